Source: an optimization exercise on an open RTL-to-GDS flow (aim: small area, a short achievable clock period and few clock cycles per item). Production flows keep margins and buffers that such runs may drop. Function was checked by simulation only, so behaviour that the tests miss may differ from the original. The runs stand in the order in which they began. Some may have run side by side, so a run need not build on the results above it, and the first need not be the original design. Not every run is shown, and edits may drop behaviour that the tests do not exercise.

==> flow/design.v <==
module jntub_qknob #(
    parameter NV = 4,           
    parameter H  = 5            
) (
    input  wire       clk,
    input  wire       rst,
    input  wire       upd,      
    input  wire [9:0] raw,
    output reg  [3:0] idx,      
    output reg  [9:0] last_raw,
    output reg  [9:0] lo,       
    output reg  [9:0] hi        
);
    localparam integer STEP = 1024 / NV;
    localparam integer HI0  = (STEP + H > 1023) ? 1023 : (STEP + H);
    wire [10:0] bucket   = {1'b0, raw} / STEP;
    wire [3:0]  new_idx  = (bucket > NV - 1) ? (NV - 1) : bucket[3:0];
    wire [11:0] base     = new_idx * STEP;
    wire [11:0] top      = base + STEP + H;
    wire [9:0]  new_lo   = (base < H) ? 10'd0 : (base - H);
    wire [9:0]  new_hi   = (top > 1023) ? 10'd1023 : top[9:0];
    wire        outside  = (raw < lo) || (raw > hi);
    always @(posedge clk) begin
        if (rst) begin
            idx      <= 4'd0;
            last_raw <= 10'd0;
            lo       <= 10'd0;
            hi       <= HI0;
        end else if (upd) begin
            if (outside) begin
                idx <= new_idx;
                lo  <= new_lo;
                hi  <= new_hi;
            end
            last_raw <= raw;
        end
    end
endmodule
module jntub_div (
    input  wire        clk,
    input  wire        rst,
    input  wire        start,
    input  wire [47:0] dividend,
    input  wire [31:0] divisor,
    output reg         done,
    output reg  [47:0] quotient,
    output reg  [31:0] remainder
);
    reg [31:0] dsr;
    reg [5:0]  cnt;
    reg        busy;
    wire [32:0] shifted = {remainder, quotient[47]};
    wire        fits    = shifted >= {1'b0, dsr};
    wire [32:0] diff    = shifted - {1'b0, dsr};
    always @(posedge clk) begin
        if (rst) begin
            dsr       <= 32'd0;
            cnt       <= 6'd0;
            busy      <= 1'b0;
            done      <= 1'b0;
            quotient  <= 48'd0;
            remainder <= 32'd0;
        end else if (start) begin
            dsr       <= divisor;
            quotient  <= dividend;
            remainder <= 32'd0;
            cnt       <= 6'd48;
            busy      <= 1'b1;
            done      <= 1'b0;
        end else if (busy) begin
            remainder <= fits ? diff[31:0] : shifted[31:0];
            quotient  <= {quotient[46:0], fits};
            cnt       <= cnt - 6'd1;
            if (cnt == 6'd1) begin
                busy <= 1'b0;
                done <= 1'b1;
            end
        end else begin
            done <= 1'b0;
        end
    end
endmodule
module jntub_mode_state #(
    parameter RUN0 = 1'b1       
) (
    input  wire        clk,
    input  wire        rst,
    input  wire        we,
    input  wire [31:0] d_period,
    input  wire [15:0] d_phase,
    input  wire        d_running,
    input  wire        d_prev,
    input  wire [31:0] d_rise,
    input  wire [31:0] d_obs,
    input  wire        d_ptrig,
    output reg  [31:0] period,      
    output reg  [15:0] phase,       
    output reg         running,     
    output reg         prev,        
    output reg  [31:0] rise,        
    output reg  [31:0] obs,         
    output reg         ptrig        
);
    always @(posedge clk) begin
        if (rst) begin
            period  <= 32'd0;
            phase   <= 16'd0;
            running <= RUN0;
            prev    <= 1'b0;
            rise    <= 32'd0;
            obs     <= 32'd0;
            ptrig   <= 1'b0;
        end else if (we) begin
            period  <= d_period;
            phase   <= d_phase;
            running <= d_running;
            prev    <= d_prev;
            rise    <= d_rise;
            obs     <= d_obs;
            ptrig   <= d_ptrig;
        end
    end
endmodule
module jntub_core (
    input  wire        clk,
    input  wire        rst,
    input  wire        in_valid,
    output wire        in_ready,
    input  wire [31:0] in_time,
    input  wire [9:0]  in_mode,
    input  wire [9:0]  in_rate,
    input  wire [9:0]  in_range,
    input  wire        in_trig,
    output reg         out_valid,
    output reg  [7:0]  out_level
);
    localparam [3:0] S_IDLE    = 4'd0,
                     S_MODE    = 4'd1,    
                     S_LOAD    = 4'd2,    
                     S_CURVE   = 4'd3,    
                     S_CURVE_W = 4'd4,    
                     S_UPD     = 4'd5,    
                     S_MOD     = 4'd6,    
                     S_PH      = 4'd7,    
                     S_POST    = 4'd8,    
                     S_FP      = 4'd9,    
                     S_OUT     = 4'd10;   
    reg [3:0] state;
    reg [31:0] f_time;
    reg [9:0]  f_mode, f_rate, f_range;
    reg        f_trig;
    wire [3:0] ms_idx;
    wire [9:0] ms_raw, ms_lo, ms_hi;
    jntub_qknob #(.NV(4), .H(5)) u_ms_mode (
        .clk(clk), .rst(rst), .upd(state == S_MODE), .raw(f_mode),
        .idx(ms_idx), .last_raw(ms_raw), .lo(ms_lo), .hi(ms_hi));
    wire [1:0] m = ms_idx[1:0];
    wire       knob_upd = (state == S_LOAD);
    wire [3:0] clk_rate_idx, clk_range_idx;
    wire [9:0] clk_rate_raw, clk_rate_lo, clk_rate_hi;
    wire [9:0] clk_range_raw, clk_range_lo, clk_range_hi;
    jntub_qknob #(.NV(4), .H(5)) u_clk_rate (
        .clk(clk), .rst(rst), .upd(knob_upd && m == 2'd0), .raw(f_rate),
        .idx(clk_rate_idx), .last_raw(clk_rate_raw), .lo(clk_rate_lo), .hi(clk_rate_hi));
    jntub_qknob #(.NV(3), .H(5)) u_clk_range (
        .clk(clk), .rst(rst), .upd(knob_upd && m == 2'd0), .raw(f_range),
        .idx(clk_range_idx), .last_raw(clk_range_raw), .lo(clk_range_lo), .hi(clk_range_hi));
    wire [3:0] bst_rate_idx, bst_rep_idx;
    wire [9:0] bst_rate_raw, bst_rate_lo, bst_rate_hi;
    wire [9:0] bst_rep_raw, bst_rep_lo, bst_rep_hi;
    jntub_qknob #(.NV(1), .H(0)) u_bst_rate (
        .clk(clk), .rst(rst), .upd(knob_upd && m == 2'd1), .raw(f_rate),
        .idx(bst_rate_idx), .last_raw(bst_rate_raw), .lo(bst_rate_lo), .hi(bst_rate_hi));
    jntub_qknob #(.NV(8), .H(5)) u_bst_repeat (
        .clk(clk), .rst(rst), .upd(knob_upd && m == 2'd1), .raw(f_range),
        .idx(bst_rep_idx), .last_raw(bst_rep_raw), .lo(bst_rep_lo), .hi(bst_rep_hi));
    wire [3:0] div_rate_idx, div_range_idx, mul_rate_idx, mul_range_idx;
    wire [9:0] div_rate_raw, div_rate_lo, div_rate_hi, div_range_raw, div_range_lo, div_range_hi;
    wire [9:0] mul_rate_raw, mul_rate_lo, mul_rate_hi, mul_range_raw, mul_range_lo, mul_range_hi;
    jntub_qknob #(.NV(8), .H(5)) u_div_rate (
        .clk(clk), .rst(rst), .upd(knob_upd && m == 2'd2), .raw(f_rate),
        .idx(div_rate_idx), .last_raw(div_rate_raw), .lo(div_rate_lo), .hi(div_rate_hi));
    jntub_qknob #(.NV(2), .H(5)) u_div_range (
        .clk(clk), .rst(rst), .upd(knob_upd && m == 2'd2), .raw(f_range),
        .idx(div_range_idx), .last_raw(div_range_raw), .lo(div_range_lo), .hi(div_range_hi));
    jntub_qknob #(.NV(8), .H(5)) u_mul_rate (
        .clk(clk), .rst(rst), .upd(knob_upd && m == 2'd3), .raw(f_rate),
        .idx(mul_rate_idx), .last_raw(mul_rate_raw), .lo(mul_rate_lo), .hi(mul_rate_hi));
    jntub_qknob #(.NV(2), .H(5)) u_mul_range (
        .clk(clk), .rst(rst), .upd(knob_upd && m == 2'd3), .raw(f_range),
        .idx(mul_range_idx), .last_raw(mul_range_raw), .lo(mul_range_lo), .hi(mul_range_hi));
    reg [1:0] clk_curve_sel;
    reg [31:0] w_period;
    reg [15:0] w_phase;
    reg        w_running;
    reg        w_prev;
    reg [31:0] w_rise;
    reg [31:0] w_obs;
    reg        w_ptrig;
    reg        w_adv;       
    reg [31:0] w_curve_a;   
    reg        w_curve_neg;
    wire w_state = w_running && !w_phase[15];
    wire [31:0] st_period  [0:3];
    wire [15:0] st_phase   [0:3];
    wire        st_running [0:3];
    wire        st_prev    [0:3];
    wire [31:0] st_rise    [0:3];
    wire [31:0] st_obs     [0:3];
    wire        st_ptrig   [0:3];
    genvar g;
    generate
        for (g = 0; g < 4; g = g + 1) begin : g_mode
            jntub_mode_state #(.RUN0(g == 1 ? 1'b0 : 1'b1)) u_state (
                .clk(clk), .rst(rst),
                .we(state == S_OUT && m == g),
                .d_period(w_period), .d_phase(w_phase), .d_running(w_running),
                .d_prev(w_prev), .d_rise(w_rise), .d_obs(w_obs), .d_ptrig(w_ptrig),
                .period(st_period[g]), .phase(st_phase[g]), .running(st_running[g]),
                .prev(st_prev[g]), .rise(st_rise[g]), .obs(st_obs[g]), .ptrig(st_ptrig[g]));
        end
    endgenerate
    reg [7:0]  bst_gates;
    reg [31:0] div_last_in;
    reg [31:0] mul_last_in;
    reg [31:0] clk_curve_a, clk_curve_b;
    always @(*) begin
        case ({clk_range_idx[1:0], clk_rate_idx[1:0]})
            4'h0: begin clk_curve_a = 32'd8000000; clk_curve_b = 32'd4000000; end
            4'h1: begin clk_curve_a = 32'd4000000; clk_curve_b = 32'd2000000; end
            4'h2: begin clk_curve_a = 32'd2000000; clk_curve_b = 32'd1000000; end
            4'h3: begin clk_curve_a = 32'd1000000; clk_curve_b = 32'd500000;  end
            4'h4: begin clk_curve_a = 32'd500000;  clk_curve_b = 32'd250000;  end
            4'h5: begin clk_curve_a = 32'd250000;  clk_curve_b = 32'd125000;  end
            4'h6: begin clk_curve_a = 32'd125000;  clk_curve_b = 32'd62500;   end
            4'h7: begin clk_curve_a = 32'd62500;   clk_curve_b = 32'd31250;   end
            4'h8: begin clk_curve_a = 32'd31250;   clk_curve_b = 32'd15625;   end
            4'h9: begin clk_curve_a = 32'd15625;   clk_curve_b = 32'd8000;    end
            4'hA: begin clk_curve_a = 32'd8000;    clk_curve_b = 32'd4000;    end
            4'hB: begin clk_curve_a = 32'd4000;    clk_curve_b = 32'd2000;    end
            default: begin clk_curve_a = 32'd0;    clk_curve_b = 32'd0;       end
        endcase
    end
    localparam [31:0] BST_CURVE0 = 32'd500000;
    localparam [31:0] BST_CURVE1 = 32'd10000;
    reg [7:0] bst_repeat;
    always @(*) begin
        case (bst_rep_idx[2:0])
            3'd0: bst_repeat = 8'd1;
            3'd1: bst_repeat = 8'd2;
            3'd2: bst_repeat = 8'd3;
            3'd3: bst_repeat = 8'd4;
            3'd4: bst_repeat = 8'd5;
            3'd5: bst_repeat = 8'd6;
            3'd6: bst_repeat = 8'd7;
            default: bst_repeat = 8'd8;
        endcase
    end
    reg [7:0] ratio_num, ratio_den;
    reg [3:0] ratio_t, ratio_r;
    always @(*) begin
        ratio_t = (m == 2'd2) ? div_range_idx : mul_range_idx;
        ratio_r = (m == 2'd2) ? div_rate_idx  : mul_rate_idx;
        ratio_num = 8'd1;
        if (ratio_t[0] == 1'b0) begin
            case (ratio_r[2:0])
                3'd0: ratio_den = 8'd1;
                3'd1: ratio_den = 8'd2;
                3'd2: ratio_den = 8'd3;
                3'd3: ratio_den = 8'd4;
                3'd4: ratio_den = 8'd5;
                3'd5: ratio_den = 8'd6;
                3'd6: ratio_den = 8'd7;
                default: ratio_den = 8'd8;
            endcase
        end else begin
            case (ratio_r[2:0])
                3'd0: ratio_den = 8'd1;
                3'd1: ratio_den = 8'd2;
                3'd2: ratio_den = 8'd4;
                3'd3: ratio_den = 8'd8;
                3'd4: ratio_den = 8'd16;
                3'd5: ratio_den = 8'd32;
                3'd6: ratio_den = 8'd64;
                default: ratio_den = 8'd128;
            endcase
        end
    end
    reg [31:0] cv_a, cv_b;
    reg [9:0]  cv_raw, cv_lo, cv_hi;
    always @(*) begin
        if (m == 2'd0) begin
            cv_a = clk_curve_a;  cv_b = clk_curve_b;
            cv_raw = clk_rate_raw; cv_lo = clk_rate_lo; cv_hi = clk_rate_hi;
        end else begin
            cv_a = BST_CURVE0;   cv_b = BST_CURVE1;
            cv_raw = bst_rate_raw; cv_lo = bst_rate_lo; cv_hi = bst_rate_hi;
        end
    end
    wire [9:0]  cv_r     = (cv_raw < cv_lo) ? cv_lo : ((cv_raw > cv_hi) ? cv_hi : cv_raw);
    wire        cv_neg   = cv_b < cv_a;
    wire [31:0] cv_delta = cv_neg ? (cv_a - cv_b) : (cv_b - cv_a);
    wire [41:0] cv_prod  = (cv_r - cv_lo) * cv_delta;
    wire [9:0]  cv_span  = cv_hi - cv_lo;
    reg         div_start;
    reg  [47:0] div_dividend;
    reg  [31:0] div_divisor;
    wire        div_done;
    wire [47:0] div_q;
    wire [31:0] div_r;
    jntub_div u_div (
        .clk(clk), .rst(rst), .start(div_start),
        .dividend(div_dividend), .divisor(div_divisor),
        .done(div_done), .quotient(div_q), .remainder(div_r));
    wire [31:0] dm_last_in = (m == 2'd2) ? div_last_in : mul_last_in;
    wire [31:0] dm_est     = f_time - dm_last_in;
    wire [7:0]  dm_mul     = (m == 2'd2) ? ratio_den : ratio_num;
    wire [7:0]  dm_dsr     = (m == 2'd2) ? ratio_num : ratio_den;
    wire [39:0] dm_prod    = dm_est * dm_mul;
    wire trig_rise = f_trig && !w_ptrig;
    wire trig_fall = !f_trig && w_ptrig;
    wire        b_running1 = trig_rise ? 1'b1 : w_running;
    wire [15:0] b_phase1   = trig_rise ? 16'd0 : w_phase;
    wire [7:0]  b_gates1   = trig_rise ? 8'd0 : bst_gates;
    wire        b_state1   = b_running1 && !b_phase1[15];
    wire        b_falling  = w_adv && w_prev && !b_state1;
    wire [7:0]  b_gates2   = b_gates1 + 8'd1;
    wire        b_stop     = b_falling && (b_gates2 >= bst_repeat);
    assign in_ready = (state == S_IDLE);
    always @(posedge clk) begin
        if (rst) begin
            state         <= S_IDLE;
            f_time        <= 32'd0;
            f_mode        <= 10'd0;
            f_rate        <= 10'd0;
            f_range       <= 10'd0;
            f_trig        <= 1'b0;
            clk_curve_sel <= 2'd0;
            w_period      <= 32'd0;
            w_phase       <= 16'd0;
            w_running     <= 1'b0;
            w_prev        <= 1'b0;
            w_rise        <= 32'd0;
            w_obs         <= 32'd0;
            w_ptrig       <= 1'b0;
            w_adv         <= 1'b0;
            w_curve_a     <= 32'd0;
            w_curve_neg   <= 1'b0;
            bst_gates     <= 8'd0;
            div_last_in   <= 32'd0;
            mul_last_in   <= 32'd0;
            div_start     <= 1'b0;
            div_dividend  <= 48'd0;
            div_divisor   <= 32'd0;
            out_valid     <= 1'b0;
            out_level     <= 8'd0;
        end else begin
            div_start <= 1'b0;
            out_valid <= 1'b0;
            case (state)
                S_IDLE: begin
                    if (in_valid) begin
                        f_time  <= in_time;
                        f_mode  <= in_mode;
                        f_rate  <= in_rate;
                        f_range <= in_range;
                        f_trig  <= in_trig;
                        state   <= S_MODE;
                    end
                end
                S_MODE: begin
                    state <= S_LOAD;
                end
                S_LOAD: begin
                    w_period  <= st_period[m];
                    w_phase   <= st_phase[m];
                    w_running <= st_running[m];
                    w_prev    <= st_prev[m];
                    w_rise    <= st_rise[m];
                    w_obs     <= st_obs[m];
                    w_ptrig   <= st_ptrig[m];
                    w_adv     <= 1'b0;
                    state     <= (m == 2'd0 || m == 2'd1) ? S_CURVE : S_UPD;
                end
                S_CURVE: begin
                    if (m == 2'd0)
                        clk_curve_sel <= clk_range_idx[1:0];
                    w_curve_a    <= cv_a;
                    w_curve_neg  <= cv_neg;
                    div_dividend <= {6'd0, cv_prod};
                    div_divisor  <= {22'd0, cv_span};
                    div_start    <= 1'b1;
                    state        <= S_CURVE_W;
                end
                S_CURVE_W: begin
                    if (div_done) begin
                        w_period <= w_curve_neg ? (w_curve_a - div_q[31:0])
                                                : (w_curve_a + div_q[31:0]);
                        state    <= S_UPD;
                    end
                end
                S_UPD: begin
                    if (w_running && w_period != 32'd0) begin
                        w_prev       <= w_state;
                        w_obs        <= f_time;
                        w_adv        <= 1'b1;
                        div_dividend <= {16'd0, f_time - w_rise};
                        div_divisor  <= w_period;
                        div_start    <= 1'b1;
                        state        <= S_MOD;
                    end else begin
                        state <= S_POST;
                    end
                end
                S_MOD: begin
                    if (div_done) begin
                        div_dividend <= {div_r, 16'd0};
                        div_divisor  <= w_period;
                        div_start    <= 1'b1;
                        state        <= S_PH;
                    end
                end
                S_PH: begin
                    if (div_done) begin
                        w_phase <= div_q[15:0];
                        if (!w_prev && w_running && !div_q[15])
                            w_rise <= f_time;
                        state <= S_POST;
                    end
                end
                S_POST: begin
                    w_ptrig <= f_trig;
                    state   <= S_OUT;
                    case (m)
                        2'd0: begin
                            if (trig_rise && w_running) begin
                                w_phase <= 16'd0;
                                w_rise  <= w_obs;
                            end
                        end
                        2'd1: begin
                            if (trig_rise) begin
                                w_running <= 1'b1;
                                w_phase   <= 16'd0;
                                w_rise    <= f_time;
                                w_obs     <= f_time;
                            end
                            if (b_falling) begin
                                if (b_stop) begin
                                    w_running <= 1'b0;
                                    w_phase   <= 16'd0;
                                    bst_gates <= 8'd0;
                                end else begin
                                    bst_gates <= b_gates2;
                                end
                            end else begin
                                bst_gates <= b_gates1;
                            end
                        end
                        default: begin
                            if (trig_rise) begin
                                if (m == 2'd2) div_last_in <= f_time;
                                else           mul_last_in <= f_time;
                                div_dividend <= {8'd0, dm_prod};
                                div_divisor  <= {24'd0, dm_dsr};
                                div_start    <= 1'b1;
                                state        <= S_FP;
                            end else if (trig_fall && w_running) begin
                                w_phase <= 16'd32768;
                                w_rise  <= w_obs - (w_period >> 1);
                            end
                        end
                    endcase
                end
                S_FP: begin
                    if (div_done) begin
                        w_period <= div_q[31:0];
                        if (w_running) begin
                            w_phase <= 16'd0;
                            w_rise  <= w_obs;
                        end
                        state <= S_OUT;
                    end
                end
                S_OUT: begin
                    out_level <= w_state ? 8'd255 : 8'd0;
                    out_valid <= 1'b1;
                    state     <= S_IDLE;
                end
                default: state <= S_IDLE;
            endcase
        end
    end
endmodule
==> flow/run.sh <==
#!/bin/bash
# synth_recipe.tcl (not shown) runs the flow's synth.tcl, then flattens the netlist and writes it again
# the make line also repeats each setting of config.mk as NAME=value (left out here)
make -C /OpenROAD-flow-scripts/flow DESIGN_CONFIG=/design/flow/config.mk WORK_HOME=/design/flow/orfs CLKGATE_MAP_FILE= SYNTH_SCRIPT=/design/flow/synth_recipe.tcl finish
==> flow/config.mk <==
export PLATFORM = sky130hd
export DESIGN_NAME = jntub_core
export DESIGN_NICKNAME = jntub_core
export VERILOG_FILES = /design/flow/design.v
export SDC_FILE = /design/flow/constraint.sdc
export NUM_CORES = 4
export LEC_CHECK = 0
export CAP_MARGIN = 20
export CORE_MARGIN = 2
export CORE_UTILIZATION = 40
export SLEW_MARGIN = 20
==> flow/constraint.sdc <==
create_clock -name core_clock -period 14.0 [get_ports {clk}]
set_input_delay 2.8000 -clock core_clock [delete_from_list [all_inputs] [get_ports {clk}]]
set_output_delay 2.8000 -clock core_clock [all_outputs]
set_load 0.01 [all_outputs]
==> results of run 1 <==
layout by cell type, fill, tap and decap left out, types with 35 or more instances in the layout:
cell type,Yosys,final
a211oi_1,72,72
o21ai_0,308,307
fa_1,621,619
mux2i_1,176,176
a221oi_1,75,75
mux4_2,100,100
a21oi_1,982,982
buf_4,8,148
nand2b_1,117,115
o21a_1,54,54
clkdlybuf4s50_1,0,74
xnor2_1,205,202
o21bai_1,36,35
and3_1,42,40
nand2_1,1677,1672
ha_1,560,560
a31oi_1,80,79
a21o_1,188,188
a311oi_1,47,47
or2_2,76,77
nand3_1,116,114
and2_1,36,36
dfxtp_1,941,937
inv_1,947,947
clkbuf_16,0,105
nor2b_1,52,51
nor3_1,104,98
xor2_1,107,106
nor2_1,793,777
final cells by class:
class	count	area, um^2
antenna	2	5.00
clock buffer	145	3010
clock inverter	47	797
fill	19009	108000
inverter	950	3570
multi-input combinational	7063	53100
sequential	941	18900
tap	2526	3160
timing repair buffer	227	1930
repair_timing:
item / in CTS / in global routing
resized for setup: 0 / 6
hold buffers: 0 / 0
setup endpoints to repair: 0 / 9
endpoints found under the hold margin: 0 / 0
sequential cells by signal, indices dropped and copies added, names as in the netlist, 23 cells and up:
register / flops
div_last_in: 32
div_divisor: 32
w_curve_a: 23
u_div.quotient: 48
g_mode.u_state.period: 128
u_div.dsr: 32
w_rise: 32
u_div.remainder: 32
w_obs: 32
f_time: 32
div_dividend: 48
w_period: 32
mul_last_in: 32
g_mode.u_state.obs: 128
g_mode.u_state.rise: 128
cell families (layout without fill, tap and decap cells):
logic type / count (synthesis) / after routing / synth area share [%]
and+or+nand+nor: 3150 / 3150 / 17.3
AOI/OAI and AO/OA: 2128 / 2128 / 16.9
buffers and inverters: 1501 / 1369 / 7.35
adders and majority gates: 1182 / 1182 / 25.1
DFF: 941 / 941 / 24.4
xor gates and xnor gates: 313 / 313 / 3.55
muxes: 290 / 290 / 5.39
other: 0 / 2 / 0
metal layers:
metal | up-vias | GRT usage, % | wire length (um)
met5 | - | 0 | 25
met4 | 4 | 9.20 | 9830
li1 | 31344 | - | -
met3 | 446 | 3.57 | 18800
met1 | 33520 | 35.4 | 112000
met2 | 2417 | 44.1 | 125000
worst max-delay path: cells and delay by family (launching register included):
family | cells | cell delay (ns)
AOI/OAI and AO/OA | 15 | 4.13
buffers and inverters | 9 | 1.30
DFF | 1 | 0.54
muxes | 1 | 0.39
adders and majority gates | 12 | 5.60
xor gates and xnor gates | 1 | 0.09
and+or+nand+nor | 4 | 0.98
synthesized netlist by cell type (36+ instances only):
cell type / number / area (um^2)
nor3_1: 104 / 521
o21bai_1: 36 / 270
a311oi_1: 47 / 412
clkbuf_1: 499 / 1870
a21oi_1: 982 / 4910
o21a_1: 54 / 405
nor2b_1: 52 / 325
a21o_1: 188 / 1410
nor2_1: 793 / 2980
nand2b_1: 117 / 732
xor2_1: 107 / 937
and2_1: 36 / 225
mux4_2: 100 / 2250
fa_1: 621 / 12400
or2_2: 76 / 475
inv_1: 947 / 3550
o21ai_0: 308 / 1540
ha_1: 560 / 7010
mux2i_1: 176 / 1760
xnor2_1: 205 / 1800
a211oi_1: 72 / 541
dfxtp_1: 941 / 18800
and3_1: 42 / 263
a221oi_1: 75 / 657
nand3_1: 116 / 581
a31oi_1: 80 / 500
nand2_1: 1677 / 6290
metrics by stage:
step	hold WS [ns]	util [%]	cells	setup WS [ns]	cell area [um^2]
after floorplan	0.410	-	9505	0.655	77400
after global placement	0.433	41.9	11706	0.502	80600
after detailed placement	0.438	41.9	11707	0.257	80600
after CTS	0.448	43.9	11899	0.216	84400
after global routing	0.467	43.9	11899	0.0124	84400
final	0.441	43.9	11901	0.915	84400
worst paths after layout:
path,depth (start not counted),end,startpoint,slack (ns)
setup / recovery,42,div_dividend[41]$_SDFFE_PP0P_,u_clk_rate.lo[7]$_SDFFE_PP0P_,0.91
setup reg to reg,42,div_dividend[41]$_SDFFE_PP0P_,u_clk_rate.lo[7]$_SDFFE_PP0P_,0.91
hold / removal,2,u_div.dsr[14]$_SDFFE_PP0P_,div_divisor[14]$_SDFFE_PP0P_,0.44
hold reg to reg,2,u_div.dsr[14]$_SDFFE_PP0P_,div_divisor[14]$_SDFFE_PP0P_,0.44
==> impl_metrics.csv, run 1 <==
group,metric,value,unit
synth,syn-cell-area,77400,um^2
synth,synth_ff_type,"dfxtp_1",
global_routing,grt_pass1_vias,66700,
sta,rsz0062_at_grt,"no",
synth,synth-edff-count,0,
synth,syn-instance-count,9505,
critical_path,arrival,13.75,ns
die,die_h,444,um
route,routed_via_density,5.69,
critical_path,critPathKind,"reg2reg",
route,num_vias,67731,
die,core_area,192000,um^2
global_routing,antenna_found_initial,10,
outcome,outcome,"no timing/DRC/antenna violations",
critical_path,endpoint_kind,"flop",
critical_path,crit_top_cell,"fa_1",
critical_path,max_stage_delay,0.70,ns
sta,finalSetupTns,0,ns
finish,num-nets-final,10534,
route,routed_wl,265,mm
placed_design,hpwl,193,mm
clocking,cts_max_level,3,
global_routing,grt_usage,26.6,%
die,die_area,197000,um^2
route,drt_iter0_drc,6520,
sta,slew-limit-headroom,16.9,%
clocking,cts_tree,"done",
sta,fin_worst_skew,0.0951,ns
route,dr.pass1.iters,8,
global_routing,grt_max_degree,239,
clocking,clk_path_buf_depth,3,
synth,ys_seq_elements,941,
die,initial_core_util,40.2,%
synth,ys_seq_area_share,24.4,%
route,ant_nets,0,
die,row_count,161,
critical_path,start_kind,"flop",
synth,synth.distinct_cells,94,
clocking,numCtsBuffers,104,
finish,layout-drive-gt1-share,6.40,%
sta,slew_violations,0,
sta,worstMarginPinSlew,1.25,ns
placed_design,port_buffers,75,
critical_path,critPathSlowestCell,"fa_1",
sta,timing.final.hold_violations,0,
route,drc,0,
clocking,cts_sinks,941,
synth,async_reset_ff_share,0,%
sta,fin_crit_sh,93.5,%
clocking,cts_setup_buffers,0,
synth,avgSynthCellArea,8.14,um^2
sta,min_period,13.09,ns
clocking,path_clk_slew,0.06,ns
sta,fmax,76.4,MHz
placed_design,gp_congestion,0.947,
clocking,cts_root_buf,"clkbuf_16",
flow_run,maxCapViolations,0,
global_routing,grt_overflow,0,
critical_path,required,14.67,ns
clocking,clock_latency,0.79,ns
die,die_x,444,um
route,wl_per_cell,22.3,um
critical_path,worstPathMaxFanout,24,
finish,area_growth,9.16,%
global_routing,grt_pass1_wl,407,mm
worst_hold_path,worstHoldPathType,"reg2reg",
synth,yosys_warnings,9,
sta,setup_violations,0,
die,io_pins,76,
Testbench counts, summed over its fixed seeds: cycles 2,611,218, frames 20,000.
Power of run 1 is left out: the tool's default activity adds up to more than one toggle a clock period on the data nets, which glitch-free logic cannot reach.
==> run 2, diff against run 1 <==
==> flow/design.v (replaced) <==
module jntub_qknob #(
    parameter NV = 4,           
    parameter H  = 5,           
    parameter W  = 2            
) (
    input  wire         clk,
    input  wire         rst,
    input  wire         upd,
    input  wire [9:0]   raw,
    output reg  [W-1:0] idx,
    output reg  [W-1:0] nidx,
    output reg  [9:0]   nlo       
);
    localparam integer STEP = 1024 / NV;
    function [9:0] lo_of(input integer i);
        lo_of = (i * STEP < H) ? 10'd0 : (i * STEP - H);
    endfunction
    function [9:0] hi_of(input integer i);
        hi_of = (i * STEP + STEP + H > 1023) ? 10'd1023 : (i * STEP + STEP + H);
    endfunction
    integer i;
    reg [W-1:0] bucket;
    reg         outside;
    always @(*) begin
        bucket = 0;
        for (i = 1; i < NV; i = i + 1)
            if (raw >= i * STEP) bucket = i;
        outside = 1'b0;
        for (i = 0; i < NV; i = i + 1)
            if (idx == i && (raw < lo_of(i) || raw > hi_of(i))) outside = 1'b1;
        nidx = outside ? bucket : idx;
        nlo = 10'd0;
        for (i = 0; i < NV; i = i + 1)
            if (nidx == i) nlo = lo_of(i);
    end
    always @(posedge clk) begin
        if (rst)
            idx <= 0;
        else if (upd)
            idx <= nidx;
    end
endmodule
module jntub_div #(
    parameter K = 2
) (
    input  wire [31:0]  r_in,
    input  wire [31:0]  d_in,
    input  wire [5:0]   sh,
    output wire [31:0]  r_out,
    output wire [K-1:0] q
);
    wire [31:0] r [0:K];
    wire [31:0] d [0:K];
    assign r[0] = r_in;
    assign d[0] = d_in;
    genvar i;
    generate
        for (i = 0; i < K; i = i + 1) begin : g_step
            wire [32:0] t = {1'b0, r[i]} - {1'b0, d[i]};
            wire        f = (sh >= i) && !t[32];
            assign r[i+1]   = f ? t[31:0] : r[i];
            assign d[i+1]   = {1'b0, d[i][31:1]};
            assign q[K-1-i] = f;
        end
    endgenerate
    assign r_out = r[K];
endmodule
module jntub_mode_state (
    input  wire [31:0] a,
    output reg  [5:0]  n
);
    integer i;
    always @(*) begin
        n = 6'd32;
        for (i = 0; i < 32; i = i + 1)
            if (a[i]) n = 6'd31 - i;
    end
endmodule
module jntub_core (
    input  wire        clk,
    input  wire        rst,
    input  wire        in_valid,
    output wire        in_ready,
    input  wire [31:0] in_time,
    input  wire [9:0]  in_mode,
    input  wire [9:0]  in_rate,
    input  wire [9:0]  in_range,
    input  wire        in_trig,
    output reg         out_valid,
    output wire [7:0]  out_level
);
    localparam DK = 3;        
    reg  sl_mod, sl_div;      
    reg  sl_fin;              
    reg  rp;                  
    assign in_ready = !(sl_mod || sl_div || sl_fin || rp);
    wire acc = in_valid && in_ready;
    wire [1:0] m_idx, m1;
    wire [9:0] m_nlo;
    jntub_qknob #(.NV(4), .H(5), .W(2)) u_mode (
        .clk(clk), .rst(rst), .upd(acc), .raw(in_mode),
        .idx(m_idx), .nidx(m1), .nlo(m_nlo));
    wire [1:0] cr_idx, cr_nidx, cg_idx, cg_nidx;
    wire [9:0] cr_nlo, cg_nlo;
    jntub_qknob #(.NV(4), .H(5), .W(2)) u_clk_rate (
        .clk(clk), .rst(rst), .upd(acc && m1 == 2'd0), .raw(in_rate),
        .idx(cr_idx), .nidx(cr_nidx), .nlo(cr_nlo));
    jntub_qknob #(.NV(3), .H(5), .W(2)) u_clk_range (
        .clk(clk), .rst(rst), .upd(acc && m1 == 2'd0), .raw(in_range),
        .idx(cg_idx), .nidx(cg_nidx), .nlo(cg_nlo));
    wire [2:0] br_idx, br_nidx;
    wire [9:0] br_nlo;
    jntub_qknob #(.NV(8), .H(5), .W(3)) u_bst_repeat (
        .clk(clk), .rst(rst), .upd(acc && m1 == 2'd1), .raw(in_range),
        .idx(br_idx), .nidx(br_nidx), .nlo(br_nlo));
    wire [2:0] dr_idx, dr_nidx, mr_idx, mr_nidx;
    wire [0:0] dg_idx, dg_nidx, mg_idx, mg_nidx;
    wire [9:0] dr_nlo, dg_nlo, mr_nlo, mg_nlo;
    jntub_qknob #(.NV(8), .H(5), .W(3)) u_div_rate (
        .clk(clk), .rst(rst), .upd(acc && m1 == 2'd2), .raw(in_rate),
        .idx(dr_idx), .nidx(dr_nidx), .nlo(dr_nlo));
    jntub_qknob #(.NV(2), .H(5), .W(1)) u_div_range (
        .clk(clk), .rst(rst), .upd(acc && m1 == 2'd2), .raw(in_range),
        .idx(dg_idx), .nidx(dg_nidx), .nlo(dg_nlo));
    jntub_qknob #(.NV(8), .H(5), .W(3)) u_mul_rate (
        .clk(clk), .rst(rst), .upd(acc && m1 == 2'd3), .raw(in_rate),
        .idx(mr_idx), .nidx(mr_nidx), .nlo(mr_nlo));
    jntub_qknob #(.NV(2), .H(5), .W(1)) u_mul_range (
        .clk(clk), .rst(rst), .upd(acc && m1 == 2'd3), .raw(in_range),
        .idx(mg_idx), .nidx(mg_nidx), .nlo(mg_nlo));
    reg  [31:0] s_t, s_p;
    reg         s_st, s_g;
    reg  [9:0]  s_raw;
    wire [1:0] m      = m_idx;
    wire       replay = (m1 != m_idx) ||
                        (m1 == 2'd0 && {cg_nidx, cr_nidx} != {cg_idx, cr_idx});
    wire       go     = (acc && !replay) || rp;
    wire [9:0] raw    = rp ? s_raw : in_rate;
    wire [3:0] cv_sel = {cg_idx, cr_idx};
    wire [40:0] cv_k =
        (m != 2'd0) ? 41'd32768065537 :
        (cv_sel == 4'h0) ? 41'd524288065537 :
        (cv_sel == 4'h1) ? 41'd385824787417 :
        (cv_sel == 4'h2) ? 41'd255984667117 :
        (cv_sel == 4'h3) ? 41'd161697543047 :
        (cv_sel == 4'h4) ? 41'd32768065537 :
        (cv_sel == 4'h5) ? 41'd24114110780 :
        (cv_sel == 4'h6) ? 41'd15999103516 :
        (cv_sel == 4'h7) ? 41'd10106158549 :
        (cv_sel == 4'h8) ? 41'd2048065537 :
        (cv_sel == 4'h9) ? 41'd1495598404 :
        (cv_sel == 4'hA) ? 41'd1024004065 :
        (cv_sel == 4'hB) ? 41'd646856149 :
        41'd0;
    wire [31:0] c1 =
        (m != 2'd0) ? 32'd31390655 :
        (cv_sel == 4'h0) ? 32'd1004383142 :
        (cv_sel == 4'h1) ? 32'd492751880 :
        (cv_sel == 4'h2) ? 32'd246375940 :
        (cv_sel == 4'h3) ? 32'd126030770 :
        (cv_sel == 4'h4) ? 32'd62773947 :
        (cv_sel == 4'h5) ? 32'd30796993 :
        (cv_sel == 4'h6) ? 32'd15398497 :
        (cv_sel == 4'h7) ? 32'd7876924 :
        (cv_sel == 4'h8) ? 32'd3923372 :
        (cv_sel == 4'h9) ? 32'd1878617 :
        (cv_sel == 4'hA) ? 32'd985504 :
        (cv_sel == 4'hB) ? 32'd504124 :
        32'd0;
    wire [31:0] c2 =
        (m != 2'd0) ? 32'd62781310 :
        (cv_sel == 4'h0) ? 32'd2008766284 :
        (cv_sel == 4'h1) ? 32'd985503760 :
        (cv_sel == 4'h2) ? 32'd492751880 :
        (cv_sel == 4'h3) ? 32'd252061540 :
        (cv_sel == 4'h4) ? 32'd125547894 :
        (cv_sel == 4'h5) ? 32'd61593986 :
        (cv_sel == 4'h6) ? 32'd30796994 :
        (cv_sel == 4'h7) ? 32'd15753848 :
        (cv_sel == 4'h8) ? 32'd7846744 :
        (cv_sel == 4'h9) ? 32'd3757234 :
        (cv_sel == 4'hA) ? 32'd1971008 :
        (cv_sel == 4'hB) ? 32'd1008248 :
        32'd0;
    wire [31:0] c3 =
        (m != 2'd0) ? 32'd94171965 :
        (cv_sel == 4'h0) ? 32'd3013149426 :
        (cv_sel == 4'h1) ? 32'd1478255640 :
        (cv_sel == 4'h2) ? 32'd739127820 :
        (cv_sel == 4'h3) ? 32'd378092310 :
        (cv_sel == 4'h4) ? 32'd188321841 :
        (cv_sel == 4'h5) ? 32'd92390979 :
        (cv_sel == 4'h6) ? 32'd46195491 :
        (cv_sel == 4'h7) ? 32'd23630772 :
        (cv_sel == 4'h8) ? 32'd11770116 :
        (cv_sel == 4'h9) ? 32'd5635851 :
        (cv_sel == 4'hA) ? 32'd2956512 :
        (cv_sel == 4'hB) ? 32'd1512372 :
        32'd0;
    function [31:0] pick(input [1:0] d, input [31:0] a1, input [31:0] a2, input [31:0] a3);
        pick = (d == 2'd0) ? 32'd0 : (d == 2'd1) ? a1 : (d == 2'd2) ? a2 : a3;
    endfunction
    function [81:0] csa(input [40:0] a, input [40:0] b, input [40:0] d);
        csa = {a ^ b ^ d, ((a & b) | (a & d) | (b & d)) << 1};
    endfunction
    wire [40:0] mr0 = {9'd0, pick(raw[1:0], c1, c2, c3)};
    wire [40:0] mr1 = {7'd0, pick(raw[3:2], c1, c2, c3), 2'd0};
    wire [40:0] mr2 = {5'd0, pick(raw[5:4], c1, c2, c3), 4'd0};
    wire [40:0] mr3 = {3'd0, pick(raw[7:6], c1, c2, c3), 6'd0};
    wire [40:0] mr4 = {1'd0, pick(raw[9:8], c1, c2, c3), 8'd0};
    wire [81:0] ms1 = csa(mr0, mr1, mr2);
    wire [81:0] ms2 = csa(ms1[81:41], ms1[40:0], mr3);
    wire [81:0] ms3 = csa(ms2[81:41], ms2[40:0], mr4);
    wire [81:0] ms4 = csa(cv_k, ~ms3[81:41], ~ms3[40:0]);
    wire [40:0] cv_z = ms4[81:41] + ms4[40:0];
    wire [22:0] p01 = cv_z[38:16];
    reg [3:0] aux;
    always @(*) begin
        case (m)
            2'd1:    aux = rp ? {1'b0, br_idx} : {1'b0, br_nidx};
            2'd2:    aux = rp ? {dg_idx, dr_idx} : {dg_nidx, dr_nidx};
            default: aux = rp ? {mg_idx, mr_idx} : {mg_nidx, mr_nidx};
        endcase
    end
    reg [3:0]  ph;           
    reg [3:0]  prev;         
    reg [3:0]  ptrig;        
    reg [31:0] rise0, rise1, rise2, rise3;
    reg        run1;         
    reg [2:0]  gates;
    reg [31:0] per2, per3;
    reg [31:0] obs2, obs3;
    reg [31:0] last2, last3;
    reg        lvl;
    reg [31:0] dv_r;
    reg [5:0]  dv_cnt;
    wire [31:0] t = rp ? s_t : in_time;
    wire        g = rp ? s_g : in_trig;
    reg  [31:0] rise_o, per_o, obs_o, last_o;
    always @(*) begin
        case (m)
            2'd0: rise_o = rise0;
            2'd1: rise_o = rise1;
            2'd2: rise_o = rise2;
            default: rise_o = rise3;
        endcase
        per_o  = m[0] ? per3  : per2;
        obs_o  = m[0] ? obs3  : obs2;
        last_o = m[0] ? last3 : last2;
    end
    wire [31:0] P       = m[1] ? per_o : {9'd0, p01};
    wire        running = (m == 2'd1) ? run1 : 1'b1;
    wire        upd     = running && (m[1] ? (per_o != 32'd0) : 1'b1);
    wire        ph_o    = ph[m];
    wire        prev_o  = prev[m];
    wire        ptrig_o = ptrig[m];
    wire        erise   = g && !ptrig_o;
    wire        efall   = !g && ptrig_o;
    wire        st_o    = running && !ph_o;
    wire        need_mod = upd && !(erise || (m[1] && efall));
    wire        d_rise = m[1] && erise;
    wire        d_fall = m[1] && efall;
    wire [31:0] sub_a  = (d_fall && !upd) ? obs_o : t;
    wire [31:0] sub_b  = d_rise ? last_o : (d_fall ? {1'b0, P[31:1]} : rise_o);
    wire [31:0] e_raw  = sub_a - sub_b;
    wire [31:0] est    = e_raw;
    wire [31:0] rise_f = e_raw;
    wire [40:0] zx1  = {2'b0, e_raw[22:0], 16'hFFFF};
    wire [40:0] zx2  = {2'b0, e_raw[21:0], 1'b0, 16'hFFFF};
    wire [81:0] zc1  = csa(ms4[81:41], ms4[40:0], ~zx1);
    wire [81:0] zc2  = csa(ms4[81:41], ms4[40:0], ~zx2);
    wire [40:0] zd1  = zc1[81:41] + zc1[40:0];
    wire [40:0] zd2  = zc2[81:41] + zc2[40:0];
    wire        ge1  = m[1] ? (e_raw >= per_o) : ((e_raw[31:23] != 9'd0) || zd1[40]);
    wire        h0   = m[1] ? ({e_raw, 1'b0} >= {1'b0, per_o}) : ((e_raw[31:22] != 10'd0) || zd2[40]);
    wire        ph_up = h0;
    wire        fast_ok = !need_mod || !ge1;
    wire        rt   = aux[3];
    wire [2:0]  rr   = aux[2:0];
    reg  [31:0] pn_a, pn_b;
    reg         d3_slow;
    reg  [2:0]  d3_den;
    always @(*) begin
        pn_b = 32'd0;
        d3_slow = 1'b0;
        d3_den = 3'd0;
        if (!m[0]) begin
            if (rt) pn_a = est << rr;
            else begin
                case (rr)
                    3'd0: pn_a = est;
                    3'd1: pn_a = est << 1;
                    3'd2: begin pn_a = est << 1; pn_b = est; end
                    3'd3: pn_a = est << 2;
                    3'd4: begin pn_a = est << 2; pn_b = est; end
                    3'd5: begin pn_a = est << 2; pn_b = est << 1; end
                    3'd6: begin pn_a = est << 3; pn_b = ~est + 32'd1; end
                    default: pn_a = est << 3;
                endcase
            end
        end else begin
            if (rt) pn_a = est >> rr;
            else begin
                case (rr)
                    3'd0: pn_a = est;
                    3'd1: pn_a = est >> 1;
                    3'd3: pn_a = est >> 2;
                    3'd7: pn_a = est >> 3;
                    default: begin
                        pn_a = 32'd0;
                        d3_slow = 1'b1;
                        d3_den = rr + 3'd1;
                    end
                endcase
            end
        end
    end
    wire [31:0] pnew = pn_a + pn_b;
    wire        div_go = m[1] && m[0] && erise && d3_slow && (est >= {29'd0, d3_den});
    wire start_mod = go && !fast_ok;
    wire start_div = go && fast_ok && div_go;
    wire commit    = go && fast_ok;
    wire        prev_n = upd ? st_o : prev_o;
    wire        ph_u   = upd ? ph_up : ph_o;
    wire [31:0] rise_u = (upd && !st_o && !ph_up) ? t : rise_o;
    wire [31:0] obs_u  = upd ? t : obs_o;
    reg        ph_n, run_n;
    reg [31:0] rise_n;
    reg [2:0]  gates_n;
    always @(*) begin
        ph_n    = ph_u;
        rise_n  = rise_u;
        run_n   = running;
        gates_n = gates;
        case (m)
            2'd0: begin
                if (erise) begin ph_n = 1'b0; rise_n = t; end
            end
            2'd1: begin
                if (erise) begin
                    run_n = 1'b1; ph_n = 1'b0; rise_n = t; gates_n = 3'd0;
                end else if (upd && st_o && ph_u) begin
                    if (gates >= aux[2:0]) begin
                        run_n = 1'b0; ph_n = 1'b0; gates_n = 3'd0;
                    end else begin
                        gates_n = gates + 3'd1;
                    end
                end
            end
            default: begin
                if (erise) begin ph_n = 1'b0; rise_n = obs_u; end
                else if (efall) begin ph_n = 1'b1; rise_n = rise_f; end
            end
        endcase
    end
    wire [31:0] nz_p = div_go ? {29'd0, d3_den} : P;
    wire [5:0]  lz_a, lz_b;
    jntub_mode_state u_lz_a (.a(e_raw), .n(lz_a));
    jntub_mode_state u_lz_b (.a(nz_p),  .n(lz_b));
    wire [31:0] dv_d0 = s_p << dv_cnt[4:0];
    wire [31:0] st_r;
    wire [DK-1:0] st_q;
    jntub_div #(.K(DK)) u_steps (
        .r_in(dv_r), .d_in(dv_d0), .sh(dv_cnt),
        .r_out(st_r), .q(st_q));
    wire dv_last = (dv_cnt < DK);
    wire fin_mod = sl_fin;
    wire        f_ph   = {1'b0, dv_r, 1'b0} >= {2'b0, s_p};
    wire        f_rise = !s_st && !f_ph;
    wire        f_fall = s_st && f_ph;
    wire        f_stop = (m_idx == 2'd1) && f_fall && (gates >= br_idx);
    wire        f_phn  = f_ph && !f_stop;
    wire        f_run  = (m_idx == 2'd1) ? (run1 && !f_stop) : 1'b1;
    assign out_level = {8{lvl}};
    always @(posedge clk) begin
        if (rst) begin
            ph <= 4'd0; prev <= 4'd0; ptrig <= 4'd0;
            rise0 <= 32'd0; rise1 <= 32'd0; rise2 <= 32'd0; rise3 <= 32'd0;
            run1 <= 1'b0; gates <= 3'd0;
            per2 <= 32'd0; per3 <= 32'd0; obs2 <= 32'd0; obs3 <= 32'd0;
            last2 <= 32'd0; last3 <= 32'd0;
            lvl <= 1'b0; out_valid <= 1'b0;
            sl_mod <= 1'b0; sl_div <= 1'b0; sl_fin <= 1'b0; rp <= 1'b0;
        end else begin
            out_valid <= (commit && !div_go) || sl_fin || (sl_div && dv_last);
            rp <= acc && replay;
            if (go) begin
                prev[m]  <= prev_n;
                ptrig[m] <= g;
                if (m == 2'd2) obs2 <= obs_u;
                if (m == 2'd3) obs3 <= obs_u;
            end
            if (commit) begin
                ph[m] <= ph_n;
                if (!div_go)
                    lvl <= run_n && !ph_n;
                case (m)
                    2'd0: rise0 <= rise_n;
                    2'd1: begin rise1 <= rise_n; run1 <= run_n; gates <= gates_n; end
                    2'd2: begin
                        rise2 <= rise_n;
                        if (erise) begin last2 <= t; per2 <= pnew; end
                    end
                    default: begin
                        rise3 <= rise_n;
                        if (erise) begin last3 <= t; per3 <= pnew; end
                    end
                endcase
            end
            if (fin_mod) begin
                ph[m_idx] <= f_phn;
                lvl       <= f_run && !f_phn;
                if (f_rise) begin
                    case (m_idx)
                        2'd0: rise0 <= s_t;
                        2'd1: rise1 <= s_t;
                        2'd2: rise2 <= s_t;
                        default: rise3 <= s_t;
                    endcase
                end
                if (m_idx == 2'd1) begin
                    run1 <= f_run;
                    if (f_fall) gates <= f_stop ? 3'd0 : gates + 3'd1;
                end
            end
            if (sl_div && dv_last)
                lvl <= 1'b1;
            sl_fin <= sl_mod && dv_last;
            if (start_mod || start_div) begin
                sl_mod <= start_mod;
                sl_div <= start_div;
            end else if (dv_last) begin
                sl_mod <= 1'b0;
                sl_div <= 1'b0;
            end
            if (start_div)
                per3 <= 32'd0;
            if (sl_div)
                per3 <= (per3 << (dv_last ? dv_cnt + 6'd1 : DK)) | (st_q >> (DK - (dv_last ? dv_cnt + 6'd1 : DK)));
        end
    end
    always @(posedge clk) begin
        if (acc) begin
            s_t    <= in_time;
            s_g    <= in_trig;
            s_raw  <= in_rate;
        end
        if (go) begin
            dv_r   <= e_raw;
            dv_cnt <= lz_b - lz_a;
            s_p    <= nz_p;
            s_st   <= st_o;
        end else begin
            dv_r   <= st_r;
            dv_cnt <= dv_cnt - DK;
        end
    end
endmodule
--- a/flow/config.mk
+++ b/flow/config.mk
@@ -7,5 +7,7 @@
 export LEC_CHECK = 0
 export CAP_MARGIN = 20
 export CORE_MARGIN = 2
-export CORE_UTILIZATION = 40
+export CORE_UTILIZATION = 60
+export PLACE_DENSITY = 0.7
+export SETUP_SLACK_MARGIN = 3
 export SLEW_MARGIN = 20
==> run 2 against run 1 <==
Still clean on timing, DRC and antenna. Global-route usage up 21 points. Fmax is 21% higher. Clock skew fell by 0.0073 ns. Utilization rose by 22 points. Via count is 8.6% lower. Die area decreased by 51%. Routed wire length decreased by 11%. Highest routed layer unchanged.
==> impl_metrics.csv, run 2 <==
group,metric,value,unit
outcome,outcome,"no timing/DRC/antenna violations",
route,drt_iter0_drc,9574,
global_routing,grt_max_degree,175,
route,routed_wl,236,mm
clocking,cts_sinks,469,
critical_path,arrival,11.41,ns
clocking,cts_max_level,2,
flow_run,maxCapViolations,0,
route,num_vias,61909,
die,die_area,96100,um^2
critical_path,worstPathMaxFanout,11,
global_routing,grt_pass1_wl,349,mm
finish,mostFrequentLayoutCells,"988 x nand2_1, 676 x nor2_1, 652 x a21oi_1",
critical_path,critPathKind,"in2reg",
finish,num-nets-final,8070,
synth,synth_most_common_cell,"nand2_1",
finish,stdcell_count,8724,
finish,multiInputGateArea,43500,um^2
die,die_h,310,um
critical_path,max_stage_delay,0.57,ns
route,dr.pass1.iters,15,
sta,fmax,92.3,MHz
sta,worstMarginPinSlew,1.26,ns
finish,final-seq-area,10200,um^2
sta,slew_violations,0,
finish,final.fill_count,8307,
synth,syn-cell-area,56200,um^2
clocking,clk_path_buf_depth,3,
synth,yosys_warnings,7,
clocking,cts_root_buf,"clkbuf_16",
sta,fin_worst_skew,0.0879,ns
synth,synthTopCellsByCount,"1001 x nand2_1, 686 x nor2_1, 670 x a21oi_1",
synth,ys_seq_elements,469,
synth,syn-instance-count,7521,
synth,synth-edff-count,76,
placed_design,pre_cts_ws,0.717,ns
clocking,cts_tree,"done",
clocking,cts_hold_buf,0,
critical_path,critPathSlowestCell,"fa_1",
sta,fin_crit_sh,77.4,%
synth,synth_ff_type,"dfxtp_1",
route,drc,0,
sta,rsz0062_at_grt,"yes",
synth,ys_seq_area_share,18.1,%
clocking,numCtsBuffers,55,
sta,finalSetupTns,0,ns
placed_design,gp_congestion,1.07,
placed_design,port_buffers,75,
die,core_area,93000,um^2
critical_path,worstSetupStartpoint,"in_trig",
die,initial_core_util,60.4,%
placed_design,hpwl,168,mm
die,io_pins,76,
synth,avgSynthCellArea,7.47,um^2
placed_design,dp.cells,8530,
worst_hold_path,hp-start,"obs2[16]$_SDFFE_PP0P_",
clocking,path_clk_slew,0.07,ns
synth,synth_area_leaders,"dfxtp_1 14%, ha_1 8.9%, mux2i_1 7.6%",
critical_path,required,14.57,ns
global_routing,grt_overflow,0,
global_routing,grt_usage,47.2,%
die,die_x,310,um
sta,slew-limit-headroom,13.5,%
synth,synth.distinct_cells,117,
finish,layout-drive-gt1-share,9.63,%
sta,timing.final.hold_violations,0,
global_routing,antenna_found_initial,4,
sta,timing.hold.ws,0.455,ns
sta,min_period,10.84,ns
route,routed_via_density,7.10,
sta,setup_ws,3.16,ns
die,row_count,112,
synth,synth_top_area_share,14.0,%
finish,area_growth,9.90,%
route,wl_per_cell,27.0,um
critical_path,r2r-start,"u_mode.idx[0]$_SDFFE_PP0P_",
critical_path,start_kind,"input pin",
route,ant_nets,0,
global_routing,grt_pass1_vias,57080,
synth,async_reset_ff_share,0,%
sta,setup_violations,0,
clocking,clock_latency,0.71,ns
finish,final_common_cell,"nand2_1",
synth,synth_top_area_cell,"dfxtp_1",
worst_hold_path,worstHoldPathType,"reg2reg",
critical_path,endpoint_kind,"flop",
run 2: path summary, 6_finish.rpt:
| kind | endpoint | slack, ns | cells after the start |
|---|---|---|---|
| setup reg to reg | rise3[23]$_SDFF_PP0_ | 3.29 | 35 |
| setup / recovery | rise3[23]$_SDFF_PP0_ | 3.16 | 32 |
| hold reg to reg | obs2[16]$_SDFFE_PP0P_ | 0.46 | 2 |
| hold / removal | obs2[16]$_SDFFE_PP0P_ | 0.46 | 2 |
run 2: layer usage:
layer  GRT usage (%)  share of wire [%]  up-vias
met5           0.556              0.035        -
met4            34.9                9.1        8
met3            13.2                 13     1226
met2            69.4                 41     4504
met1            58.8                 37    28855
li1                -                  -    27316
run 2: cells by family after synthesis:
| group | after synthesis | share of synthesized area, % |
|---|---|---|
| simple gates | 2411 | 19.1 |
| buf+inv | 887 | 6.13 |
| other cells | 1 | 0.00667 |
| xor+xnor | 160 | 2.61 |
| compound gates | 2495 | 28.8 |
| flops | 469 | 18.1 |
| fa+ha+maj | 583 | 15.4 |
| mux | 515 | 9.91 |
run 2: layout make-up:
class,instances,share of cell area (%)
well taps,1254,2.54
diodes,4,0.0162
repair buffers,375,5.23
clock buffers,82,2.55
flip-flops and latches,469,16.5
clock inverters,20,0.565
multi-input cells,6173,70.5
inverters,347,2.15
run 2: through the flow:
stage | utilization [%] | instance area [um^2]
2_1_floorplan | - | 56200
3_3_place_gp | 62.7 | 58400
3_5_place_dp | 62.7 | 58400
4_1_cts | 65.5 | 61000
5_1_grt | 66.4 | 61700
6_report | 66.4 | 61800
run 2: timing repair:
action                     4_1_cts  5_1_grt
setup endpoints to repair      194      195
setup buffers                   40       39
gates cloned                     5        4
gates resized for setup         70      112
pin swaps                       12       19
run 2: critical path, delay by kind of cell:
family	cells	cell delay (ns)
xor gates and xnor gates	2	0.70
AOI/OAI and AO/OA	12	3.10
muxes	3	0.56
adders and majority gates	3	1.32
and+or+nand+nor	7	1.52
buffers and inverters	5	1.36
Testbench counts for the RTL of run 2, summed over its fixed seeds: cycles 25,232, frames 20,000.
Power of run 2 is left out for the same reason.
==> run 3, diff against run 2 <==
--- a/flow/design.v
+++ b/flow/design.v
@@ -45,8 +45,9 @@
 ) (
     input  wire [31:0]  r_in,
     input  wire [31:0]  d_in,
-    input  wire [5:0]   sh,
+    input  wire [1:0]   n,
     output wire [31:0]  r_out,
+    output wire [31:0]  r_one,    
     output wire [K-1:0] q
 );
     wire [31:0] r [0:K];
@@ -57,13 +58,14 @@
     generate
         for (i = 0; i < K; i = i + 1) begin : g_step
             wire [32:0] t = {1'b0, r[i]} - {1'b0, d[i]};
-            wire        f = (sh >= i) && !t[32];
+            wire        f = (n > i) && !t[32];
             assign r[i+1]   = f ? t[31:0] : r[i];
             assign d[i+1]   = {1'b0, d[i][31:1]};
             assign q[K-1-i] = f;
         end
     endgenerate
     assign r_out = r[K];
+    assign r_one = r[1];
 endmodule
 module jntub_mode_state (
     input  wire [31:0] a,
@@ -91,9 +93,9 @@
 );
     localparam DK = 3;        
     reg  sl_mod, sl_div;      
-    reg  sl_fin;              
+    reg  sl_mul;              
     reg  rp;                  
-    assign in_ready = !(sl_mod || sl_div || sl_fin || rp);
+    assign in_ready = !(sl_mod || sl_div || sl_mul || rp);
     wire acc = in_valid && in_ready;
     wire [1:0] m_idx, m1;
     wire [9:0] m_nlo;
@@ -277,11 +279,11 @@
     wire        fast_ok = !need_mod || !ge1;
     wire        rt   = aux[3];
     wire [2:0]  rr   = aux[2:0];
-    reg  [31:0] pn_a, pn_b;
-    reg         d3_slow;
+    reg  [31:0] pn_a;
+    reg         d2_slow, d3_slow;
     reg  [2:0]  d3_den;
     always @(*) begin
-        pn_b = 32'd0;
+        d2_slow = 1'b0;
         d3_slow = 1'b0;
         d3_den = 3'd0;
         if (!m[0]) begin
@@ -290,12 +292,9 @@
                 case (rr)
                     3'd0: pn_a = est;
                     3'd1: pn_a = est << 1;
-                    3'd2: begin pn_a = est << 1; pn_b = est; end
                     3'd3: pn_a = est << 2;
-                    3'd4: begin pn_a = est << 2; pn_b = est; end
-                    3'd5: begin pn_a = est << 2; pn_b = est << 1; end
-                    3'd6: begin pn_a = est << 3; pn_b = ~est + 32'd1; end
-                    default: pn_a = est << 3;
+                    3'd7: pn_a = est << 3;
+                    default: begin pn_a = 32'd0; d2_slow = 1'b1; end
                 endcase
             end
         end else begin
@@ -315,10 +314,22 @@
             end
         end
     end
-    wire [31:0] pnew = pn_a + pn_b;
+    wire [31:0] pnew = pn_a;
+    reg  [31:0] pm_a, pm_b;
+    always @(*) begin
+        case (dr_idx)
+            3'd2:    begin pm_a = dv_r << 1; pm_b = dv_r; end
+            3'd4:    begin pm_a = dv_r << 2; pm_b = dv_r; end
+            3'd5:    begin pm_a = dv_r << 2; pm_b = dv_r << 1; end
+            default: begin pm_a = dv_r << 3; pm_b = ~dv_r + 32'd1; end
+        endcase
+    end
+    wire [31:0] pmul = pm_a + pm_b;
     wire        div_go = m[1] && m[0] && erise && d3_slow && (est >= {29'd0, d3_den});
     wire start_mod = go && !fast_ok;
     wire start_div = go && fast_ok && div_go;
+    wire mul_go    = (m == 2'd2) && erise && d2_slow;
+    wire start_mul = go && fast_ok && mul_go;
     wire commit    = go && fast_ok;
     wire        prev_n = upd ? st_o : prev_o;
     wire        ph_u   = upd ? ph_up : ph_o;
@@ -358,14 +369,17 @@
     jntub_mode_state u_lz_a (.a(e_raw), .n(lz_a));
     jntub_mode_state u_lz_b (.a(nz_p),  .n(lz_b));
     wire [31:0] dv_d0 = s_p << dv_cnt[4:0];
+    wire [1:0]  dv_m3 = dv_cnt % 3;
+    wire        dv_last = (dv_cnt == 6'd0);
+    wire [1:0]  dv_nc = dv_last ? 2'd1 : ((dv_m3 == 2'd0) ? 2'd3 : dv_m3);
+    wire [31:0] st_r1;
     wire [31:0] st_r;
     wire [DK-1:0] st_q;
     jntub_div #(.K(DK)) u_steps (
-        .r_in(dv_r), .d_in(dv_d0), .sh(dv_cnt),
-        .r_out(st_r), .q(st_q));
-    wire dv_last = (dv_cnt < DK);
-    wire fin_mod = sl_fin;
-    wire        f_ph   = {1'b0, dv_r, 1'b0} >= {2'b0, s_p};
+        .r_in(dv_r), .d_in(dv_d0), .n(dv_nc),
+        .r_out(st_r), .r_one(st_r1), .q(st_q));
+    wire fin_mod = sl_mod && dv_last;
+    wire        f_ph   = {1'b0, st_r1, 1'b0} >= {2'b0, s_p};
     wire        f_rise = !s_st && !f_ph;
     wire        f_fall = s_st && f_ph;
     wire        f_stop = (m_idx == 2'd1) && f_fall && (gates >= br_idx);
@@ -380,9 +394,9 @@
             per2 <= 32'd0; per3 <= 32'd0; obs2 <= 32'd0; obs3 <= 32'd0;
             last2 <= 32'd0; last3 <= 32'd0;
             lvl <= 1'b0; out_valid <= 1'b0;
-            sl_mod <= 1'b0; sl_div <= 1'b0; sl_fin <= 1'b0; rp <= 1'b0;
+            sl_mod <= 1'b0; sl_div <= 1'b0; sl_mul <= 1'b0; rp <= 1'b0;
         end else begin
-            out_valid <= (commit && !div_go) || sl_fin || (sl_div && dv_last);
+            out_valid <= (commit && !div_go && !mul_go) || ((sl_mod || sl_div) && dv_last) || sl_mul;
             rp <= acc && replay;
             if (go) begin
                 prev[m]  <= prev_n;
@@ -392,7 +406,7 @@
             end
             if (commit) begin
                 ph[m] <= ph_n;
-                if (!div_go)
+                if (!div_go && !mul_go)
                     lvl <= run_n && !ph_n;
                 case (m)
                     2'd0: rise0 <= rise_n;
@@ -423,9 +437,13 @@
                     if (f_fall) gates <= f_stop ? 3'd0 : gates + 3'd1;
                 end
             end
+            sl_mul <= start_mul;
+            if (sl_mul) begin
+                per2 <= pmul;
+                lvl  <= 1'b1;
+            end
             if (sl_div && dv_last)
                 lvl <= 1'b1;
-            sl_fin <= sl_mod && dv_last;
             if (start_mod || start_div) begin
                 sl_mod <= start_mod;
                 sl_div <= start_div;
@@ -436,7 +454,7 @@
             if (start_div)
                 per3 <= 32'd0;
             if (sl_div)
-                per3 <= (per3 << (dv_last ? dv_cnt + 6'd1 : DK)) | (st_q >> (DK - (dv_last ? dv_cnt + 6'd1 : DK)));
+                per3 <= (per3 << dv_nc) | (st_q >> (2'd3 - dv_nc));
         end
     end
     always @(posedge clk) begin
@@ -452,7 +470,7 @@
             s_st   <= st_o;
         end else begin
             dv_r   <= st_r;
-            dv_cnt <= dv_cnt - DK;
+            dv_cnt <= dv_cnt - dv_nc;
         end
     end
 endmodule
==> run 3 against run 2 <==
Non-clock buffer count is 47 lower. Critical path type unchanged. Sequential share of layout area is 0.14 points lower. Sequential cell count stayed put. Synthesized area is 2.5% higher. Global-route usage is 1.5 points higher. Fmax is 0.85% lower.
==> impl_metrics.csv, run 3 <==
group,metric,value,unit
critical_path,endpoint_kind,"flop",
die,row_count,113,
route,drc,0,
die,die_area,98500,um^2
global_routing,antenna_found_initial,14,
critical_path,cp_num_buf_inv,4,
die,io_pins,76,
global_routing,grt_pass1_vias,58923,
critical_path,start_kind,"input pin",
clocking,clk_path_buf_depth,3,
clocking,cts_tree,"done",
synth,synth_top_area_cell,"dfxtp_1",
synth,syn-cell-area,57600,um^2
clocking,cts_hold_buf,0,
sta,fin_crit_sh,78.1,%
critical_path,crit_top_cell,"o21ai_0",
critical_path,arrival,11.51,ns
synth,synth_top_area_share,13.7,%
finish,num-nets-final,8260,
sta,worstMarginPinSlew,1.36,ns
sta,rsz0062_at_grt,"yes",
clocking,numCtsBuffers,53,
route,ant_nets,0,
sta,min_period,10.93,ns
placed_design,port_buffers,75,
synth,ys_seq_elements,469,
critical_path,required,14.58,ns
sta,timing.final.hold_violations,0,
clocking,clock_latency,0.69,ns
global_routing,grt_pass1_wl,369,mm
sta,finalSetupTns,0,ns
synth,ys_seq_area_share,17.6,%
critical_path,r2r_cells,38,
critical_path,worstReg2RegEnd,"rise1[31]$_SDFF_PP0_",
sta,fin_worst_skew,0.0431,ns
route,routed_wl,252,mm
sta,fmax,91.5,MHz
synth,syn-instance-count,7812,
critical_path,r2r-start,"u_mode.idx[0]$_SDFFE_PP0P_",
critical_path,path_delay_family,"compound AO/OA/AOI/OAI gates",
critical_path,r2r_slack,3.15,ns
finish,final_common_cell,"nand2_1",
route,wl_per_cell,28.2,um
flow_run,maxCapViolations,0,
route,num_vias,64905,
synth,async_reset_ff_share,0,%
sta,setup_ws,3.07,ns
placed_design,hpwl,181,mm
worst_hold_path,worstHoldPathType,"reg2reg",
critical_path,max_stage_delay,0.84,ns
synth,synth_most_common_cell,"nand2_1",
placed_design,pre_cts_ws,1.96,ns
global_routing,grt_overflow,0,
die,die_x,314,um
finish,layout-drive-gt1-share,8.39,%
synth,yosys_warnings,7,
placed_design,dp.cells,8779,
synth,avgSynthCellArea,7.37,um^2
critical_path,critPathSlowestCell,"o41ai_1",
finish,area_growth,8.20,%
worst_hold_path,min_to,"obs3[23]$_SDFFE_PP0P_",
sta,slew-limit-headroom,7.67,%
sta,slew_violations,0,
synth,synth_ff_type,"dfxtp_1",
die,initial_core_util,60.6,%
synth,synthTopCellsByCount,"874 x nand2_1, 784 x nor2_1, 731 x a21oi_1",
route,dr.pass1.iters,13,
worst_hold_path,hold_depth,2,
route,drt_iter0_drc,11435,
synth,synth_area_leaders,"dfxtp_1 14%, ha_1 8.6%, fa_1 6.4%",
clocking,cts_sinks,469,
placed_design,gp_congestion,1.08,
finish,stdcell_count,8932,
sta,timing.hold.ws,0.453,ns
global_routing,grt_usage,48.6,%
die,core_area,95000,um^2
sta,setup_violations,0,
die,die_h,314,um
clocking,path_clk_slew,0.06,ns
clocking,cts_max_level,2,
route,routed_via_density,7.27,
worst_hold_path,hp-start,"obs3[23]$_SDFFE_PP0P_",
critical_path,critPathKind,"in2reg",
synth,synth-edff-count,76,
synth,synth.distinct_cells,107,
finish,mostFrequentLayoutCells,"871 x nand2_1, 771 x nor2_1, 716 x a21oi_1",
global_routing,grt_max_degree,202,
critical_path,worstPathMaxFanout,56,
outcome,outcome,"no timing/DRC/antenna violations",
clocking,cts_root_buf,"clkbuf_16",
-- run 3: changes by cell type in the layout (fill, tap and decap cells not counted), sizes merged, moves of 40 or more --
cell,before,now
a222oi,77,34
a211oi,215,292
o211ai,43,121
buf,300,253
mux2i,430,363
nand2,1003,876
a21oi,678,732
nor2,687,788
o21ai,624,545
nor3,125,188
nand2b,70,110
-- run 3: how the worst max path moves through the flow --
| stage | startpoint | end | slack, ns | cells after the start |
|---|---|---|---|---|
| floorplan | dv_cnt[0]$_DFF_P_ | dv_r[0]$_DFF_P_ | 3.23 | 50 |
| global placement | in_rate[1] | dv_cnt[5]$_DFF_P_ | 2.09 | 30 |
| detailed placement | in_rate[1] | dv_cnt[5]$_DFF_P_ | 1.96 | 30 |
| CTS | in_trig | rise2[9]$_SDFF_PP0_ | 3.00 | 32 |
| global route | in_rate[2] | dv_cnt[5]$_DFF_P_ | 2.91 | 35 |
| finish | in_trig | rise1[31]$_SDFF_PP0_ | 3.07 | 32 |
-- run 3: worst reg2reg max path: cells and delay by family (launching register included) --
kind                       cells  cell delay (ns)
AOI/OAI and AO/OA             17             4.36
xor gates and xnor gates       2             0.47
buffers and inverters          8             2.28
muxes                          1             0.33
adders and majority gates      3             0.98
DFF                            1             0.77
and+or+nand+nor                7             1.60
-- run 3: timing repair --
item / in CTS / in global routing
gates resized for setup: 46 / 69
cloned: 5 / 5
setup buffers: 11 / 25
pin swaps: 3 / 7
endpoints found under the setup margin: 194 / 233
-- run 3: per-stage QoR --
step | instance area, um^2 | util, %
after CTS | 61700 | 65.0
after global placement | 59600 | 62.7
after detailed placement | 59600 | 62.7
after global routing | 62300 | 65.6
after floorplan | 57600 | -
final | 62300 | 65.6
-- run 3: final cells by class --
class | count | area [um^2]
clock buffer | 82 | 1670
timing repair inverter | 3 | 17.5
inverter | 374 | 1430
fill | 8532 | 32700
timing repair buffer | 328 | 2830
antenna | 7 | 17.5
tap | 1265 | 1580
multi-input combinational | 6386 | 44400
sequential | 469 | 10200
clock inverter | 18 | 168
-- run 3: routing by layer --
layer / global-route usage (%) / up-vias / routed length, um
met3: 18.8 / 1173 / 40300
met4: 28.7 / 16 / 19300
met1: 63.2 / 30228 / 93600
met5: 0.484 / - / 176
li1: - / 28282 / -
met2: 68.0 / 5206 / 98400
-- run 3: logic make-up after synthesis --
group           after synthesis  synth area share, %
compound gates             2685                 30.5
xor+xnor                    162                 2.48
fa+ha+maj                   580                 15.0
buf+inv                     964                 6.52
flops                       469                 17.6
mux                         443                 8.20
simple gates               2509                 19.6
Testbench counts for the RTL of run 3, summed over its fixed seeds: cycles 24,422, frames 20,000.
Power of run 3 is left out for the same reason.
==> run 4, diff against run 3 <==
--- a/flow/design.v
+++ b/flow/design.v
@@ -93,9 +93,8 @@
 );
     localparam DK = 3;        
     reg  sl_mod, sl_div;      
-    reg  sl_mul;              
     reg  rp;                  
-    assign in_ready = !(sl_mod || sl_div || sl_mul || rp);
+    assign in_ready = !(sl_mod || sl_div || rp);
     wire acc = in_valid && in_ready;
     wire [1:0] m_idx, m1;
     wire [9:0] m_nlo;
@@ -279,11 +278,11 @@
     wire        fast_ok = !need_mod || !ge1;
     wire        rt   = aux[3];
     wire [2:0]  rr   = aux[2:0];
-    reg  [31:0] pn_a;
-    reg         d2_slow, d3_slow;
+    reg  [31:0] pn_a, pn_b;
+    reg         d3_slow;
     reg  [2:0]  d3_den;
     always @(*) begin
-        d2_slow = 1'b0;
+        pn_b = 32'd0;
         d3_slow = 1'b0;
         d3_den = 3'd0;
         if (!m[0]) begin
@@ -292,9 +291,12 @@
                 case (rr)
                     3'd0: pn_a = est;
                     3'd1: pn_a = est << 1;
+                    3'd2: begin pn_a = est << 1; pn_b = est; end
                     3'd3: pn_a = est << 2;
-                    3'd7: pn_a = est << 3;
-                    default: begin pn_a = 32'd0; d2_slow = 1'b1; end
+                    3'd4: begin pn_a = est << 2; pn_b = est; end
+                    3'd5: begin pn_a = est << 2; pn_b = est << 1; end
+                    3'd6: begin pn_a = est << 3; pn_b = ~est + 32'd1; end
+                    default: pn_a = est << 3;
                 endcase
             end
         end else begin
@@ -314,22 +316,10 @@
             end
         end
     end
-    wire [31:0] pnew = pn_a;
-    reg  [31:0] pm_a, pm_b;
-    always @(*) begin
-        case (dr_idx)
-            3'd2:    begin pm_a = dv_r << 1; pm_b = dv_r; end
-            3'd4:    begin pm_a = dv_r << 2; pm_b = dv_r; end
-            3'd5:    begin pm_a = dv_r << 2; pm_b = dv_r << 1; end
-            default: begin pm_a = dv_r << 3; pm_b = ~dv_r + 32'd1; end
-        endcase
-    end
-    wire [31:0] pmul = pm_a + pm_b;
+    wire [31:0] pnew = pn_a + pn_b;
     wire        div_go = m[1] && m[0] && erise && d3_slow && (est >= {29'd0, d3_den});
     wire start_mod = go && !fast_ok;
     wire start_div = go && fast_ok && div_go;
-    wire mul_go    = (m == 2'd2) && erise && d2_slow;
-    wire start_mul = go && fast_ok && mul_go;
     wire commit    = go && fast_ok;
     wire        prev_n = upd ? st_o : prev_o;
     wire        ph_u   = upd ? ph_up : ph_o;
@@ -394,9 +384,9 @@
             per2 <= 32'd0; per3 <= 32'd0; obs2 <= 32'd0; obs3 <= 32'd0;
             last2 <= 32'd0; last3 <= 32'd0;
             lvl <= 1'b0; out_valid <= 1'b0;
-            sl_mod <= 1'b0; sl_div <= 1'b0; sl_mul <= 1'b0; rp <= 1'b0;
+            sl_mod <= 1'b0; sl_div <= 1'b0; rp <= 1'b0;
         end else begin
-            out_valid <= (commit && !div_go && !mul_go) || ((sl_mod || sl_div) && dv_last) || sl_mul;
+            out_valid <= (commit && !div_go) || ((sl_mod || sl_div) && dv_last);
             rp <= acc && replay;
             if (go) begin
                 prev[m]  <= prev_n;
@@ -406,7 +396,7 @@
             end
             if (commit) begin
                 ph[m] <= ph_n;
-                if (!div_go && !mul_go)
+                if (!div_go)
                     lvl <= run_n && !ph_n;
                 case (m)
                     2'd0: rise0 <= rise_n;
@@ -437,11 +427,6 @@
                     if (f_fall) gates <= f_stop ? 3'd0 : gates + 3'd1;
                 end
             end
-            sl_mul <= start_mul;
-            if (sl_mul) begin
-                per2 <= pmul;
-                lvl  <= 1'b1;
-            end
             if (sl_div && dv_last)
                 lvl <= 1'b1;
             if (start_mod || start_div) begin
==> run 4 against run 3 <==
Synthesized cell count down 3.1%. Register-to-register slack better by 0.20 ns. Critical path depth down 3. Clock-buffer cell count down 11. Routed wire length down 4.0%. First-iteration DRC count down 12%. Utilization up 1.6 points. Critical path type unchanged. Largest cell class unchanged. Highest routed layer unchanged.
==> impl_metrics.csv, run 4 <==
group,metric,value,unit
placed_design,hpwl,171,mm
sta,finalSetupTns,0,ns
sta,timing.hold.ws,0.454,ns
die,core_area,93600,um^2
synth,ys_seq_elements,468,
flow_run,maxCapViolations,0,
clocking,cts_tree,"done",
global_routing,grt_max_degree,161,
global_routing,grt_pass1_vias,57978,
sta,fin_crit_sh,78.0,%
clocking,cts_sinks,468,
placed_design,port_buffers,75,
critical_path,required,14.53,ns
synth,ys_seq_area_share,17.8,%
global_routing,grt_util_met3,14.2,%
sta,setup_violations,0,
route,num_vias,62700,
synth,synthTopCellsByCount,"807 x nand2_1, 737 x nor2_1, 624 x a21oi_1",
global_routing,grt_overflow,0,
sta,setup_ws,3.07,ns
die,die_x,312,um
critical_path,worstPathMaxFanout,58,
worst_hold_path,worstHoldPathType,"reg2reg",
route,dr.pass1.iters,14,
critical_path,crit_top_cell,"o21ai_0",
route,routed_wl,242,mm
critical_path,max_stage_delay,0.73,ns
clocking,cts_root_buf,"clkbuf_16",
sta,fmax,91.5,MHz
synth,synth-edff-count,76,
finish,final-seq-area,10200,um^2
synth,synth.distinct_cells,110,
synth,synth_most_common_cell,"nand2_1",
synth,synth_top_area_share,13.8,%
finish,mostFrequentLayoutCells,"795 x nand2_1, 715 x nor2_1, 602 x a21oi_1",
global_routing,grt_pass1_wl,358,mm
route,routed_via_density,7.17,
critical_path,start_kind,"input pin",
finish,area_growth,10.6,%
global_routing,grt.busiest_layer,"met2",
synth,syn-instance-count,7568,
global_routing,grt_usage,47.3,%
critical_path,critPathKind,"in2reg",
synth,avgSynthCellArea,7.51,um^2
global_routing,antenna_found_initial,9,
sta,worstMarginPinSlew,1.26,ns
sta,slew_violations,0,
synth,synth_ff_type,"dfxtp_1",
route,drt_iter0_drc,10035,
synth,yosys_warnings,7,
finish,final.fill_count,8302,
sta,min_period,10.93,ns
route,wl_per_cell,27.6,um
clocking,numCtsBuffers,53,
critical_path,critPathSlowestCell,"o21ai_0",
clocking,cts_hold_buf,0,
die,die_area,97100,um^2
sta,fin_worst_skew,0.0709,ns
route,drc,0,
synth,syn-cell-area,56800,um^2
finish,layout-drive-gt1-share,11.0,%
global_routing,use_met1,58.2,%
finish,postLayoutCellArea,62800,um^2
clocking,clk_path_buf_depth,3,
die,io_pins,76,
clocking,cts_max_level,2,
finish,multiInputGateArea,44500,um^2
die,initial_core_util,60.7,%
die,row_count,112,
sta,slew-limit-headroom,14.0,%
critical_path,endpoint_kind,"flop",
sta,rsz0062_at_grt,"no",
finish,num-nets-final,8087,
placed_design,gp_congestion,1.08,
clocking,path_clk_slew,0.06,ns
finish,final_common_cell,"nand2_1",
synth,synth_area_leaders,"dfxtp_1 14%, ha_1 8.9%, mux2i_1 8.1%",
synth,async_reset_ff_share,0,%
route,ant_nets,0,
outcome,outcome,"no timing/DRC/antenna violations",
sta,timing.final.hold_violations,0,
clocking,clock_latency,0.68,ns
die,die_h,312,um
synth,synth_top_area_cell,"dfxtp_1",
global_routing,grtUsageMet2,70.4,%
placed_design,place_area,59000,um^2
placed_design,pre_cts_ws,0.699,ns
critical_path,arrival,11.46,ns
## run 4: changes by cell type in the layout (fill, tap and decap cells not counted), moves of 40 or more
cell and delta:
a211oi_1 -118, a21o_1 -41, a21oi_1 -114, a222oi_1 +43, a311oi_1 -41, a31oi_1 +40, mux2i_1 +104, nand2_1 -76
nand3_1 +57, nor2_1 -56, o211ai_1 -66, o221ai_1 +42, o22ai_1 +43
## run 4: final timing paths
check	depth (start not counted)	from	end	slack (ns)
worst min-delay path	2	obs3[17]$_SDFFE_PP0P_	obs3[17]$_SDFFE_PP0P_	0.45
worst max register to register	47	dv_cnt[0]$_DFF_P_	dv_r[10]$_DFF_P_	3.35
worst min register to register	2	obs3[17]$_SDFFE_PP0P_	obs3[17]$_SDFFE_PP0P_	0.45
worst max-delay path	29	in_rate[6]	per3[31]$_SDFFE_PP0P_	3.07
## run 4: logic make-up after synthesis
family,synth area share [%]
buffers and inverters,6.38
xor gates and xnor gates,2.57
AOI/OAI and AO/OA,27.8
muxes,10.9
DFF,17.8
and+or+nand+nor,19.1
adders and majority gates,15.4
## run 4: metal layers
| layer | wire length (um) | share of wire [%] |
|---|---|---|
| met1 | 87100 | 36 |
| met4 | 21600 | 8.9 |
| met5 | 294 | 0.12 |
| met3 | 32400 | 13 |
| met2 | 100000 | 42 |
## run 4: final cells by class
type	count	area share, %
multi-input cells	6160	70.8
repair inverters	1	0.00796
diodes	8	0.0319
inverters	380	2.31
flip-flops and latches	468	16.2
well taps	1254	2.50
clock inverters	26	0.609
repair buffers	371	5.27
clock buffers	71	2.33
## run 4: metrics by stage
| stage | util [%] | std cells |
|---|---|---|
| after floorplan | - | 7568 |
| after global routing | 67.1 | 8731 |
| after detailed placement | 63.0 | 8545 |
| after global placement | 63.0 | 8544 |
| final | 67.1 | 8739 |
| after CTS | 65.8 | 8679 |
## run 4: critical path: cells and delay by family
family | cells | cell delay (ns)
AO/OA/AOI/OAI | 18 | 4.57
AND/OR/NAND/NOR | 5 | 1.67
buffers and inverters | 2 | 1.02
adder cells (fa/ha/maj) | 2 | 0.92
multiplexers | 2 | 0.44
## run 4: repair_timing
action | in CTS | in global routing
gates resized for setup | 105 | 199
endpoints found under the setup margin | 210 | 251
pin swaps | 13 | 34
setup buffers | 34 | 44
gates cloned | 3 | 7
Testbench counts for the RTL of run 4, summed over its fixed seeds: cycles 24,357, frames 20,000.
Power of run 4 is left out for the same reason.

## what the ideal ports hide
Ports are ideal in the flow. The routed layouts listed here were re-timed in OpenROAD. Step 1 assumes that a clkbuf_16 drives the clock port and a buf_2 every other input. Step 2 also shifts input and output timing later by t, the mid clock arrival at the registers, as if the neighbouring blocks saw the same clock. a / b / c = no drivers / after step 1 / after step 2; a / b = the first two.
run	shift t [ns]	setup slack, ns	worst register clock-pin slew, ns
run 1	0.828	0.915 / 0.915 / 0.915	0.08 / 0.08
run 2	0.744	3.162 / 3.218 / 2.474	0.08 / 0.08
run 3	0.734	3.069 / 3.116 / 2.381	0.08 / 0.08
run 4	0.724	3.073 / 3.131 / 2.407	0.07 / 0.07
After both steps every run listed still meets setup and hold.
